What follows belongs to an exercise in optimizing a design on an open flow for a short achievable clock period; a production flow would make more cautious choices.
Where RTL was checked, it was by simulation tests only, not by an equivalence proof against the original.
Runs are listed by start time; runs that overlapped did not see each other's results, and the first one shown may already differ from the original design.
Some runs may be left out. An edit can pass the tests and still lose a function that they never use.
No functional check of the RTL was part of runs 1 and 2.
The clock port is modelled as an ideal driver; clocking choices that lean on that would not hold on a real chip.
No activity file was given, so power comes from the tool's default toggle rates.

### flow/run.sh
#!/bin/bash
# synth_recipe.tcl (not shown) runs the flow's synth.tcl, then flattens the netlist and writes it again
# the make line also repeats each setting of config.mk as NAME=value (left out here)
make -C /OpenROAD-flow-scripts/flow DESIGN_CONFIG=/design/flow/config.mk WORK_HOME=/design/flow/orfs CLKGATE_MAP_FILE= SYNTH_SCRIPT=/design/flow/synth_recipe.tcl finish
### flow/config.mk
export PLATFORM = sky130hd
export DESIGN_NAME = smc
export DESIGN_NICKNAME = smc
export VERILOG_FILES = /design/flow/design.v
export SDC_FILE = /design/flow/constraint.sdc
export NUM_CORES = 4
export LEC_CHECK = 0
export ABC_CLOCK_PERIOD_IN_PS = 5000
export CAP_MARGIN = 20
export CORE_MARGIN = 2
export CORE_UTILIZATION = 40
export PLACE_DENSITY = 0.6
export SETUP_SLACK_MARGIN = 5
export SLEW_MARGIN = 20
### flow/constraint.sdc
create_clock -name core_clock -period 14.0 [get_ports {clk}]
set_input_delay 2.8000 -clock core_clock [delete_from_list [all_inputs] [get_ports {clk}]]
set_output_delay 2.8000 -clock core_clock [all_outputs]
set_load 0.01 [all_outputs]
### flow/design.v
module smc (
    input             clk,
    input             rst,
    input      [7:2]  bus_addr,
    input             bus_we,
    input             bus_re,
    input      [31:0] bus_wdata,
    output reg [31:0] bus_rdata,
    output            busy,
    output     [4:0]  step,
    output     [4:0]  dir,
    output     [4:0]  en,
    output            tp_start,
    output     [31:0] tp_period,
    output            tp_stop,
    input             tp_tick,
    input             es_pos,
    input             es_neg
);
    localparam [1:0] PH_IDLE = 2'd0, PH_STEP = 2'd1, PH_WAIT = 2'd2;
    localparam [2:0] ACT_NONE = 3'd0, ACT_MV3 = 3'd1, ACT_MVR = 3'd2, ACT_MVE = 3'd3;
    localparam [2:0] RES_NONE = 3'd0, RES_DONE = 3'd1, RES_ABORTED = 3'd2,
                     RES_REJECTED = 3'd3, RES_ILLEGAL = 3'd4;
    localparam [5:0] A_CMD = 6'h00, A_STATUS = 6'h01, A_PERIOD = 6'h02,
                     A_FMASK = 6'h03, A_OUT = 6'h04;
    localparam [5:0] A_REQ0 = 6'h08, A_CUR0 = 6'h10;
    localparam RZ = 3, E = 4;
    reg [159:0] req;         
    reg [159:0] cur;         
    reg [31:0]  period;
    reg [1:0]   fmask;       
    reg [4:0]   out_step;
    reg [4:0]   out_dir;
    reg [4:0]   out_en;
    reg [1:0]   ph;
    reg [2:0]   act;
    reg [2:0]   result;
    reg         err, cal, esp, esn;
    reg         tick, tprun;
    reg [31:0]  tpper;
    reg         tp_start_q, tp_stop_q;
    reg [159:0] dabs;        
    reg [4:0]   dzero;       
    reg         first;       
    reg         upd;         
    reg [2:0]   dom;         
    reg [31:0]  dm;          
    reg [101:0] acc;         
    reg [31:0]  cnt;         
    reg         zero;        
    assign busy      = (ph != PH_IDLE);
    assign step      = out_step;
    assign dir       = out_dir;
    assign en        = out_en;
    assign tp_start  = tp_start_q;
    assign tp_stop   = tp_stop_q;
    assign tp_period = tpper;
    wire [31:0] status = {17'd0, act, ph, tick, tprun, esn, esp, cal, err, result, busy};
    always @* begin
        bus_rdata = 32'd0;
        if (bus_re) begin
            case (bus_addr)
                A_STATUS: bus_rdata = status;
                A_PERIOD: bus_rdata = period;
                A_FMASK:  bus_rdata = {30'd0, fmask};
                A_OUT:    bus_rdata = {11'd0, out_en, 3'd0, out_dir, 3'd0, out_step};
                A_REQ0 + 6'd0: bus_rdata = req[0   +: 32];
                A_REQ0 + 6'd1: bus_rdata = req[32  +: 32];
                A_REQ0 + 6'd2: bus_rdata = req[64  +: 32];
                A_REQ0 + 6'd3: bus_rdata = req[96  +: 32];
                A_REQ0 + 6'd4: bus_rdata = req[128 +: 32];
                A_CUR0 + 6'd0: bus_rdata = cur[0   +: 32];
                A_CUR0 + 6'd1: bus_rdata = cur[32  +: 32];
                A_CUR0 + 6'd2: bus_rdata = cur[64  +: 32];
                A_CUR0 + 6'd3: bus_rdata = cur[96  +: 32];
                A_CUR0 + 6'd4: bus_rdata = cur[128 +: 32];
                default:  bus_rdata = 32'd0;
            endcase
        end
    end
    wire [4:0]   dpos;
    wire [159:0] dabs_n;
    wire [4:0]   dzero_n;
    genvar g;
    generate
        for (g = 0; g < 5; g = g + 1) begin : g_delta
            wire [31:0] r = req[32*g +: 32];
            wire [31:0] c = (g == RZ) ? 32'd0 : cur[32*g +: 32];
            wire [32:0] d_rc = {r[31], r} - {c[31], c};
            wire [32:0] d_cr = {c[31], c} - {r[31], r};
            assign dpos[g]            = $signed(r) > $signed(c);
            assign dabs_n[32*g +: 32] = d_rc[32] ? d_cr[31:0] : d_rc[31:0];
            assign dzero_n[g]         = (r == c);
        end
    endgenerate
    wire [31:0] dx = dabs[0  +: 32];
    wire [31:0] dy = dabs[32 +: 32];
    wire [31:0] dz = dabs[64 +: 32];
    wire ge_xy = dx >= dy;
    wire ge_xz = dx >= dz;
    wire ge_yz = dy >= dz;
    wire [2:0] dom_i = (ge_xy && ge_xz) ? 3'b001 : ge_yz ? 3'b010 : 3'b100;
    wire [31:0] dm_i = dom_i[0] ? dx : dom_i[1] ? dy : dz;
    wire [33:0] two_x = {1'b0, dx, 1'b0};
    wire [33:0] two_y = {1'b0, dy, 1'b0};
    wire [33:0] two_z = {1'b0, dz, 1'b0};
    wire [33:0] p_xy = two_x - {2'b00, dy};
    wire [33:0] p_xz = two_x - {2'b00, dz};
    wire [33:0] p_yx = two_y - {2'b00, dx};
    wire [33:0] p_yz = two_y - {2'b00, dz};
    wire [33:0] p_zx = two_z - {2'b00, dx};
    wire [33:0] p_zy = two_z - {2'b00, dy};
    wire [33:0] a0_i = dom_i[0] ? {2'b00, dx} : dom_i[1] ? p_xy : p_xz;
    wire [33:0] a1_i = dom_i[0] ? p_yx : dom_i[1] ? {2'b00, dy} : p_yz;
    wire [33:0] a2_i = dom_i[0] ? p_zx : dom_i[1] ? p_zy : {2'b00, dz};
    wire [101:0] acc_i = {a2_i, a1_i, a0_i};
    wire [2:0] tm_first = dom_i | {~a2_i[33], ~a1_i[33], ~a0_i[33]};
    wire [2:0] tm_next  = dom   | {~acc[101], ~acc[67], ~acc[33]};
    wire [2:0] tm3      = first ? tm_first : tm_next;
    wire mv_done = first ? ((act == ACT_MV3) ? &dzero[2:0] :
                            (act == ACT_MVR) ? dzero[RZ] : dzero[E])
                         : zero;
    wire [3:0] op  = bus_wdata[3:0];
    wire [4:0] axm = bus_wdata[8:4];
    wire cmd_illegal = (|bus_wdata[31:9]) ||
                       (op != 4'h4 && axm != 5'd0) ||
                       (op == 4'h0) || (op >= 4'h8);
    reg [159:0] req_n, cur_n;
    reg [31:0]  period_n, tpper_n;
    reg [1:0]   fmask_n;
    reg [4:0]   out_step_n, out_dir_n, out_en_n;
    reg [1:0]   ph_n;
    reg [2:0]   act_n, result_n;
    reg         err_n, cal_n, esp_n, esn_n, tick_n, tprun_n;
    reg         tp_start_n, tp_stop_n;
    reg         first_n, upd_n, zero_n;
    reg [2:0]   dom_n;
    reg [31:0]  dm_n, cnt_n;
    reg [101:0] acc_n;
    integer     i;
    always @* begin
        req_n      = req;
        cur_n      = cur;
        period_n   = period;
        tpper_n    = tpper;
        fmask_n    = fmask;
        out_step_n = out_step;
        out_dir_n  = out_dir;
        out_en_n   = out_en;
        ph_n       = ph;
        act_n      = act;
        result_n   = result;
        err_n      = err;
        cal_n      = cal;
        esp_n      = esp;
        esn_n      = esn;
        tick_n     = tick;
        tprun_n    = tprun;
        tp_start_n = 1'b0;
        tp_stop_n  = 1'b0;
        first_n    = first;
        upd_n      = 1'b0;
        dom_n      = dom;
        dm_n       = dm;
        cnt_n      = cnt;
        zero_n     = zero;
        acc_n      = acc;
        if (upd) begin
            cnt_n  = cnt - 32'd1;
            zero_n = (cnt == 32'd1);
            for (i = 0; i < 3; i = i + 1)
                acc_n[34*i +: 34] = acc[34*i +: 34] + {1'b0, dabs[32*i +: 32], 1'b0}
                                    - (acc[34*i+33] ? 34'd0 : {1'b0, dm, 1'b0});
        end
        if (ph == PH_IDLE) begin
            if (bus_we) begin
                case (bus_addr)
                    A_PERIOD: period_n = bus_wdata;
                    A_FMASK:  fmask_n  = bus_wdata[1:0];
                    A_OUT: begin
                        out_step_n = bus_wdata[4:0];
                        out_dir_n  = bus_wdata[12:8];
                        out_en_n   = bus_wdata[20:16];
                    end
                    A_REQ0 + 6'd0: req_n[0   +: 32] = bus_wdata;
                    A_REQ0 + 6'd1: req_n[32  +: 32] = bus_wdata;
                    A_REQ0 + 6'd2: req_n[64  +: 32] = bus_wdata;
                    A_REQ0 + 6'd3: req_n[96  +: 32] = bus_wdata;
                    A_REQ0 + 6'd4: req_n[128 +: 32] = bus_wdata;
                    A_CMD: begin
                        if (cmd_illegal) begin
                            result_n = RES_ILLEGAL;
                        end else begin
                            case (op)
                                4'h1, 4'h2, 4'h3: begin        
                                    if (err) begin
                                        result_n = RES_REJECTED;
                                    end else begin
                                        if (op == 4'h1) begin
                                            out_dir_n[2:0] = dpos[2:0];
                                            act_n = ACT_MV3;
                                        end else if (op == 4'h2) begin
                                            out_dir_n[RZ] = dpos[RZ];
                                            act_n = ACT_MVR;
                                        end else begin
                                            out_dir_n[E] = dpos[E];
                                            act_n = ACT_MVE;
                                        end
                                        tprun_n    = 1'b1;
                                        tpper_n    = period;
                                        tick_n     = 1'b0;
                                        tp_start_n = 1'b1;
                                        ph_n       = PH_STEP;
                                        result_n   = RES_NONE;
                                        first_n    = 1'b1;
                                    end
                                end
                                4'h4: begin                    
                                    for (i = 0; i < 5; i = i + 1)
                                        if (axm[i])
                                            cur_n[32*i +: 32] = req[32*i +: 32];
                                    err_n    = 1'b0;
                                    result_n = RES_DONE;
                                end
                                4'h5: begin                    
                                    esp_n    = 1'b0;
                                    esn_n    = 1'b0;
                                    err_n    = 1'b0;
                                    result_n = RES_DONE;
                                end
                                4'h6: begin                    
                                    cur_n[0 +: 96] = 96'd0;
                                    req_n[0 +: 96] = 96'd0;
                                    err_n    = 1'b0;
                                    cal_n    = 1'b1;
                                    result_n = RES_DONE;
                                end
                                default: begin                 
                                    err_n    = 1'b1;
                                    cal_n    = 1'b0;
                                    result_n = RES_DONE;
                                end
                            endcase
                        end
                    end
                    default: ;
                endcase
            end
        end else begin
            if (err) begin
                tprun_n   = 1'b0;
                tick_n    = 1'b0;
                tp_stop_n = 1'b1;
                act_n     = ACT_NONE;
                ph_n      = PH_IDLE;
                result_n  = RES_ABORTED;
            end else if (ph == PH_WAIT) begin
                if (tick) begin
                    tick_n = 1'b0;
                    ph_n   = PH_STEP;
                end
            end else begin
                if (mv_done) begin
                    tprun_n   = 1'b0;
                    tick_n    = 1'b0;
                    tp_stop_n = 1'b1;
                    if (act == ACT_MV3)
                        cur_n[0 +: 96] = req[0 +: 96];
                    else if (act == ACT_MVR)
                        cur_n[32*RZ +: 32] = req[32*RZ +: 32];
                    else
                        cur_n[32*E +: 32] = req[32*E +: 32];
                    act_n    = ACT_NONE;
                    ph_n     = PH_IDLE;
                    result_n = RES_DONE;
                end else begin
                    if (act == ACT_MV3)
                        out_step_n[2:0] = out_step[2:0] ^ tm3;
                    else if (act == ACT_MVR)
                        out_step_n[RZ] = ~out_step[RZ];
                    else
                        out_step_n[E] = ~out_step[E];
                    if (first) begin
                        dom_n = dom_i;
                        dm_n  = dm_i;
                        acc_n = acc_i;
                        cnt_n = (act == ACT_MV3) ? dm_i :
                                (act == ACT_MVR) ? dabs[32*RZ +: 32] : dabs[32*E +: 32];
                    end
                    first_n = 1'b0;
                    upd_n   = 1'b1;
                    ph_n    = PH_WAIT;
                end
            end
        end
        if (tp_tick && tprun_n)
            tick_n = 1'b1;
        if (es_pos && !fmask_n[0]) begin
            esp_n = 1'b1;
            err_n = 1'b1;
            cal_n = 1'b0;
        end
        if (es_neg && !fmask_n[1]) begin
            esn_n = 1'b1;
            err_n = 1'b1;
            cal_n = 1'b0;
        end
    end
    always @(posedge clk) begin
        dabs  <= dabs_n;
        dzero <= dzero_n;
        if (rst) begin
            req        <= 160'd0;
            cur        <= 160'd0;
            period     <= 32'd0;
            tpper      <= 32'd0;
            fmask      <= 2'd0;
            out_step   <= 5'd0;
            out_dir    <= 5'd0;
            out_en     <= 5'd0;
            ph         <= PH_IDLE;
            act        <= ACT_NONE;
            result     <= RES_NONE;
            err        <= 1'b0;
            cal        <= 1'b0;
            esp        <= 1'b0;
            esn        <= 1'b0;
            tick       <= 1'b0;
            tprun      <= 1'b0;
            tp_start_q <= 1'b0;
            tp_stop_q  <= 1'b0;
            first      <= 1'b0;
            upd        <= 1'b0;
            dom        <= 3'd0;
            dm         <= 32'd0;
            acc        <= 102'd0;
            cnt        <= 32'd0;
            zero       <= 1'b0;
        end else begin
            req        <= req_n;
            cur        <= cur_n;
            period     <= period_n;
            tpper      <= tpper_n;
            fmask      <= fmask_n;
            out_step   <= out_step_n;
            out_dir    <= out_dir_n;
            out_en     <= out_en_n;
            ph         <= ph_n;
            act        <= act_n;
            result     <= result_n;
            err        <= err_n;
            cal        <= cal_n;
            esp        <= esp_n;
            esn        <= esn_n;
            tick       <= tick_n;
            tprun      <= tprun_n;
            tp_start_q <= tp_start_n;
            tp_stop_q  <= tp_stop_n;
            first      <= first_n;
            upd        <= upd_n;
            dom        <= dom_n;
            dm         <= dm_n;
            acc        <= acc_n;
            cnt        <= cnt_n;
            zero       <= zero_n;
        end
    end
endmodule
==> results of run 1 <==
-- how the worst min path moves through the flow --
stage / startpoint / to / slack, ps
after floorplan: req[96] / dabs[96] / 380
after global placement: tpper[26] / tpper[26] / 440
after detailed placement: tpper[26] / tpper[26] / 450
after CTS: tpper[16] / tpper[16] / 460
after global routing: tpper[9] / tpper[9] / 470
final: tpper[28] / tpper[28] / 450
-- layer usage --
metal	GRT usage (%)	routed length [um]
met1	48.5	129000
met2	57.4	134000
met3	6.95	25700
met4	21.9	22200
met5	0	135
-- placed cells by master (no fill, tap or decap), types with 96 or more instances in the layout --
| cell | n |
|---|---|
| a21oi_1 | 1063 |
| o21bai_1 | 98 |
| xnor2_1 | 269 |
| nor2_1 | 587 |
| nor2b_1 | 179 |
| clkdlybuf4s50_1 | 122 |
| ha_1 | 589 |
| o21ai_0 | 368 |
| nand2b_1 | 96 |
| dfxtp_1 | 747 |
| mux2i_1 | 206 |
| fa_1 | 112 |
| nand3_1 | 253 |
| inv_1 | 760 |
| nor3_1 | 111 |
| buf_4 | 155 |
| a21o_1 | 273 |
| nand2_1 | 902 |
| xor2_1 | 109 |
| a211oi_1 | 186 |
-- cell usage after synthesis (all sizes together), types with 16 or more instances --
cell	count	area (um2)
a21oi	1065	5350
nand2	906	3400
inv	760	2850
dfxtp	750	15000
nor2	605	2290
ha	589	7370
clkbuf	431	1620
o21ai	402	2030
a21o	273	2050
xnor2	271	2380
nand3	255	1280
mux2i	208	2090
a211oi	189	1430
nor2b	179	1120
nor3	116	581
fa	112	2240
xor2	110	971
o21bai	98	736
nand2b	96	601
a22oi	84	644
nand4	79	494
a31oi	78	488
a221oi	77	681
o21a	65	488
o211ai	53	398
buf	52	224
a22o	44	385
and3	39	244
or3	37	231
nor4	35	219
o31ai	34	255
a21boi	29	221
o41ai	22	219
mux2	20	229
or2	19	119
a2111oi	17	193
or4	17	128
a311oi	16	140
-- flip-flops by register name (all words and copies together) (netlist names), 5 cells and up --
name      cells
cur         160
dabs        160
req         160
acc          99
cnt          32
dm           32
period       32
tpper        32
dzero         5
out_dir       5
out_en        5
out_step      5
-- logic make-up after synthesis --
| family | synth area share, % |
|---|---|
| adders and majority gates | 15.3 |
| AOI/OAI and AO/OA | 27.2 |
| DFF | 23.6 |
| muxes | 3.66 |
| buffers and inverters | 7.41 |
| and+or+nand+nor | 17.6 |
| xor gates and xnor gates | 5.28 |
-- critical path, cell delays in order --
cell	delay, ps
clkdlybuf4s50_1	620
nor2_1	340
nand2_1	330
nor2_4	560
a22oi_1	140
nand2_1	110
a221oi_1	100
a31oi_1	560
clkdlybuf4s50_1	660
-- timing repair --
action / 4_1_cts / 5_1_grt
gates resized for setup: 16 / 7
setup buffers: 8 / 2
cloned: 1 / 0
endpoints found under the setup margin: 32 / 12
pin swaps: 5 / 1
hold buffers: 0 / 0
-- report_power, final --
part           internal, mW  total, mW  switching (mW)
clock network          1.53       2.63            1.09
logic                  1.62       4.74            3.12
registers              2.18       2.31           0.123
total                  5.34       9.67            4.34
-- stage by stage --
step	std cells	util [%]	power [mW]	worst slack [ps]	hold slack, ps
floorplan	8467	-	5.43	6400	376
global placement	10300	42.3	6.93	4320	440
detailed placement	10300	42.3	6.97	4380	447
CTS	10500	44.5	9.60	5000	457
global route	10500	44.5	10.1	5020	469
finish	10500	44.6	9.67	4970	453
-- area by class of cell --
| class | count | area [um2] |
|---|---|---|
| well taps | 2072 | 2590 |
| inverters | 762 | 2860 |
| multi-input cells | 6473 | 44100 |
| flip-flops and latches | 750 | 15000 |
| clock buffers | 121 | 2570 |
| clock inverters | 51 | 696 |
| diodes | 8 | 20.0 |
| repair buffers | 292 | 2570 |
| fillers | 15900 | 87600 |
==> summary.txt, run 1 <==
- Run status: complete, no violations
- First-pass GRT wire length: 442000 um
- Final ANT Viol Nets: 0
- Syn Area/Cell: 7.50 um2
- CP Launch Point: bus_addr[2]
- P per Cell Area: 137 nW/um2
- Post-Syn Instances: 8467
- CTS max path bufs: 3
- NumNets Final: between 9000 and 10000
- LEAKAGE: between 20 and 30 nW
- Fraction of layout cells with a size suffix above 1: 5.42%
- Largest net degree at the start of global routing: about 150
- DRT iter0 DRCs: between 7000 and 8000
- Slew headroom: roughly 15%
- Crit. End Element: output pin
- Max Clk Rate: between 100 and 150 MHz
- Startpoint Class: input pin
- Hold Vio Cnt, Final: 0
- Synth cell types: 102
- Post-Route WL: 311000 um
- Core Footprint: 158000 um2
- IO buf count: 126
- WS Path Type: in2out
- Fin. max-slew vios: 0
- Row cnt: 146
- Root Driver: clkbuf_16
- Seq cells post-synth: 750
- Setup violations, final: 0
- Die Ht: 402 um
- Worst-skew pair later-pin latency: 740 ps
- Post-synth ARST share: 0%
- Post-Synthesis Cell Area: 63500 um2
- Die area: between 150000 and 200000 um2
- Routed WL per cell: 29.6 um
- Total grt overflow: 0
- RSZ-0062 raised after global routing: false
- Post-synthesis sequential area ratio: 23.6%
- Fin Clk Skew: 52.4 ps
- Syn nets: 9213
- HP Class: reg2reg
- Req. time, crit path: 11200 ps
- Drt drc: 0
- YS warnings: 1
- Worst slew pin tran: 1260 ps
- RePlAce Congestion: slightly above 1
- Final min period: 9030 ps
- Worst IR Drop VDD: about 0.14 mV
- Area Growth Syn to Fin: 10.9%
- Top_reg_cell synth: dfxtp_1
- Max H-tree Level: 3
- Via count: ~65000
- EDFF count, synth: 0
- Area after DPL: 66900 um2
- Via density: slightly above 6
- Width of the chip: 402 um
- Hold Crit Depth: 2
- Crit Path Max Fanout: 11
- Starting density of the core: 40.2%
- Initial antenna violation count: 28
- CTS tree: built
- Final setup TNS: 0 ps
- Final period util: 64.5%
- Arrival @ worst endpoint: just over 6000 ps
- Max-Cap Viols: 0
- Worst R2R End: acc[32]
- Num CTS Buffers: a little over 90
- Design area: about 70000 um2
- Post-DP HPWL: 246000 um
- Clock transition at path regs: 60 ps
- Ports: 127
- Reg2Reg Depth: 20
- Register-to-register setup slack: about 6600 ps
- Setup crit end: bus_rdata[0]
- Reg2Reg Launch Point: dabs[91]
- First-pass detailed-route iteration total: 6
- Total Routing Usage GR: 37.2%
- CTS Sinks: 750
- Number of global-route vias before repair: 60400
==> run 2: changes to the inputs <==
--- a/flow/design.v
+++ b/flow/design.v
@@ -44,10 +44,9 @@
     reg         first;       
     reg         upd;         
     reg [2:0]   dom;         
-    reg [31:0]  dm;          
-    reg [101:0] acc;         
-    reg [31:0]  cnt;         
-    reg         zero;        
+    reg [203:0] acc;         
+    reg [159:0] cnt;         
+    reg [4:0]   zf;          
     assign busy      = (ph != PH_IDLE);
     assign step      = out_step;
     assign dir       = out_dir;
@@ -100,26 +99,40 @@
     wire ge_xz = dx >= dz;
     wire ge_yz = dy >= dz;
     wire [2:0] dom_i = (ge_xy && ge_xz) ? 3'b001 : ge_yz ? 3'b010 : 3'b100;
-    wire [31:0] dm_i = dom_i[0] ? dx : dom_i[1] ? dy : dz;
-    wire [33:0] two_x = {1'b0, dx, 1'b0};
-    wire [33:0] two_y = {1'b0, dy, 1'b0};
-    wire [33:0] two_z = {1'b0, dz, 1'b0};
-    wire [33:0] p_xy = two_x - {2'b00, dy};
-    wire [33:0] p_xz = two_x - {2'b00, dz};
-    wire [33:0] p_yx = two_y - {2'b00, dx};
-    wire [33:0] p_yz = two_y - {2'b00, dz};
-    wire [33:0] p_zx = two_z - {2'b00, dx};
-    wire [33:0] p_zy = two_z - {2'b00, dy};
-    wire [33:0] a0_i = dom_i[0] ? {2'b00, dx} : dom_i[1] ? p_xy : p_xz;
-    wire [33:0] a1_i = dom_i[0] ? p_yx : dom_i[1] ? {2'b00, dy} : p_yz;
-    wire [33:0] a2_i = dom_i[0] ? p_zx : dom_i[1] ? p_zy : {2'b00, dz};
-    wire [101:0] acc_i = {a2_i, a1_i, a0_i};
-    wire [2:0] tm_first = dom_i | {~a2_i[33], ~a1_i[33], ~a0_i[33]};
-    wire [2:0] tm_next  = dom   | {~acc[101], ~acc[67], ~acc[33]};
+    wire [203:0] p_init;
+    wire [203:0] acc_upd;
+    genvar q;
+    generate
+        for (q = 0; q < 6; q = q + 1) begin : g_pair
+            localparam integer PI = q / 2;
+            localparam integer PJ = (q == 0) ? 1 : (q == 1) ? 2 : (q == 2) ? 0 :
+                                    (q == 3) ? 2 : (q == 4) ? 0 : 1;
+            wire [33:0] two_di = {1'b0, dabs[32*PI +: 32], 1'b0};
+            wire [33:0] two_dj = {1'b0, dabs[32*PJ +: 32], 1'b0};
+            wire [33:0] a      = acc[34*q +: 34];
+            assign p_init[34*q +: 34]  = two_di - {2'b00, dabs[32*PJ +: 32]};
+            assign acc_upd[34*q +: 34] = a + two_di - (a[33] ? 34'd0 : two_dj);
+        end
+    endgenerate
+    wire [5:0] s_init, s_next;
+    generate
+        for (q = 0; q < 6; q = q + 1) begin : g_sign
+            assign s_init[q] = ~p_init[34*q+33];
+            assign s_next[q] = ~acc[34*q+33];
+        end
+    endgenerate
+    wire [2:0] tm_first = dom_i | {(dom_i[0] & s_init[4]) | (dom_i[1] & s_init[5]),
+                                   (dom_i[0] & s_init[2]) | (dom_i[2] & s_init[3]),
+                                   (dom_i[1] & s_init[0]) | (dom_i[2] & s_init[1])};
+    wire [2:0] tm_next  = dom   | {(dom[0] & s_next[4]) | (dom[1] & s_next[5]),
+                                   (dom[0] & s_next[2]) | (dom[2] & s_next[3]),
+                                   (dom[1] & s_next[0]) | (dom[2] & s_next[1])};
     wire [2:0] tm3      = first ? tm_first : tm_next;
+    wire zero_sel = (act == ACT_MV3) ? |(dom & zf[2:0]) :
+                    (act == ACT_MVR) ? zf[RZ] : zf[E];
     wire mv_done = first ? ((act == ACT_MV3) ? &dzero[2:0] :
                             (act == ACT_MVR) ? dzero[RZ] : dzero[E])
-                         : zero;
+                         : zero_sel;
     wire [3:0] op  = bus_wdata[3:0];
     wire [4:0] axm = bus_wdata[8:4];
     wire cmd_illegal = (|bus_wdata[31:9]) ||
@@ -135,8 +148,9 @@
     reg         tp_start_n, tp_stop_n;
     reg         first_n, upd_n, zero_n;
     reg [2:0]   dom_n;
-    reg [31:0]  dm_n, cnt_n;
-    reg [101:0] acc_n;
+    reg [159:0] cnt_n;
+    reg [4:0]   zf_n;
+    reg [203:0] acc_n;
     integer     i;
     always @* begin
         req_n      = req;
@@ -161,16 +175,15 @@
         first_n    = first;
         upd_n      = 1'b0;
         dom_n      = dom;
-        dm_n       = dm;
         cnt_n      = cnt;
-        zero_n     = zero;
+        zf_n       = zf;
         acc_n      = acc;
         if (upd) begin
-            cnt_n  = cnt - 32'd1;
-            zero_n = (cnt == 32'd1);
-            for (i = 0; i < 3; i = i + 1)
-                acc_n[34*i +: 34] = acc[34*i +: 34] + {1'b0, dabs[32*i +: 32], 1'b0}
-                                    - (acc[34*i+33] ? 34'd0 : {1'b0, dm, 1'b0});
+            for (i = 0; i < 5; i = i + 1) begin
+                cnt_n[32*i +: 32] = cnt[32*i +: 32] - 32'd1;
+                zf_n[i]           = (cnt[32*i +: 32] == 32'd1);
+            end
+            acc_n = acc_upd;
         end
         if (ph == PH_IDLE) begin
             if (bus_we) begin
@@ -282,10 +295,8 @@
                         out_step_n[E] = ~out_step[E];
                     if (first) begin
                         dom_n = dom_i;
-                        dm_n  = dm_i;
-                        acc_n = acc_i;
-                        cnt_n = (act == ACT_MV3) ? dm_i :
-                                (act == ACT_MVR) ? dabs[32*RZ +: 32] : dabs[32*E +: 32];
+                        acc_n = p_init;
+                        cnt_n = dabs;
                     end
                     first_n = 1'b0;
                     upd_n   = 1'b1;
@@ -332,10 +343,9 @@
             first      <= 1'b0;
             upd        <= 1'b0;
             dom        <= 3'd0;
-            dm         <= 32'd0;
-            acc        <= 102'd0;
-            cnt        <= 32'd0;
-            zero       <= 1'b0;
+            acc        <= 204'd0;
+            cnt        <= 160'd0;
+            zf         <= 5'd0;
         end else begin
             req        <= req_n;
             cur        <= cur_n;
@@ -359,10 +369,9 @@
             first      <= first_n;
             upd        <= upd_n;
             dom        <= dom_n;
-            dm         <= dm_n;
             acc        <= acc_n;
             cnt        <= cnt_n;
-            zero       <= zero_n;
+            zf         <= zf_n;
         end
     end
 endmodule
==> flow/flow/run.sh (new file) <==
#!/bin/bash
set -euo pipefail
cd "$(dirname "$0")/.."
bash standard.sh SETUP_SLACK_MARGIN=8 finish > make_finish.log 2>&1
==> flow/standard.sh (new file) <==
#!/bin/bash
# synth_recipe.tcl (not shown) runs the flow's synth.tcl, then flattens the netlist and writes it again
# the make line also repeats each setting of config.mk as NAME=value (left out here)
make -C /OpenROAD-flow-scripts/flow DESIGN_CONFIG=/design/flow/config.mk WORK_HOME=/design/flow/orfs CLKGATE_MAP_FILE= SYNTH_SCRIPT=/design/flow/synth_recipe.tcl "${@:-finish}"
==> flow/config.mk (replaced) <==
export PLATFORM = sky130hd
export DESIGN_NAME = smc
export DESIGN_NICKNAME = smc
export VERILOG_FILES = /design/flow/design.v
export SDC_FILE = /design/flow/constraint.sdc
export NUM_CORES = 4
export LEC_CHECK = 0
export CAP_MARGIN = 20
export CORE_MARGIN = 2
export CORE_UTILIZATION = 40
export PLACE_DENSITY = 0.6
export SLEW_MARGIN = 20
removed: flow/run.sh
==> run 2 against run 1 <==
Compared with the run above: clock skew up 18 ps; via count up 26%; total power is 22% higher; still clean; largest cell class unchanged; highest routed layer unchanged.
==> summary.txt, run 2 <==
- NumNets Final: ~12000
- Top_reg_cell synth: dfxtp_1
- Crit. End Element: output pin
- DRT iter0 DRCs: between 7000 and 8000
- Commonest cells after routing, fill and taps aside: a21oi_1, inv_1, nor2_1
- Post-synthesis sequential area ratio: 23.6%
- Reg2Reg Depth: 15
- Total grt overflow: 0
- Routed WL per cell: between 20 and 30 um
- Top post-synthesis cells by count: a21oi_1, inv_1, nor2_1
- P per Cell Area: 129 nW/um2
- Post-Syn Instances: 10600
- CTS max path bufs: 3
- Hold_buf cts: 0
- Worst-skew pair later-pin latency: roughly 850 ps
- Area Growth Syn to Fin: 12.9%
- Via density: 6.07
- Initial antenna violation count: 28
- Slew headroom: a little over a fifth
- Post-Route WL: 382000 um
- Fraction of layout cells with a size suffix above 1: 7.93%
- RePlAce Congestion: between 1 and 1.5
- Most common cell after layout, fill and taps aside: a21oi_1
- Drt drc: 0
- Yosys top cell by area: dfxtp_1
- Final min period: roughly 7700 ps
- HP Class: reg2reg
- EDFF count, synth: 0
- Reg with most FFs: acc
- Register-to-register setup slack: 8140 ps
- Hold Vio Cnt, Final: 0
- Worst IR Drop VDD: 0.121 mV
- IO buf count: 126
- Post-DP HPWL: 293000 um
- RSZ-0062 raised after global routing: true
- Startpoint Class: input pin
- Total Routing Usage GR: 36.0%
- Fin Clk Skew: 70.0 ps
- Max Clk Rate: around 130 MHz
- Final setup TNS: 0 ps
- LEAKAGE: roughly 38 nW
- CTS tree: built
- Final period util: 54.9%
- Clock transition at path regs: approximately 60 ps
- Final ANT Viol Nets: 0
- Die area: 205000 um2
- Width of the chip: between 400 and 500 um
- Setup slack after layout: 6310 ps
- Worst slew pin tran: 1160 ps
- Setup crit end: bus_rdata[3]
- Area after DPL: around 85000 um2
- Pre-CTS WS: 4390 ps
- Ports: 127
- Run status: complete, no violations
- Seq cells post-synth: roughly 950
- Via count: just over 80000
- Syn Area/Cell: 7.60 um2
- First-pass GRT wire length: 543000 um
- CP Launch Point: bus_addr[3]
- Max-Cap Viols: 0
- Row cnt: 164
- Reg2Reg Launch Point: dabs[65]
- Synth cell types: 100
- Num CTS Buffers: about 120
- Max reg flops: slightly below 200
- Post-synth ARST share: 0%
- Fin. max-slew vios: 0
- Arrival @ worst endpoint: 4890 ps
- YS warnings: 1
- Die Ht: 453 um
- # fillers: 19900
- Setup violations, final: 0
- Crit Path Max Fanout: 5
- Max H-tree Level: 3
- Largest net degree at the start of global routing: 192
- Syn nets: 11600
- WS Path Type: in2out
- First-pass detailed-route iteration total: 6
- Worst hold slack: 394 ps
- Post-Synthesis Cell Area: 80600 um2
- Req. time, crit path: 11200 ps
- Core Footprint: 200000 um2
- Most common cell in the netlist: a21oi_1
- CTS Sinks: 949
- Root Driver: clkbuf_16
- Design area: 91100 um2
- Worst R2R End: acc[203]
- Synth area leaders: dfxtp_1, ha_1, a21oi_1
- Post-synth top area share: 23.6%
- Number of global-route vias before repair: 77200
- Starting density of the core: between 40% and 50%
[run 2: cell count changes in the layout (fill, tap and decap cells not counted), moves of 68 or more]
| cell | before | now |
|---|---|---|
| a211oi_1 | 186 | 311 |
| buf_4 | 155 | 223 |
| dfxtp_1 | 747 | 946 |
| fa_1 | 112 | 212 |
| ha_1 | 589 | 732 |
| inv_1 | 760 | 1054 |
| nor2_1 | 587 | 979 |
| nor2b_1 | 179 | 109 |
| o21ai_0 | 368 | 498 |
| xnor2_1 | 269 | 359 |
| xor2_1 | 109 | 195 |
[run 2: layout make-up]
cell class | instances | area, um2 | area share, %
clock inverter | 57 | 808 | 0.888
sequential | 949 | 19000 | 20.9
timing repair buffer | 409 | 4050 | 4.45
clock buffer | 160 | 3340 | 3.67
antenna | 10 | 25.0 | 0.0275
tap | 2656 | 3320 | 3.65
inverter | 1057 | 3970 | 4.36
multi-input combinational | 8068 | 56500 | 62.1
[run 2: power breakdown]
part | total [mW] | switching (mW) | internal, mW | leakage, nW
clock network | 3.34 | 1.41 | 1.92 | 2.04
logic | 5.58 | 3.50 | 2.08 | 28.5
registers | 2.85 | 0.104 | 2.75 | 7.66
total | 11.8 | 5.02 | 6.75 | 38.2
[run 2: kinds of logic after synthesis]
logic type      Yosys count  share of synthesized area [%]
compound gates         3173                           25.3
mux                     192                           2.45
simple gates           3204                           18.4
flops                   949                           23.6
fa+ha+maj               944                           16.6
xor+xnor                554                           6.02
buf+inv                1599                           7.68
[run 2: worst max-delay path, cell delays in order]
cell and delay, ps:
buf_12 100, buf_12 130, or2_4 270, buf_12 140, nor3_4 120, and3_4 330
buf_12 140, buf_16 120, a22oi_2 70, and3_4 210, a31oi_4 280, buf_6 160
[run 2: stage by stage]
step	utilization [%]	std cells	power, mW
2_1_floorplan	-	10600	6.63
6_report	45.5	13400	11.8
3_5_place_dp	42.4	13000	8.32
3_3_place_gp	42.4	13000	8.26
4_1_cts	45.3	13300	11.7
5_1_grt	45.5	13400	12.3
[run 2: worst min path at each step]
stage               slack [ps]  endpoint  cells past startpoint     start
global route               460   cnt[97]                      2  dabs[97]
global placement           440   cnt[97]                      2  dabs[97]
detailed placement         440   cnt[97]                      2  dabs[97]
finish                     390   cnt[97]                      2  dabs[97]
CTS                        400   cnt[97]                      2  dabs[97]
floorplan                  360  dabs[96]                      0   req[96]
[run 2: metal layers]
metal,wire length (um),global-route usage [%],part of all wire (%),up-vias
li1,-,-,-,37200
met4,30700,25.0,8.0,12
met1,152000,43.7,40,39400
met5,78,0,0.020,-
met2,172000,58.3,45,3508
met3,26900,5.48,7.0,896
[run 2: what timing repair did]
action                     CTS  global route
setup endpoints to repair   34            59
gates resized for setup    323            54
pin swaps                   57            26
gates cloned                12             3
setup buffers               65             9
==> run 3: changes to the inputs <==
--- a/flow/design.v
+++ b/flow/design.v
@@ -87,7 +87,7 @@
             wire [31:0] c = (g == RZ) ? 32'd0 : cur[32*g +: 32];
             wire [32:0] d_rc = {r[31], r} - {c[31], c};
             wire [32:0] d_cr = {c[31], c} - {r[31], r};
-            assign dpos[g]            = $signed(r) > $signed(c);
+            assign dpos[g]            = {~r[31], r[30:0]} > {~c[31], c[30:0]};
             assign dabs_n[32*g +: 32] = d_rc[32] ? d_cr[31:0] : d_rc[31:0];
             assign dzero_n[g]         = (r == c);
         end
==> run 3 against run 2 <==
Compared with the run above: final cell count decreased by 1.4%; clock skew fell by 12 ps; die area fell by 1.3%; critical path depth rose by 1; global-route usage is 2.1 points lower; worst setup slack better by 66 ps; maximum frequency grew 0.87%; critical endpoint is now bus_rdata[10]; largest power group unchanged.
==> summary.txt, run 3 <==
- Worst-skew pair later-pin latency: 810 ps
- Hold path startpoint: tpper[27]
- Max H-tree Level: 3
- Max reg flops: 198
- Slew headroom: between 10% and 20%
- Post-Synthesis Cell Area: 79600 um2
- LEAKAGE: 38.1 nW
- Hold Vio Cnt, Final: 0
- Max Clk Rate: 131 MHz
- EDFF count, synth: 0
- Yosys top cell by area: dfxtp_1
- Run status: complete, no violations
- Hold path endpoint: tpper[27]
- Worst R2R End: dabs[60]
- Fin Clk Skew: 58.4 ps
- First-pass GRT wire length: approximately 510000 um
- Root Driver: clkbuf_16
- Crit. End Element: output pin
- Register-to-register setup slack: 8130 ps
- Crit Path Max Fanout: 7
- Post-synth ARST share: 0%
- RePlAce Congestion: around 1
- Top_reg_cell synth: dfxtp_1
- Hold Crit Depth: 2
- DRT iter0 DRCs: 9038
- Reg with most FFs: acc
- Drt drc: 0
- Width of the chip: between 400 and 500 um
- YS warnings: 1
- WS Path Type: in2out
- Ports: ~130
- Routed WL per cell: 27.0 um
- CP peak stage delay: 350 ps
- Setup slack after layout: 6380 ps
- Final setup TNS: 0 ps
- Arrival @ worst endpoint: slightly below 5000 ps
- Seq cells post-synth: 949
- CTS Sinks: 949
- Pre-CTS WS: 4790 ps
- Post-synthesis sequential area ratio: 23.9%
- Via count: 79700
- CP Cell Sequence: buf_12, nand2b_4, or3_4, nor3b_4, buf_6, buf_12, buf_16, buf_4, a222oi_1, nand3_1, a21oi_2, a21oi_2, buf_2
- HP Class: reg2reg
- Req. time, crit path: 11200 ps
- # fillers: about 20000
- Initial antenna violation count: 22
- Final period util: 54.5%
- Most common cell after layout, fill and taps aside: nor2_1
- Starting density of the core: 40.3%
- First-pass detailed-route iteration total: 12
- Number of global-route vias before repair: 74000
- Post-DP HPWL: 275000 um
- Synth cell types: 109
- Final ANT Viol Nets: 0
- Reg2Reg Depth: 14
- Syn nets: between 10000 and 15000
- CTS tree: built
- Die area: 203000 um2
- Die Ht: 450 um
- Clock transition at path regs: 60 ps
- Setup violations, final: 0
- Startpoint Class: input pin
- Reg2Reg Launch Point: cur[47]
- Syn Area/Cell: ~7.6 um2
- Row cnt: 163
- CTS max path bufs: 3
- Total grt overflow: 0
- CP max stage cell: or3_4
- Synth area leaders: dfxtp_1, ha_1, a21oi_1
- IO buf count: ~130
- Max-Cap Viols: 0
- Commonest cells after routing, fill and taps aside: nor2_1, a21oi_1, inv_1
- Num CTS Buffers: 116
- Largest net degree at the start of global routing: 210
- Fraction of layout cells with a size suffix above 1: just over 6%
- Post-synth top area share: 23.9%
- Final min period: 7620 ps
- Hold_buf cts: 0
- Most common cell in the netlist: nor2_1
- Core Footprint: 198000 um2
- Area Growth Syn to Fin: 11.8%
- Post-Route WL: 355000 um
- Worst IR Drop VDD: 0.119 mV
- Via density: 6.04
- RSZ-0062 raised after global routing: true
- Post-Syn Instances: about 10000
- Total Routing Usage GR: 33.9%
- Fin. max-slew vios: 0
- Worst slew pin tran: 1250 ps
- Top post-synthesis cells by count: nor2_1, a21oi_1, inv_1
- P per Cell Area: about 130 nW/um2
- NumNets Final: about 11000
==> run 3: cell families after synthesis <==
group / after synthesis / share of synthesized area, %
flip-flops: 949 / 23.9
AO/OA/AOI/OAI: 3118 / 25.0
multiplexers: 196 / 2.50
XOR/XNOR: 557 / 6.13
adder cells (fa/ha/maj): 947 / 16.9
AND/OR/NAND/NOR: 3146 / 18.1
buffers and inverters: 1581 / 7.60
==> run 3: metrics by stage <==
step / power (mW) / hold WS [ps] / cell area, um2 / util, % / instances
6_report: 11.5 / 450 / 89000 / 45.0 / 13200
5_1_grt: 12.1 / 466 / 88900 / 45.0 / 13200
4_1_cts: 11.4 / 451 / 88800 / 44.9 / 13200
3_3_place_gp: 7.80 / 439 / 83600 / 42.3 / 12900
3_5_place_dp: 7.85 / 444 / 83600 / 42.3 / 12900
2_1_floorplan: 6.38 / 376 / 79900 / - / 10500
==> run 3: per-layer routing <==
layer  share of wire [%]  vias to the layer above  track usage (%)
met5               0.036                        -                0
met1                  43                    38700             45.8
li1                    -                    36500                -
met4                 6.7                       16             19.7
met3                 9.0                      774             6.53
met2                  41                     3678             49.9
==> run 3: how the worst max path moves through the flow <==
| stage | startpoint | endpoint | slack, ps | cells past startpoint |
|---|---|---|---|---|
| floorplan | bus_addr[6] | bus_rdata[8] | 6950 | 9 |
| global placement | bus_addr[5] | bus_rdata[12] | 4790 | 9 |
| detailed placement | bus_addr[5] | bus_rdata[12] | 4790 | 9 |
| CTS | bus_addr[7] | bus_rdata[19] | 6410 | 13 |
| global route | bus_addr[7] | bus_rdata[4] | 6350 | 13 |
| finish | bus_addr[7] | bus_rdata[10] | 6380 | 13 |
==> run 3: repair_timing <==
| action | in CTS | in global routing |
|---|---|---|
| endpoints found under the hold margin | 0 | 0 |
| pin swaps | 46 | 26 |
| setup buffers | 38 | 7 |
| gates cloned | 9 | 0 |
| setup endpoints to repair | 54 | 157 |
| resized for setup | 222 | 22 |
==> run 3: worst max-delay path: cells and delay by family <==
kind,cells,cell delay (ps)
AOI/OAI and AO/OA,3,360
buffers and inverters,6,770
and+or+nand+nor,4,880
==> run 3: where the power goes <==
| group | total, mW | switching (mW) | internal (mW) |
|---|---|---|---|
| clock network | 3.52 | 1.42 | 2.11 |
| logic | 5.10 | 3.15 | 1.95 |
| registers | 2.86 | 0.114 | 2.75 |
==> run 3: cell type report <==
class | count | area [um2] | area share (%)
Antenna cell | 9 | 22.5 | 0.0253
Clock buffer | 148 | 3220 | 3.62
Clock inverter | 71 | 1180 | 1.33
Inverter | 1075 | 4040 | 4.54
Multi-Input combinational cell | 7966 | 55100 | 62.0
Sequential cell | 949 | 19000 | 21.4
Tap cell | 2640 | 3300 | 3.71
Timing Repair Buffer | 322 | 3060 | 3.44
==> run 4: changes to the inputs <==
--- a/flow/design.v
+++ b/flow/design.v
@@ -44,9 +44,10 @@
     reg         first;       
     reg         upd;         
     reg [2:0]   dom;         
-    reg [203:0] acc;         
-    reg [159:0] cnt;         
-    reg [4:0]   zf;          
+    reg [31:0]  dm;          
+    reg [101:0] acc;         
+    reg [31:0]  cnt;         
+    reg         zero;        
     assign busy      = (ph != PH_IDLE);
     assign step      = out_step;
     assign dir       = out_dir;
@@ -55,28 +56,39 @@
     assign tp_stop   = tp_stop_q;
     assign tp_period = tpper;
     wire [31:0] status = {17'd0, act, ph, tick, tprun, esn, esp, cal, err, result, busy};
-    always @* begin
-        bus_rdata = 32'd0;
-        if (bus_re) begin
-            case (bus_addr)
-                A_STATUS: bus_rdata = status;
-                A_PERIOD: bus_rdata = period;
-                A_FMASK:  bus_rdata = {30'd0, fmask};
-                A_OUT:    bus_rdata = {11'd0, out_en, 3'd0, out_dir, 3'd0, out_step};
-                A_REQ0 + 6'd0: bus_rdata = req[0   +: 32];
-                A_REQ0 + 6'd1: bus_rdata = req[32  +: 32];
-                A_REQ0 + 6'd2: bus_rdata = req[64  +: 32];
-                A_REQ0 + 6'd3: bus_rdata = req[96  +: 32];
-                A_REQ0 + 6'd4: bus_rdata = req[128 +: 32];
-                A_CUR0 + 6'd0: bus_rdata = cur[0   +: 32];
-                A_CUR0 + 6'd1: bus_rdata = cur[32  +: 32];
-                A_CUR0 + 6'd2: bus_rdata = cur[64  +: 32];
-                A_CUR0 + 6'd3: bus_rdata = cur[96  +: 32];
-                A_CUR0 + 6'd4: bus_rdata = cur[128 +: 32];
-                default:  bus_rdata = 32'd0;
-            endcase
+    wire [39:0] rk_all;      
+    wire [23:0] rg_all;      
+    genvar c;
+    generate
+        for (c = 0; c < 8; c = c + 1) begin : g_dec
+            smc_rd_dec u_rd_dec (.re(bus_re), .a(bus_addr),
+                                 .k(rk_all[5*c +: 5]), .g(rg_all[3*c +: 3]));
         end
-    end
+    endgenerate
+    reg [159:0] rd_req_n, rd_cur_n;
+    reg [31:0]  rd_period_n;
+    reg [14:0]  rd_status_n;
+    reg [1:0]   rd_fmask_n;
+    reg [20:0]  rd_out_n;
+    wire [31:0] rdata_w;
+    genvar b;
+    generate
+        for (b = 0; b < 32; b = b + 1) begin : g_rd
+            localparam HAS_ST  = (b < 15);
+            localparam HAS_FM  = (b < 2);
+            localparam HAS_OUT = (b < 5) || (b >= 8 && b < 13) || (b >= 16 && b < 21);
+            smc_rd_bit #(.HAS_ST(HAS_ST), .HAS_FM(HAS_FM), .HAS_OUT(HAS_OUT)) u_bit (
+                .k(rk_all[5*(b/4) +: 5]), .g(rg_all[3*(b/4) +: 3]),
+                .rq(~{rd_req_n[128+b], rd_req_n[96+b], rd_req_n[64+b], rd_req_n[32+b], rd_req_n[b]}),
+                .cu(~{rd_cur_n[128+b], rd_cur_n[96+b], rd_cur_n[64+b], rd_cur_n[32+b], rd_cur_n[b]}),
+                .st(HAS_ST ? ~rd_status_n[b % 15] : 1'b0),
+                .pe(~rd_period_n[b]),
+                .fm(HAS_FM ? ~rd_fmask_n[b % 2] : 1'b0),
+                .ou(HAS_OUT ? ~rd_out_n[b % 21] : 1'b0),
+                .y(rdata_w[b]));
+        end
+    endgenerate
+    always @* bus_rdata = rdata_w;
     wire [4:0]   dpos;
     wire [159:0] dabs_n;
     wire [4:0]   dzero_n;
@@ -86,10 +98,9 @@
             wire [31:0] r = req[32*g +: 32];
             wire [31:0] c = (g == RZ) ? 32'd0 : cur[32*g +: 32];
             wire [32:0] d_rc = {r[31], r} - {c[31], c};
-            wire [32:0] d_cr = {c[31], c} - {r[31], r};
-            assign dpos[g]            = {~r[31], r[30:0]} > {~c[31], c[30:0]};
-            assign dabs_n[32*g +: 32] = d_rc[32] ? d_cr[31:0] : d_rc[31:0];
-            assign dzero_n[g]         = (r == c);
+            assign dpos[g]            = ~d_rc[32] & (|d_rc[31:0]);
+            assign dabs_n[32*g +: 32] = d_rc[32] ? (~d_rc[31:0] + 32'd1) : d_rc[31:0];
+            assign dzero_n[g]         = ~(|d_rc);
         end
     endgenerate
     wire [31:0] dx = dabs[0  +: 32];
@@ -99,40 +110,35 @@
     wire ge_xz = dx >= dz;
     wire ge_yz = dy >= dz;
     wire [2:0] dom_i = (ge_xy && ge_xz) ? 3'b001 : ge_yz ? 3'b010 : 3'b100;
-    wire [203:0] p_init;
-    wire [203:0] acc_upd;
+    wire [31:0] dm_i = dom_i[0] ? dx : dom_i[1] ? dy : dz;
+    wire [33:0] two_x = {1'b0, dx, 1'b0};
+    wire [33:0] two_y = {1'b0, dy, 1'b0};
+    wire [33:0] two_z = {1'b0, dz, 1'b0};
+    wire [33:0] p_xy = two_x - {2'b00, dy};
+    wire [33:0] p_xz = two_x - {2'b00, dz};
+    wire [33:0] p_yx = two_y - {2'b00, dx};
+    wire [33:0] p_yz = two_y - {2'b00, dz};
+    wire [33:0] p_zx = two_z - {2'b00, dx};
+    wire [33:0] p_zy = two_z - {2'b00, dy};
+    wire [33:0] a0_i = dom_i[1] ? p_xy : p_xz;
+    wire [33:0] a1_i = dom_i[0] ? p_yx : p_yz;
+    wire [33:0] a2_i = dom_i[0] ? p_zx : p_zy;
+    wire [101:0] acc_i = {a2_i, a1_i, a0_i};
+    wire [101:0] acc_upd;
     genvar q;
     generate
-        for (q = 0; q < 6; q = q + 1) begin : g_pair
-            localparam integer PI = q / 2;
-            localparam integer PJ = (q == 0) ? 1 : (q == 1) ? 2 : (q == 2) ? 0 :
-                                    (q == 3) ? 2 : (q == 4) ? 0 : 1;
-            wire [33:0] two_di = {1'b0, dabs[32*PI +: 32], 1'b0};
-            wire [33:0] two_dj = {1'b0, dabs[32*PJ +: 32], 1'b0};
-            wire [33:0] a      = acc[34*q +: 34];
-            assign p_init[34*q +: 34]  = two_di - {2'b00, dabs[32*PJ +: 32]};
-            assign acc_upd[34*q +: 34] = a + two_di - (a[33] ? 34'd0 : two_dj);
+        for (q = 0; q < 3; q = q + 1) begin : g_acc
+            wire [33:0] a = acc[34*q +: 34];
+            assign acc_upd[34*q +: 34] = a + {1'b0, dabs[32*q +: 32], 1'b0}
+                                         - (a[33] ? 34'd0 : {1'b0, dm, 1'b0});
         end
     endgenerate
-    wire [5:0] s_init, s_next;
-    generate
-        for (q = 0; q < 6; q = q + 1) begin : g_sign
-            assign s_init[q] = ~p_init[34*q+33];
-            assign s_next[q] = ~acc[34*q+33];
-        end
-    endgenerate
-    wire [2:0] tm_first = dom_i | {(dom_i[0] & s_init[4]) | (dom_i[1] & s_init[5]),
-                                   (dom_i[0] & s_init[2]) | (dom_i[2] & s_init[3]),
-                                   (dom_i[1] & s_init[0]) | (dom_i[2] & s_init[1])};
-    wire [2:0] tm_next  = dom   | {(dom[0] & s_next[4]) | (dom[1] & s_next[5]),
-                                   (dom[0] & s_next[2]) | (dom[2] & s_next[3]),
-                                   (dom[1] & s_next[0]) | (dom[2] & s_next[1])};
+    wire [2:0] tm_first = dom_i | {~a2_i[33], ~a1_i[33], ~a0_i[33]};
+    wire [2:0] tm_next  = dom   | {~acc[101], ~acc[67], ~acc[33]};
     wire [2:0] tm3      = first ? tm_first : tm_next;
-    wire zero_sel = (act == ACT_MV3) ? |(dom & zf[2:0]) :
-                    (act == ACT_MVR) ? zf[RZ] : zf[E];
     wire mv_done = first ? ((act == ACT_MV3) ? &dzero[2:0] :
                             (act == ACT_MVR) ? dzero[RZ] : dzero[E])
-                         : zero_sel;
+                         : zero;
     wire [3:0] op  = bus_wdata[3:0];
     wire [4:0] axm = bus_wdata[8:4];
     wire cmd_illegal = (|bus_wdata[31:9]) ||
@@ -148,9 +154,8 @@
     reg         tp_start_n, tp_stop_n;
     reg         first_n, upd_n, zero_n;
     reg [2:0]   dom_n;
-    reg [159:0] cnt_n;
-    reg [4:0]   zf_n;
-    reg [203:0] acc_n;
+    reg [31:0]  dm_n, cnt_n;
+    reg [101:0] acc_n;
     integer     i;
     always @* begin
         req_n      = req;
@@ -175,15 +180,14 @@
         first_n    = first;
         upd_n      = 1'b0;
         dom_n      = dom;
+        dm_n       = dm;
         cnt_n      = cnt;
-        zf_n       = zf;
+        zero_n     = zero;
         acc_n      = acc;
         if (upd) begin
-            for (i = 0; i < 5; i = i + 1) begin
-                cnt_n[32*i +: 32] = cnt[32*i +: 32] - 32'd1;
-                zf_n[i]           = (cnt[32*i +: 32] == 32'd1);
-            end
-            acc_n = acc_upd;
+            cnt_n  = cnt - 32'd1;
+            zero_n = (cnt == 32'd1);
+            acc_n  = acc_upd;
         end
         if (ph == PH_IDLE) begin
             if (bus_we) begin
@@ -295,8 +299,10 @@
                         out_step_n[E] = ~out_step[E];
                     if (first) begin
                         dom_n = dom_i;
-                        acc_n = p_init;
-                        cnt_n = dabs;
+                        dm_n  = dm_i;
+                        acc_n = acc_i;
+                        cnt_n = (act == ACT_MV3) ? dm_i :
+                                (act == ACT_MVR) ? dabs[32*RZ +: 32] : dabs[32*E +: 32];
                     end
                     first_n = 1'b0;
                     upd_n   = 1'b1;
@@ -318,6 +324,24 @@
         end
     end
     always @(posedge clk) begin
+        if (rst) begin
+            rd_req_n    <= {160{1'b1}};
+            rd_cur_n    <= {160{1'b1}};
+            rd_period_n <= {32{1'b1}};
+            rd_status_n <= {15{1'b1}};
+            rd_fmask_n  <= 2'b11;
+            rd_out_n    <= {21{1'b1}};
+        end else begin
+            rd_req_n    <= ~req_n;
+            rd_cur_n    <= ~cur_n;
+            rd_period_n <= ~period_n;
+            rd_status_n <= ~{act_n, ph_n, tick_n, tprun_n, esn_n, esp_n, cal_n, err_n,
+                             result_n, (ph_n != PH_IDLE)};
+            rd_fmask_n  <= ~fmask_n;
+            rd_out_n    <= ~{out_en_n, 3'd0, out_dir_n, 3'd0, out_step_n};
+        end
+    end
+    always @(posedge clk) begin
         dabs  <= dabs_n;
         dzero <= dzero_n;
         if (rst) begin
@@ -343,9 +367,10 @@
             first      <= 1'b0;
             upd        <= 1'b0;
             dom        <= 3'd0;
-            acc        <= 204'd0;
-            cnt        <= 160'd0;
-            zf         <= 5'd0;
+            dm         <= 32'd0;
+            acc        <= 102'd0;
+            cnt        <= 32'd0;
+            zero       <= 1'b0;
         end else begin
             req        <= req_n;
             cur        <= cur_n;
@@ -369,9 +394,105 @@
             first      <= first_n;
             upd        <= upd_n;
             dom        <= dom_n;
+            dm         <= dm_n;
             acc        <= acc_n;
             cnt        <= cnt_n;
-            zf         <= zf_n;
+            zero       <= zero_n;
         end
     end
 endmodule
+module smc_rd_dec (
+    input        re,
+    input  [7:2] a,
+    output [4:0] k,
+    output [2:0] g
+);
+    wire [7:2] an;
+    genvar i;
+    generate
+        for (i = 2; i < 8; i = i + 1) begin : g_inv
+            smc_inv u_inv (.a(a[i]), .y(an[i]));
+        end
+    endgenerate
+    smc_nor3 u_k0 (.a(a[4]),  .b(a[3]),  .c(a[2]),  .y(k[0]));
+    smc_nor3 u_k1 (.a(a[4]),  .b(a[3]),  .c(an[2]), .y(k[1]));
+    smc_nor3 u_k2 (.a(a[4]),  .b(an[3]), .c(a[2]),  .y(k[2]));
+    smc_nor3 u_k3 (.a(a[4]),  .b(an[3]), .c(an[2]), .y(k[3]));
+    smc_nor3 u_k4 (.a(an[4]), .b(a[3]),  .c(a[2]),  .y(k[4]));
+    wire en_n;
+    smc_nand2 u_en (.a(re), .b(an[7]), .y(en_n));
+    smc_nor3 u_gm (.a(en_n), .b(a[6]),  .c(a[5]),  .y(g[0]));
+    smc_nor3 u_gr (.a(en_n), .b(a[6]),  .c(an[5]), .y(g[1]));
+    smc_nor3 u_gc (.a(en_n), .b(an[6]), .c(a[5]),  .y(g[2]));
+endmodule
+module smc_rd_bit #(
+    parameter HAS_ST = 1,
+    parameter HAS_FM = 1,
+    parameter HAS_OUT = 1
+) (
+    input  [4:0] k,
+    input  [2:0] g,
+    input  [4:0] rq,
+    input  [4:0] cu,
+    input        st,
+    input        pe,
+    input        fm,
+    input        ou,
+    output       y
+);
+    wire rp0, rp1, rp2, ry, rz;
+    smc_aoi22 u_rp0 (.a1(k[0]), .a2(rq[0]), .b1(k[1]), .b2(rq[1]), .y(rp0));
+    smc_aoi22 u_rp1 (.a1(k[2]), .a2(rq[2]), .b1(k[3]), .b2(rq[3]), .y(rp1));
+    smc_nand2 u_rp2 (.a(k[4]), .b(rq[4]), .y(rp2));
+    smc_nand3 u_ry  (.a(rp0), .b(rp1), .c(rp2), .y(ry));
+    smc_nand2 u_rz  (.a(g[1]), .b(ry), .y(rz));
+    wire cp0, cp1, cp2, cy, cz;
+    smc_aoi22 u_cp0 (.a1(k[0]), .a2(cu[0]), .b1(k[1]), .b2(cu[1]), .y(cp0));
+    smc_aoi22 u_cp1 (.a1(k[2]), .a2(cu[2]), .b1(k[3]), .b2(cu[3]), .y(cp1));
+    smc_nand2 u_cp2 (.a(k[4]), .b(cu[4]), .y(cp2));
+    smc_nand3 u_cy  (.a(cp0), .b(cp1), .c(cp2), .y(cy));
+    smc_nand2 u_cz  (.a(g[2]), .b(cy), .y(cz));
+    wire mz;
+    generate
+        if (HAS_ST && HAS_FM) begin : g_m4
+            wire mp0, mp1, my;
+            smc_aoi22 u_mp0 (.a1(k[1]), .a2(st), .b1(k[2]), .b2(pe), .y(mp0));
+            smc_aoi22 u_mp1 (.a1(k[3]), .a2(fm), .b1(k[4]), .b2(ou), .y(mp1));
+            smc_nand2 u_my  (.a(mp0), .b(mp1), .y(my));
+            smc_nand2 u_mz  (.a(g[0]), .b(my), .y(mz));
+        end else if (HAS_ST && HAS_OUT) begin : g_m3
+            wire mp0, mp1, my;
+            smc_aoi22 u_mp0 (.a1(k[1]), .a2(st), .b1(k[2]), .b2(pe), .y(mp0));
+            smc_nand2 u_mp1 (.a(k[4]), .b(ou), .y(mp1));
+            smc_nand2 u_my  (.a(mp0), .b(mp1), .y(my));
+            smc_nand2 u_mz  (.a(g[0]), .b(my), .y(mz));
+        end else if (HAS_ST || HAS_OUT) begin : g_m2
+            wire mp0, my;
+            if (HAS_ST) begin : g_st
+                smc_aoi22 u_mp0 (.a1(k[1]), .a2(st), .b1(k[2]), .b2(pe), .y(mp0));
+            end else begin : g_ou
+                smc_aoi22 u_mp0 (.a1(k[2]), .a2(pe), .b1(k[4]), .b2(ou), .y(mp0));
+            end
+            smc_inv   u_my  (.a(mp0), .y(my));
+            smc_nand2 u_mz  (.a(g[0]), .b(my), .y(mz));
+        end else begin : g_m1
+            smc_nand3 u_mz  (.a(g[0]), .b(k[2]), .c(pe), .y(mz));
+        end
+    endgenerate
+    smc_nand3 u_y (.a(mz), .b(rz), .c(cz), .y(y));
+endmodule
+module smc_inv (input a, output y);
+    assign y = ~a;
+endmodule
+module smc_nand2 (input a, input b, output y);
+    assign y = ~(a & b);
+endmodule
+module smc_nand3 (input a, input b, input c, output y);
+    assign y = ~(a & b & c);
+endmodule
+module smc_nor3 (input a, input b, input c, output y);
+    assign y = ~(a | b | c);
+endmodule
+module smc_aoi22 (input a1, input a2, input b1, input b2, output y);
+    assign y = ~((a1 & a2) | (b1 & b2));
+endmodule
==> flow/flow/run.sh (replaced) <==
#!/bin/bash
# Own layout flow: the standard ORFS flow (standard.sh, unchanged synthesis)
# with these changes to how the layout is made:
#  - the read-bus pins (bus_re, bus_addr, bus_rdata) are placed together on
#    one edge, since the combinational read path runs between them;
#  - the slow low-power clock inverters are not used for logic sizing.
set -euo pipefail
cd "$(dirname "$0")/.."
D="$PWD/flow/dontuse.tcl"
bash standard.sh SETUP_SLACK_MARGIN=8 PRE_IO_PLACEMENT_TCL="$PWD/flow/pins.tcl" \
  PRE_FLOORPLAN_TCL="$D" PRE_GLOBAL_PLACE_TCL="$D" PRE_RESIZE_TCL="$D" PRE_CTS_TCL="$D" \
  finish > make_finish.log 2>&1
==> flow/flow/dontuse.tcl (new file) <==
set_dont_use [get_lib_cells sky130_fd_sc_hd__clkinvlp_*]
==> flow/flow/pins.tcl (new file) <==
set_io_pin_constraint -group -order -region left:* -pin_names {bus_re bus_addr[2] bus_addr[3] bus_addr[4] bus_addr[5] bus_addr[6] bus_addr[7] bus_rdata[0] bus_rdata[1] bus_rdata[2] bus_rdata[3] bus_rdata[4] bus_rdata[5] bus_rdata[6] bus_rdata[7] bus_rdata[8] bus_rdata[9] bus_rdata[10] bus_rdata[11] bus_rdata[12] bus_rdata[13] bus_rdata[14] bus_rdata[15] bus_rdata[16] bus_rdata[17] bus_rdata[18] bus_rdata[19] bus_rdata[20] bus_rdata[21] bus_rdata[22] bus_rdata[23] bus_rdata[24] bus_rdata[25] bus_rdata[26] bus_rdata[27] bus_rdata[28] bus_rdata[29] bus_rdata[30] bus_rdata[31]}
--- a/flow/config.mk
+++ b/flow/config.mk
@@ -10,3 +10,5 @@
 export CORE_UTILIZATION = 40
 export PLACE_DENSITY = 0.6
 export SLEW_MARGIN = 20
+export SYNTH_HIERARCHICAL = 1
+export SYNTH_MINIMUM_KEEP_SIZE = 0
==> run 4 against run 3 <==
Compared with the run above: sequential share of layout area up 6.5 points; first-iteration DRC count shrank 32%; clock-buffer cell count is 30 higher; routed wire length is 20% lower; critical path depth stayed put; cell area decreased by 7.8%; worst setup slack gained 530 ps; core utilization rose by 2.7 points; synthesized area is 13% lower; maximum frequency is 7.5% higher.
==> summary.txt, run 4 <==
- DRT iter0 DRCs: about 6100
- Worst R2R End: acc[30]
- P per Cell Area: 177 nW/um2
- Worst IR Drop VDD: 0.145 mV
- IO buf count: 126
- Max Clk Rate: about 140 MHz
- Row cnt: 152
- Ports: 127
- Total Routing Usage GR: 31.4%
- Arrival @ worst endpoint: 4300 ps
- RSZ-0062 raised after global routing: true
- Reg2Reg Depth: 25
- Final period util: 50.7%
- Initial antenna violation count: 13
- Die area: 177000 um2
- Fin Clk Skew: 55.7 ps
- Clock transition at path regs: 70 ps
- Syn Area/Cell: 8.02 um2
- Number of global-route vias before repair: 60000
- Top cell by count, worst path: buf_16
- Post-Syn Instances: 8640
- Area Growth Syn to Fin: 18.4%
- NumNets Final: 9411
- Most common cell after layout, fill and taps aside: inv_1
- Num CTS Buffers: 135
- Final ANT Viol Nets: 0
- Largest delay share family, worst path: buffers and inverters
- GR Util met3: 4.54%
- Req. time, crit path: roughly 11000 ps
- Post-DP HPWL: 220000 um
- YS warnings: 7
- Routing usage on met1: 40.1%
- Crit. End Element: output pin
- Starting density of the core: 40.3%
- Hold Vio Cnt, Final: 0
- Final min period: 7100 ps
- Register-to-register setup slack: approximately 8000 ps
- Via density: 5.64
- Post-Synthesis Cell Area: 69300 um2
- Post-Route WL: 286000 um
- Setup violations, final: 0
- Buf/Inv on CP: 8
- Final setup TNS: 0 ps
- HP Class: reg2reg
- GRT met2 Usage: 49.9%
- CP peak stage delay: 160 ps
- Slew headroom: 7.23%
- Total grt overflow: 0
- Fraction of layout cells with a size suffix above 1: 13.1%
- Core Footprint: 172000 um2
- Crit Path Max Fanout: 7
- Worst slew pin tran: 1390 ps
- Reg2Reg Launch Point: dabs[60]
- Max-Cap Viols: 0
- # fillers: 16800
- CP max stage cell: buf_6
- CTS Sinks: 1135
- Width of the chip: 420 um
- Via count: 63500
- Global route hottest layer: met2
- CTS tree: built
- Die Ht: 420 um
- First-pass detailed-route iteration total: 7
- Hold Crit Depth: 2
- Fin. max-slew vios: 0
- First-pass GRT wire length: around 400000 um
- Run status: complete, no violations
- Worst-skew pair later-pin latency: 810 ps
- Drt drc: 0
- Commonest cells after routing, fill and taps aside: inv_1, dfxtp_1, nand2_1
- WS Path Type: in2out
- Hold path startpoint: tpper[10]
- Startpoint Class: input pin
- LEAKAGE: 37.3 nW
- Largest net degree at the start of global routing: 153
- RePlAce Congestion: roughly 1.1
- CP Cell Sequence: buf_16, buf_16, buf_12, buf_12, clkinv_8, nor3_4, buf_6, buf_16, a22oi_2, nand3_1, nand2_1, nand3_2, buf_6
- Routed WL per cell: between 20 and 30 um
- Syn nets: ~9200
- Total power: 14.5 mW
- Hold path endpoint: tpper[10]
[run 4: layout make-up]
| class | count | area (um2) | share of cell area, % |
|---|---|---|---|
| multi-input combinational | 5727 | 41500 | 50.6 |
| inverter | 1438 | 5440 | 6.63 |
| timing repair buffer | 406 | 4710 | 5.74 |
| clock buffer | 178 | 3780 | 4.61 |
| tap | 2310 | 2890 | 3.52 |
| sequential | 1135 | 22800 | 27.8 |
| antenna | 7 | 17.5 | 0.0214 |
| clock inverter | 70 | 882 | 1.08 |
[run 4: layer usage]
layer | part of all wire (%) | up-vias
met1 | 41 | 30700
li1 | - | 29600
met5 | 0.030 | -
met3 | 6.9 | 574
met2 | 45 | 2601
met4 | 7.4 | 12
[run 4: how the worst max path moves through the flow]
| stage | from | endpoint | slack (ps) | cells past startpoint |
|---|---|---|---|---|
| floorplan | bus_addr[2] | bus_rdata[0] | 7520 | 5 |
| global placement | bus_addr[4] | bus_rdata[2] | 5360 | 9 |
| detailed placement | bus_addr[4] | bus_rdata[1] | 5410 | 9 |
| CTS | bus_addr[2] | bus_rdata[12] | 6960 | 13 |
| global route | bus_addr[3] | bus_rdata[15] | 6880 | 12 |
| finish | bus_addr[2] | bus_rdata[12] | 6900 | 13 |
[run 4: stage by stage]
step	setup WS, ps	utilization (%)	area, um2	std cells	hold slack, ps
floorplan	7520	-	69700	8640	386
global placement	5360	42.6	73300	10800	439
finish	6900	47.7	82000	11300	452
detailed placement	5410	42.7	73300	10800	448
CTS	6960	47.0	80800	11200	457
global route	6880	47.7	82000	11300	473
[run 4: timing repair]
item | 4_1_cts | 5_1_grt
hold buffers | 0 | 0
gates resized for setup | 415 | 185
setup buffers | 122 | 50
endpoints found under the setup margin | 457 | 296
pin swaps | 107 | 95
cloned | 15 | 6
[run 4: worst reg2reg max path: stages (launching register included)]
cell and delay (ps):
dfxtp_4 370, inv_2 70, ha_1 280, nand4_1 240, or4_4 670, a311oi_4 330, o22a_2 230, buf_6 110
nor2_4 40, buf_12 130, buf_4 140, mux2i_4 190, fa_2 400, a21o_1 170, a21o_1 210, a2111oi_4 290
buf_4 190, o41ai_4 90, a211o_1 390, nand4_1 230, a31oi_4 160, a41oi_4 320, a21oi_2 110, xnor2_2 190
o32ai_2 100, a41o_1 230
[run 4: power breakdown]
part	internal, mW	switching, mW	total [mW]
clock	2.12	1.57	3.69
combinational	2.67	4.59	7.26
sequential	3.36	0.204	3.56
==> run 5: changes to the inputs <==
--- a/flow/design.v
+++ b/flow/design.v
@@ -44,10 +44,9 @@
     reg         first;       
     reg         upd;         
     reg [2:0]   dom;         
-    reg [31:0]  dm;          
-    reg [101:0] acc;         
-    reg [31:0]  cnt;         
-    reg         zero;        
+    reg [203:0] acc;         
+    reg [159:0] cnt;         
+    reg [4:0]   zf;          
     assign busy      = (ph != PH_IDLE);
     assign step      = out_step;
     assign dir       = out_dir;
@@ -56,36 +55,53 @@
     assign tp_stop   = tp_stop_q;
     assign tp_period = tpper;
     wire [31:0] status = {17'd0, act, ph, tick, tprun, esn, esp, cal, err, result, busy};
-    wire [39:0] rk_all;      
-    wire [23:0] rg_all;      
+    wire [59:0] rsel_all;    
     genvar c;
     generate
-        for (c = 0; c < 8; c = c + 1) begin : g_dec
-            smc_rd_dec u_rd_dec (.re(bus_re), .a(bus_addr),
-                                 .k(rk_all[5*c +: 5]), .g(rg_all[3*c +: 3]));
+        for (c = 0; c < 4; c = c + 1) begin : g_dec
+            smc_rd_dec u_rd_dec (.re(bus_re), .a(bus_addr), .sel(rsel_all[15*c +: 15]));
         end
     endgenerate
-    reg [159:0] rd_req_n, rd_cur_n;
-    reg [31:0]  rd_period_n;
-    reg [14:0]  rd_status_n;
-    reg [1:0]   rd_fmask_n;
-    reg [20:0]  rd_out_n;
+    wire [14:0] r_status = status[14:0];
+    wire [1:0]  r_fmask  = fmask;
+    wire [20:0] r_out    = {out_en, 3'd0, out_dir, 3'd0, out_step};
     wire [31:0] rdata_w;
     genvar b;
     generate
         for (b = 0; b < 32; b = b + 1) begin : g_rd
-            localparam HAS_ST  = (b < 15);
-            localparam HAS_FM  = (b < 2);
+            localparam HAS_ST = (b < 15);
+            localparam HAS_FM = (b < 2);
             localparam HAS_OUT = (b < 5) || (b >= 8 && b < 13) || (b >= 16 && b < 21);
-            smc_rd_bit #(.HAS_ST(HAS_ST), .HAS_FM(HAS_FM), .HAS_OUT(HAS_OUT)) u_bit (
-                .k(rk_all[5*(b/4) +: 5]), .g(rg_all[3*(b/4) +: 3]),
-                .rq(~{rd_req_n[128+b], rd_req_n[96+b], rd_req_n[64+b], rd_req_n[32+b], rd_req_n[b]}),
-                .cu(~{rd_cur_n[128+b], rd_cur_n[96+b], rd_cur_n[64+b], rd_cur_n[32+b], rd_cur_n[b]}),
-                .st(HAS_ST ? ~rd_status_n[b % 15] : 1'b0),
-                .pe(~rd_period_n[b]),
-                .fm(HAS_FM ? ~rd_fmask_n[b % 2] : 1'b0),
-                .ou(HAS_OUT ? ~rd_out_n[b % 21] : 1'b0),
-                .y(rdata_w[b]));
+            localparam integer N = 11 + HAS_ST + HAS_FM + HAS_OUT;
+            wire [N-1:0] s, d;
+            wire [14:0] rsel = rsel_all[15*(b/8) +: 15];
+            if (HAS_ST && HAS_FM && HAS_OUT) begin : g_a
+                assign s = {rsel[13:4], rsel[3], rsel[2], rsel[1], rsel[0]};
+                assign d = {cur[128+b], cur[96+b], cur[64+b], cur[32+b], cur[b],
+                            req[128+b], req[96+b], req[64+b], req[32+b], req[b],
+                            r_out[b], r_fmask[b], period[b], r_status[b]};
+            end else if (HAS_ST && HAS_OUT) begin : g_b
+                assign s = {rsel[13:4], rsel[3], rsel[1], rsel[0]};
+                assign d = {cur[128+b], cur[96+b], cur[64+b], cur[32+b], cur[b],
+                            req[128+b], req[96+b], req[64+b], req[32+b], req[b],
+                            r_out[b], period[b], r_status[b]};
+            end else if (HAS_ST) begin : g_c
+                assign s = {rsel[13:4], rsel[1], rsel[0]};
+                assign d = {cur[128+b], cur[96+b], cur[64+b], cur[32+b], cur[b],
+                            req[128+b], req[96+b], req[64+b], req[32+b], req[b],
+                            period[b], r_status[b]};
+            end else if (HAS_OUT) begin : g_d
+                assign s = {rsel[13:4], rsel[3], rsel[1]};
+                assign d = {cur[128+b], cur[96+b], cur[64+b], cur[32+b], cur[b],
+                            req[128+b], req[96+b], req[64+b], req[32+b], req[b],
+                            r_out[b], period[b]};
+            end else begin : g_e
+                assign s = {rsel[13:4], rsel[1]};
+                assign d = {cur[128+b], cur[96+b], cur[64+b], cur[32+b], cur[b],
+                            req[128+b], req[96+b], req[64+b], req[32+b], req[b],
+                            period[b]};
+            end
+            smc_rd_or #(.N(N)) u_or (.s(s), .d(d), .y(rdata_w[b]));
         end
     endgenerate
     always @* bus_rdata = rdata_w;
@@ -98,9 +114,10 @@
             wire [31:0] r = req[32*g +: 32];
             wire [31:0] c = (g == RZ) ? 32'd0 : cur[32*g +: 32];
             wire [32:0] d_rc = {r[31], r} - {c[31], c};
-            assign dpos[g]            = ~d_rc[32] & (|d_rc[31:0]);
-            assign dabs_n[32*g +: 32] = d_rc[32] ? (~d_rc[31:0] + 32'd1) : d_rc[31:0];
-            assign dzero_n[g]         = ~(|d_rc);
+            wire [32:0] d_cr = {c[31], c} - {r[31], r};
+            assign dpos[g]            = {~r[31], r[30:0]} > {~c[31], c[30:0]};
+            assign dabs_n[32*g +: 32] = d_rc[32] ? d_cr[31:0] : d_rc[31:0];
+            assign dzero_n[g]         = (r == c);
         end
     endgenerate
     wire [31:0] dx = dabs[0  +: 32];
@@ -110,35 +127,40 @@
     wire ge_xz = dx >= dz;
     wire ge_yz = dy >= dz;
     wire [2:0] dom_i = (ge_xy && ge_xz) ? 3'b001 : ge_yz ? 3'b010 : 3'b100;
-    wire [31:0] dm_i = dom_i[0] ? dx : dom_i[1] ? dy : dz;
-    wire [33:0] two_x = {1'b0, dx, 1'b0};
-    wire [33:0] two_y = {1'b0, dy, 1'b0};
-    wire [33:0] two_z = {1'b0, dz, 1'b0};
-    wire [33:0] p_xy = two_x - {2'b00, dy};
-    wire [33:0] p_xz = two_x - {2'b00, dz};
-    wire [33:0] p_yx = two_y - {2'b00, dx};
-    wire [33:0] p_yz = two_y - {2'b00, dz};
-    wire [33:0] p_zx = two_z - {2'b00, dx};
-    wire [33:0] p_zy = two_z - {2'b00, dy};
-    wire [33:0] a0_i = dom_i[1] ? p_xy : p_xz;
-    wire [33:0] a1_i = dom_i[0] ? p_yx : p_yz;
-    wire [33:0] a2_i = dom_i[0] ? p_zx : p_zy;
-    wire [101:0] acc_i = {a2_i, a1_i, a0_i};
-    wire [101:0] acc_upd;
+    wire [203:0] p_init;
+    wire [203:0] acc_upd;
     genvar q;
     generate
-        for (q = 0; q < 3; q = q + 1) begin : g_acc
-            wire [33:0] a = acc[34*q +: 34];
-            assign acc_upd[34*q +: 34] = a + {1'b0, dabs[32*q +: 32], 1'b0}
-                                         - (a[33] ? 34'd0 : {1'b0, dm, 1'b0});
+        for (q = 0; q < 6; q = q + 1) begin : g_pair
+            localparam integer PI = q / 2;
+            localparam integer PJ = (q == 0) ? 1 : (q == 1) ? 2 : (q == 2) ? 0 :
+                                    (q == 3) ? 2 : (q == 4) ? 0 : 1;
+            wire [33:0] two_di = {1'b0, dabs[32*PI +: 32], 1'b0};
+            wire [33:0] two_dj = {1'b0, dabs[32*PJ +: 32], 1'b0};
+            wire [33:0] a      = acc[34*q +: 34];
+            assign p_init[34*q +: 34]  = two_di - {2'b00, dabs[32*PJ +: 32]};
+            assign acc_upd[34*q +: 34] = a + two_di - (a[33] ? 34'd0 : two_dj);
+        end
+    endgenerate
+    wire [5:0] s_init, s_next;
+    generate
+        for (q = 0; q < 6; q = q + 1) begin : g_sign
+            assign s_init[q] = ~p_init[34*q+33];
+            assign s_next[q] = ~acc[34*q+33];
         end
     endgenerate
-    wire [2:0] tm_first = dom_i | {~a2_i[33], ~a1_i[33], ~a0_i[33]};
-    wire [2:0] tm_next  = dom   | {~acc[101], ~acc[67], ~acc[33]};
+    wire [2:0] tm_first = dom_i | {(dom_i[0] & s_init[4]) | (dom_i[1] & s_init[5]),
+                                   (dom_i[0] & s_init[2]) | (dom_i[2] & s_init[3]),
+                                   (dom_i[1] & s_init[0]) | (dom_i[2] & s_init[1])};
+    wire [2:0] tm_next  = dom   | {(dom[0] & s_next[4]) | (dom[1] & s_next[5]),
+                                   (dom[0] & s_next[2]) | (dom[2] & s_next[3]),
+                                   (dom[1] & s_next[0]) | (dom[2] & s_next[1])};
     wire [2:0] tm3      = first ? tm_first : tm_next;
+    wire zero_sel = (act == ACT_MV3) ? |(dom & zf[2:0]) :
+                    (act == ACT_MVR) ? zf[RZ] : zf[E];
     wire mv_done = first ? ((act == ACT_MV3) ? &dzero[2:0] :
                             (act == ACT_MVR) ? dzero[RZ] : dzero[E])
-                         : zero;
+                         : zero_sel;
     wire [3:0] op  = bus_wdata[3:0];
     wire [4:0] axm = bus_wdata[8:4];
     wire cmd_illegal = (|bus_wdata[31:9]) ||
@@ -154,8 +176,9 @@
     reg         tp_start_n, tp_stop_n;
     reg         first_n, upd_n, zero_n;
     reg [2:0]   dom_n;
-    reg [31:0]  dm_n, cnt_n;
-    reg [101:0] acc_n;
+    reg [159:0] cnt_n;
+    reg [4:0]   zf_n;
+    reg [203:0] acc_n;
     integer     i;
     always @* begin
         req_n      = req;
@@ -180,14 +203,15 @@
         first_n    = first;
         upd_n      = 1'b0;
         dom_n      = dom;
-        dm_n       = dm;
         cnt_n      = cnt;
-        zero_n     = zero;
+        zf_n       = zf;
         acc_n      = acc;
         if (upd) begin
-            cnt_n  = cnt - 32'd1;
-            zero_n = (cnt == 32'd1);
-            acc_n  = acc_upd;
+            for (i = 0; i < 5; i = i + 1) begin
+                cnt_n[32*i +: 32] = cnt[32*i +: 32] - 32'd1;
+                zf_n[i]           = (cnt[32*i +: 32] == 32'd1);
+            end
+            acc_n = acc_upd;
         end
         if (ph == PH_IDLE) begin
             if (bus_we) begin
@@ -299,10 +323,8 @@
                         out_step_n[E] = ~out_step[E];
                     if (first) begin
                         dom_n = dom_i;
-                        dm_n  = dm_i;
-                        acc_n = acc_i;
-                        cnt_n = (act == ACT_MV3) ? dm_i :
-                                (act == ACT_MVR) ? dabs[32*RZ +: 32] : dabs[32*E +: 32];
+                        acc_n = p_init;
+                        cnt_n = dabs;
                     end
                     first_n = 1'b0;
                     upd_n   = 1'b1;
@@ -324,24 +346,6 @@
         end
     end
     always @(posedge clk) begin
-        if (rst) begin
-            rd_req_n    <= {160{1'b1}};
-            rd_cur_n    <= {160{1'b1}};
-            rd_period_n <= {32{1'b1}};
-            rd_status_n <= {15{1'b1}};
-            rd_fmask_n  <= 2'b11;
-            rd_out_n    <= {21{1'b1}};
-        end else begin
-            rd_req_n    <= ~req_n;
-            rd_cur_n    <= ~cur_n;
-            rd_period_n <= ~period_n;
-            rd_status_n <= ~{act_n, ph_n, tick_n, tprun_n, esn_n, esp_n, cal_n, err_n,
-                             result_n, (ph_n != PH_IDLE)};
-            rd_fmask_n  <= ~fmask_n;
-            rd_out_n    <= ~{out_en_n, 3'd0, out_dir_n, 3'd0, out_step_n};
-        end
-    end
-    always @(posedge clk) begin
         dabs  <= dabs_n;
         dzero <= dzero_n;
         if (rst) begin
@@ -367,10 +371,9 @@
             first      <= 1'b0;
             upd        <= 1'b0;
             dom        <= 3'd0;
-            dm         <= 32'd0;
-            acc        <= 102'd0;
-            cnt        <= 32'd0;
-            zero       <= 1'b0;
+            acc        <= 204'd0;
+            cnt        <= 160'd0;
+            zf         <= 5'd0;
         end else begin
             req        <= req_n;
             cur        <= cur_n;
@@ -394,18 +397,16 @@
             first      <= first_n;
             upd        <= upd_n;
             dom        <= dom_n;
-            dm         <= dm_n;
             acc        <= acc_n;
             cnt        <= cnt_n;
-            zero       <= zero_n;
+            zf         <= zf_n;
         end
     end
 endmodule
 module smc_rd_dec (
-    input        re,
-    input  [7:2] a,
-    output [4:0] k,
-    output [2:0] g
+    input         re,
+    input  [7:2]  a,
+    output [14:0] sel
 );
     wire [7:2] an;
     genvar i;
@@ -414,85 +415,83 @@
             smc_inv u_inv (.a(a[i]), .y(an[i]));
         end
     endgenerate
-    smc_nor3 u_k0 (.a(a[4]),  .b(a[3]),  .c(a[2]),  .y(k[0]));
-    smc_nor3 u_k1 (.a(a[4]),  .b(a[3]),  .c(an[2]), .y(k[1]));
-    smc_nor3 u_k2 (.a(a[4]),  .b(an[3]), .c(a[2]),  .y(k[2]));
-    smc_nor3 u_k3 (.a(a[4]),  .b(an[3]), .c(an[2]), .y(k[3]));
-    smc_nor3 u_k4 (.a(an[4]), .b(a[3]),  .c(a[2]),  .y(k[4]));
-    wire en_n;
-    smc_nand2 u_en (.a(re), .b(an[7]), .y(en_n));
-    smc_nor3 u_gm (.a(en_n), .b(a[6]),  .c(a[5]),  .y(g[0]));
-    smc_nor3 u_gr (.a(en_n), .b(a[6]),  .c(an[5]), .y(g[1]));
-    smc_nor3 u_gc (.a(en_n), .b(an[6]), .c(a[5]),  .y(g[2]));
-endmodule
-module smc_rd_bit #(
-    parameter HAS_ST = 1,
-    parameter HAS_FM = 1,
-    parameter HAS_OUT = 1
-) (
-    input  [4:0] k,
-    input  [2:0] g,
-    input  [4:0] rq,
-    input  [4:0] cu,
-    input        st,
-    input        pe,
-    input        fm,
-    input        ou,
-    output       y
-);
-    wire rp0, rp1, rp2, ry, rz;
-    smc_aoi22 u_rp0 (.a1(k[0]), .a2(rq[0]), .b1(k[1]), .b2(rq[1]), .y(rp0));
-    smc_aoi22 u_rp1 (.a1(k[2]), .a2(rq[2]), .b1(k[3]), .b2(rq[3]), .y(rp1));
-    smc_nand2 u_rp2 (.a(k[4]), .b(rq[4]), .y(rp2));
-    smc_nand3 u_ry  (.a(rp0), .b(rp1), .c(rp2), .y(ry));
-    smc_nand2 u_rz  (.a(g[1]), .b(ry), .y(rz));
-    wire cp0, cp1, cp2, cy, cz;
-    smc_aoi22 u_cp0 (.a1(k[0]), .a2(cu[0]), .b1(k[1]), .b2(cu[1]), .y(cp0));
-    smc_aoi22 u_cp1 (.a1(k[2]), .a2(cu[2]), .b1(k[3]), .b2(cu[3]), .y(cp1));
-    smc_nand2 u_cp2 (.a(k[4]), .b(cu[4]), .y(cp2));
-    smc_nand3 u_cy  (.a(cp0), .b(cp1), .c(cp2), .y(cy));
-    smc_nand2 u_cz  (.a(g[2]), .b(cy), .y(cz));
-    wire mz;
+    wire gm_n, gr_n, gc_n;
+    smc_nand4 u_gm (.a(re), .b(an[7]), .c(an[6]), .d(an[5]), .y(gm_n));
+    smc_nand4 u_gr (.a(re), .b(an[7]), .c(an[6]), .d(a[5]),  .y(gr_n));
+    smc_nand4 u_gc (.a(re), .b(an[7]), .c(a[6]),  .d(an[5]), .y(gc_n));
+    wire [4:0] k_n;
+    smc_nand3 u_k0 (.a(an[4]), .b(an[3]), .c(an[2]), .y(k_n[0]));
+    smc_nand3 u_k1 (.a(an[4]), .b(an[3]), .c(a[2]),  .y(k_n[1]));
+    smc_nand3 u_k2 (.a(an[4]), .b(a[3]),  .c(an[2]), .y(k_n[2]));
+    smc_nand3 u_k3 (.a(an[4]), .b(a[3]),  .c(a[2]),  .y(k_n[3]));
+    smc_nand3 u_k4 (.a(a[4]),  .b(an[3]), .c(an[2]), .y(k_n[4]));
+    smc_nor2 u_s0 (.a(gm_n), .b(k_n[1]), .y(sel[0]));
+    smc_nor2 u_s1 (.a(gm_n), .b(k_n[2]), .y(sel[1]));
+    smc_nor2 u_s2 (.a(gm_n), .b(k_n[3]), .y(sel[2]));
+    smc_nor2 u_s3 (.a(gm_n), .b(k_n[4]), .y(sel[3]));
     generate
-        if (HAS_ST && HAS_FM) begin : g_m4
-            wire mp0, mp1, my;
-            smc_aoi22 u_mp0 (.a1(k[1]), .a2(st), .b1(k[2]), .b2(pe), .y(mp0));
-            smc_aoi22 u_mp1 (.a1(k[3]), .a2(fm), .b1(k[4]), .b2(ou), .y(mp1));
-            smc_nand2 u_my  (.a(mp0), .b(mp1), .y(my));
-            smc_nand2 u_mz  (.a(g[0]), .b(my), .y(mz));
-        end else if (HAS_ST && HAS_OUT) begin : g_m3
-            wire mp0, mp1, my;
-            smc_aoi22 u_mp0 (.a1(k[1]), .a2(st), .b1(k[2]), .b2(pe), .y(mp0));
-            smc_nand2 u_mp1 (.a(k[4]), .b(ou), .y(mp1));
-            smc_nand2 u_my  (.a(mp0), .b(mp1), .y(my));
-            smc_nand2 u_mz  (.a(g[0]), .b(my), .y(mz));
-        end else if (HAS_ST || HAS_OUT) begin : g_m2
-            wire mp0, my;
-            if (HAS_ST) begin : g_st
-                smc_aoi22 u_mp0 (.a1(k[1]), .a2(st), .b1(k[2]), .b2(pe), .y(mp0));
-            end else begin : g_ou
-                smc_aoi22 u_mp0 (.a1(k[2]), .a2(pe), .b1(k[4]), .b2(ou), .y(mp0));
-            end
-            smc_inv   u_my  (.a(mp0), .y(my));
-            smc_nand2 u_mz  (.a(g[0]), .b(my), .y(mz));
-        end else begin : g_m1
-            smc_nand3 u_mz  (.a(g[0]), .b(k[2]), .c(pe), .y(mz));
+        for (i = 0; i < 5; i = i + 1) begin : g_sel
+            smc_nor2 u_sr (.a(gr_n), .b(k_n[i]), .y(sel[4+i]));
+            smc_nor2 u_sc (.a(gc_n), .b(k_n[i]), .y(sel[9+i]));
         end
     endgenerate
-    smc_nand3 u_y (.a(mz), .b(rz), .c(cz), .y(y));
+    assign sel[14] = 1'b0;
 endmodule
 module smc_inv (input a, output y);
     assign y = ~a;
 endmodule
-module smc_nand2 (input a, input b, output y);
-    assign y = ~(a & b);
-endmodule
 module smc_nand3 (input a, input b, input c, output y);
     assign y = ~(a & b & c);
 endmodule
-module smc_nor3 (input a, input b, input c, output y);
-    assign y = ~(a | b | c);
+module smc_nand4 (input a, input b, input c, input d, output y);
+    assign y = ~(a & b & c & d);
+endmodule
+module smc_nor2 (input a, input b, output y);
+    assign y = ~(a | b);
+endmodule
+module smc_rd_or #(
+    parameter integer N = 11
+) (
+    input  [N-1:0] s,
+    input  [N-1:0] d,
+    output         y
+);
+    localparam integer NP = (N + 1) / 2;         
+    wire [7:0] p;
+    genvar j;
+    generate
+        for (j = 0; j < NP; j = j + 1) begin : g_p
+            if (2 * j + 1 < N) begin : g_two
+                smc_aoi22 u_p (.a1(s[2*j]), .a2(d[2*j]), .b1(s[2*j+1]), .b2(d[2*j+1]), .y(p[j]));
+            end else begin : g_one
+                smc_nand2 u_p (.a(s[2*j]), .b(d[2*j]), .y(p[j]));
+            end
+        end
+        for (j = NP; j < 8; j = j + 1) begin : g_pad
+            assign p[j] = 1'b1;
+        end
+    endgenerate
+    wire r0, r1;
+    smc_and4 u_r0 (.a(p[0]), .b(p[1]), .c(p[2]), .d(p[3]), .y(r0));
+    if (NP == 7) begin : g_r1_3
+        smc_and3 u_r1 (.a(p[4]), .b(p[5]), .c(p[6]), .y(r1));
+    end else begin : g_r1_2
+        smc_and2 u_r1 (.a(p[4]), .b(p[5]), .y(r1));
+    end
+    smc_nand2 u_y (.a(r0), .b(r1), .y(y));
 endmodule
 module smc_aoi22 (input a1, input a2, input b1, input b2, output y);
     assign y = ~((a1 & a2) | (b1 & b2));
 endmodule
+module smc_nand2 (input a, input b, output y);
+    assign y = ~(a & b);
+endmodule
+module smc_and2 (input a, input b, output y);
+    assign y = a & b;
+endmodule
+module smc_and3 (input a, input b, input c, output y);
+    assign y = a & b & c;
+endmodule
+module smc_and4 (input a, input b, input c, input d, output y);
+    assign y = a & b & c & d;
+endmodule
==> flow/flow/run.sh (replaced) <==
#!/bin/bash
set -euo pipefail
cd "$(dirname "$0")/.."
bash standard.sh SETUP_SLACK_MARGIN=8 PRE_IO_PLACEMENT_TCL="$PWD/flow/pins.tcl" finish > make_finish.log 2>&1
removed: flow/flow/dontuse.tcl
==> run 5 against run 4 <==
Compared with the run above: still clean on timing, DRC and antenna; critical path depth down 2; flip-flop and latch count decreased by 186; clock skew rose by 3.3 ps; register-to-register slack gained 430 ps; synthesized cell count grew 22%; maximum frequency about the same; sequential power fell by 19%; clock-buffer cell count is 33 lower; routed wire length up 19%; critical endpoint is now bus_rdata[1].
==> summary.txt, run 5 <==
- Run status: complete, no violations
- DRT iter0 DRCs: 6890
- Routed WL per cell: 25.7 um
- Worst hold slack: 451 ps
- Most common cell after layout, fill and taps aside: inv_1
- Setup violations, final: 0
- Root Driver: clkbuf_16
- RePlAce Congestion: 1.02
- Syn Area/Cell: slightly below 8 um2
- Commonest cells after routing, fill and taps aside: inv_1, a21oi_1, nor2_1
- Design area: 91600 um2
- Number of global-route vias before repair: 76300
- HP Class: reg2reg
- Die area: 207000 um2
- First-pass detailed-route iteration total: 6
- Max reg flops: approximately 200
- IO buf count: between 100 and 150
- Post-Synthesis Cell Area: 81300 um2
- Post-Route WL: about 340000 um
- RSZ-0062 raised after global routing: true
- Startpoint Class: input pin
- Max Clk Rate: 141 MHz
- Total grt overflow: 0
- Hold Vio Cnt, Final: 0
- Ports: between 100 and 150
- Post-Syn Instances: 10500
- Worst IR Drop VDD: 0.119 mV
- Final ANT Viol Nets: 0
- Num CTS Buffers: 116
- Register Area: between 15000 and 20000 um2
- Worst-skew pair later-pin latency: 820 ps
- Reg with most FFs: acc
- Row cnt: 165
- Arrival @ worst endpoint: ~4300 ps
- Clock transition at path regs: ~60 ps
- Final setup TNS: 0 ps
- Total Routing Usage GR: approximately 32%
- Final period util: 50.7%
- NumNets Final: approximately 12000
- Area of the multi-input gates: 57100 um2
- Via density: 5.90
- Setup slack after layout: 6900 ps
- Area after DPL: around 85000 um2
- Total power: 11.2 mW
- Routing usage on met1: 39.8%
- Largest net degree at the start of global routing: 187
- CTS tree: built
- P per Cell Area: 123 nW/um2
- Area Growth Syn to Fin: 12.7%
- Via count: 78500
- Post-DP HPWL: about 270000 um
- Width of the chip: roughly 450 um
- WS Path Type: in2out
- Fraction of layout cells with a size suffix above 1: 9.10%
- Die Ht: 455 um
- First-pass GRT wire length: 496000 um
- CTS Sinks: between 900 and 1000
- Crit. End Element: output pin
- Fin Clk Skew: 59.0 ps
- Fin. max-slew vios: 0
- Global route hottest layer: met2
- Drt drc: 0
- Final min period: ~7000 ps
- CTS max path bufs: 3
- # fillers: around 20000
- Req. time, crit path: ~11000 ps
- GR Util met3: around 3.6%
- YS warnings: 7
- Cells after DPL: 13000
- Syn nets: around 12000
- Worst slew pin tran: 1210 ps
- Max-Cap Viols: 0
- Reg2Reg Depth: 14
- Hold_buf cts: 0
- Hold Crit Depth: 2
- Pre-CTS WS: just over 5000 ps
- GRT met2 Usage: 53.2%
- Max H-tree Level: 3
- Slew headroom: 19.1%
- LEAKAGE: 37.6 nW
- Crit Path Max Fanout: 7
- Core Util, Final: 45.3%
- Initial antenna violation count: 4
- Finished Layout Cells: 13300
- Starting density of the core: 40.2%
- Core Footprint: 202000 um2
## run 5: final cells by class
type / count / area share [%]
multi-input cells: 7998 / 62.4
flip-flops and latches: 949 / 20.7
clock buffers: 145 / 3.49
repair buffers: 368 / 4.27
well taps: 2672 / 3.65
diodes: 3 / 0.00820
inverters: 1097 / 4.55
clock inverters: 67 / 0.911
## run 5: path summary, 6_finish.rpt
kind / start / endpoint / slack [ps]
setup / recovery: bus_addr[2] / bus_rdata[1] / 6900
setup reg to reg: cur[85] / dabs[92] / 8420
hold reg to reg: dabs[97] / cnt[97] / 450
hold / removal: dabs[97] / cnt[97] / 450
## run 5: worst max-delay path: stages
cell and delay, ps:
buf_12 90, buf_12 150, clkinvlp_4 180, nand3_4 130, nor2_4 50, buf_12 130
buf_6 120, a22oi_2 160, and4_4 270, nand2_4 60, buf_6 130
## run 5: where the power goes
part / internal [mW] / switching, mW / leakage (nW)
Clock: 1.86 / 1.38 / 1.95
Sequential: 2.75 / 0.125 / 7.66
Combinational: 2.00 / 3.11 / 28.0
## run 5: what timing repair did
item                       CTS  global route
pin swaps                  154            82
setup buffers              102             4
setup endpoints to repair  324           137
resized for setup          436            42
gates cloned                 4             1
## run 5: per-layer routing
metal | part of all wire, % | up-vias
li1 | - | 36800
met1 | 41 | 38000
met2 | 46 | 2935
met3 | 6.1 | 673
met4 | 6.9 | 0
met5 | 0 | -

-- afterwards: timing with drivers on the ports --
No port has a modelled driver above. Below, the same layouts with a new extraction and two added sets of constraints. Step 1 sets driving cells, clkbuf_16 on the clock port and buf_2 on the other inputs (assumed; they add their load-dependent delay and slew). Step 2 times the ports against the registers' clock, not the clock port: input delays grow and output delays shrink by t, the midpoint of the rising clock arrivals with the driver on. Three values: ideal ports, drivers, drivers and shift; two values: the first two.
run	t (ns)	slack for setup (ns)	clock arrival spread, ns
run 1	0.805	4.973 / 4.942 / 4.942	0.054 / 0.054
run 2	0.911	6.309 / 6.263 / 6.263	0.072 / 0.072
run 3	0.881	6.375 / 6.324 / 6.324	0.064 / 0.064
run 4	0.871	6.905 / 6.835 / 6.835	0.063 / 0.063
run 5	0.877	6.905 / 6.796 / 6.796	0.060 / 0.061
After both steps every run listed still meets setup and hold. The setup slack of run 5, which loses most, moves by -0.109 ns with the drivers and by -0.109 ns with both steps.
